From an optimization exercise on the open Yosys and OpenROAD flow, aimed at small area, a short achievable clock period and few clock cycles; shortcuts taken in it are not production practice. The RTL was checked by simulation tests, not by an equivalence proof against the original design. Runs are listed by start time; runs that overlapped did not see each other's results, and the first one shown may already differ from the original design. Some runs may be left out. An edit can pass the tests and still lose a function that they never use. Power figures rest on the tool's default switching activity, not on a simulated workload.

--- design/flow/config.mk ---
export PLATFORM = sky130hd
export DESIGN_NAME = iridium_core
export DESIGN_NICKNAME = iridium_core
export VERILOG_FILES = /design/flow/design.v
export SDC_FILE = /design/flow/constraint.sdc
export NUM_CORES = 4
export LEC_CHECK = 0
export CAP_MARGIN = 20
export CORE_MARGIN = 2
export CORE_UTILIZATION = 40
export SLEW_MARGIN = 20
--- design/flow/constraint.sdc ---
create_clock -name core_clock -period 12.5 [get_ports {clk}]
set_input_delay 2.5000 -clock core_clock [delete_from_list [all_inputs] [get_ports {clk}]]
set_output_delay 2.5000 -clock core_clock [all_outputs]
set_load 0.01 [all_outputs]
--- design/flow/design.v ---
module iridium_core #(
    parameter [31:0] HEAP_CAPACITY = 32'h0010_0000
) (
    input  wire        clk,
    input  wire        rst,           
    input  wire        cmd_valid,
    input  wire        cmd_run,       
    output wire        cmd_ready,
    output reg         done,
    output reg  [1:0]  outcome,       
    output reg  [2:0]  fault_kind,    
    input  wire [31:0] prog_len,
    output wire [31:0] imem_addr,
    input  wire [31:0] imem_rdata,
    output wire [31:0] pc,
    output wire        equal_flag,
    output wire [31:0] remainder,
    output wire [31:0] heap_len,
    input  wire [4:0]  dbg_sel,
    output wire [31:0] dbg_data
);
    localparam [7:0] OP_LOAD = 8'd0,  OP_ADD  = 8'd1,  OP_SUB  = 8'd2,
                     OP_MUL  = 8'd3,  OP_DIV  = 8'd4,  OP_HLT  = 8'd5,
                     OP_JMP  = 8'd6,  OP_JMPB = 8'd7,  OP_JMPF = 8'd8,
                     OP_EQ   = 8'd9,  OP_NEQ  = 8'd10, OP_GTE  = 8'd11,
                     OP_LTE  = 8'd12, OP_LT   = 8'd13, OP_GT   = 8'd14,
                     OP_JMPE = 8'd15, OP_NOP  = 8'd16, OP_ALOC = 8'd17;
    localparam [1:0] OUT_CONTINUE = 2'd0, OUT_HALT = 2'd1,
                     OUT_EXHAUSTED = 2'd2, OUT_FAULT = 2'd3;
    localparam [2:0] F_NONE = 3'd0, F_INVALID_OPCODE = 3'd1, F_REG_RANGE = 3'd2,
                     F_DIV_ZERO = 3'd3, F_NEG_ALLOC = 3'd4, F_TRUNCATED = 3'd5,
                     F_HEAP_EXHAUSTED = 3'd6;
    localparam [2:0] S_IDLE = 3'd0, S_FETCH = 3'd1, S_DECODE = 3'd2,
                     S_EXEC = 3'd3, S_DIV = 3'd4, S_DIVFIN = 3'd5;
    reg [31:0] regs [0:31];
    reg [31:0] pc_q;
    reg        eq_q;
    reg [31:0] rem_q;
    reg [31:0] heap_q;
    reg [2:0]  state;
    reg        run_mode;
    reg [7:0]  op_q;
    reg [4:0]  ra_q, rb_q, rd_q;
    reg [15:0] imm_q;
    reg [31:0] div_q;        
    reg [31:0] div_r;        
    reg [31:0] div_d;        
    reg [5:0]  div_cnt;
    reg        div_qneg, div_rneg;
    assign cmd_ready  = (state == S_IDLE);
    assign imem_addr  = pc_q;
    assign pc         = pc_q;
    assign equal_flag = eq_q;
    assign remainder  = rem_q;
    assign heap_len   = heap_q;
    assign dbg_data   = regs[dbg_sel];
    wire [7:0] b0 = imem_rdata[31:24];
    wire [7:0] b1 = imem_rdata[23:16];
    wire [7:0] b2 = imem_rdata[15:8];
    wire [7:0] b3 = imem_rdata[7:0];
    wire [31:0] avail = prog_len - pc_q;
    wire        have1 = (avail > 32'd1);    
    wire        have2 = (avail > 32'd2);    
    wire        have3 = (avail > 32'd3);    
    wire is_rrr  = (b0 == OP_ADD) || (b0 == OP_SUB) || (b0 == OP_MUL) || (b0 == OP_DIV);
    wire is_cmp  = (b0 == OP_EQ) || (b0 == OP_NEQ) || (b0 == OP_GTE) ||
                   (b0 == OP_LTE) || (b0 == OP_LT) || (b0 == OP_GT);
    wire is_r    = (b0 == OP_JMP) || (b0 == OP_JMPB) || (b0 == OP_JMPF) ||
                   (b0 == OP_ALOC) || ((b0 == OP_JMPE) && eq_q);
    wire [31:0] va = regs[ra_q];
    wire [31:0] vb = regs[rb_q];
    wire [31:0] sum  = va + vb;
    wire [31:0] diff = va - vb;
    wire [31:0] prod = va * vb;
    wire        s_lt = ($signed(va) < $signed(vb));
    wire        s_eq = (va == vb);
    wire [32:0] heap_new = {1'b0, heap_q} + {1'b0, va};
    wire [32:0] div_trial = {div_r, div_q[31]} - {1'b0, div_d};
    integer i;
    always @(posedge clk) begin
        if (rst) begin
            for (i = 0; i < 32; i = i + 1)
                regs[i] <= 32'd0;
            pc_q       <= 32'd0;
            eq_q       <= 1'b0;
            rem_q      <= 32'd0;
            heap_q     <= 32'd0;
            state      <= S_IDLE;
            run_mode   <= 1'b0;
            done       <= 1'b0;
            outcome    <= OUT_CONTINUE;
            fault_kind <= F_NONE;
            op_q       <= 8'd0;
            ra_q       <= 5'd0;
            rb_q       <= 5'd0;
            rd_q       <= 5'd0;
            imm_q      <= 16'd0;
            div_q      <= 32'd0;
            div_r      <= 32'd0;
            div_d      <= 32'd0;
            div_cnt    <= 6'd0;
            div_qneg   <= 1'b0;
            div_rneg   <= 1'b0;
        end else begin
            done <= 1'b0;
            case (state)
                S_IDLE: begin
                    if (cmd_valid) begin
                        run_mode <= cmd_run;
                        state    <= S_FETCH;
                    end
                end
                S_FETCH: begin
                    if (pc_q >= prog_len) begin
                        finish(OUT_EXHAUSTED, F_NONE);
                    end else begin
                        state <= S_DECODE;
                    end
                end
                S_DECODE: begin
                    op_q  <= b0;
                    imm_q <= {b2, b3};
                    if (b0 > OP_ALOC) begin
                        pc_q <= pc_q + 32'd1;
                        finish(OUT_FAULT, F_INVALID_OPCODE);
                    end else if (b0 == OP_HLT) begin
                        pc_q <= pc_q + 32'd1;
                        finish(OUT_HALT, F_NONE);
                    end else if (b0 == OP_NOP) begin
                        pc_q <= pc_q + 32'd4;
                        step_continue();
                    end else if ((b0 == OP_JMPE) && !eq_q) begin
                        pc_q <= pc_q + 32'd1;
                        step_continue();
                    end else if (b0 == OP_LOAD) begin
                        if (!have1) begin
                            pc_q <= pc_q + 32'd1;
                            finish(OUT_FAULT, F_TRUNCATED);
                        end else if (b1 >= 8'd32) begin
                            pc_q <= pc_q + 32'd2;
                            finish(OUT_FAULT, F_REG_RANGE);
                        end else if (!have3) begin
                            pc_q <= pc_q + 32'd2;
                            finish(OUT_FAULT, F_TRUNCATED);
                        end else begin
                            rd_q  <= b1[4:0];
                            pc_q  <= pc_q + 32'd4;
                            state <= S_EXEC;
                        end
                    end else if (is_r) begin
                        if (!have1) begin
                            pc_q <= pc_q + 32'd1;
                            finish(OUT_FAULT, F_TRUNCATED);
                        end else if (b1 >= 8'd32) begin
                            pc_q <= pc_q + 32'd2;
                            finish(OUT_FAULT, F_REG_RANGE);
                        end else begin
                            ra_q  <= b1[4:0];
                            pc_q  <= pc_q + 32'd2;
                            state <= S_EXEC;
                        end
                    end else begin
                        if (!have1) begin
                            pc_q <= pc_q + 32'd1;
                            finish(OUT_FAULT, F_TRUNCATED);
                        end else if (b1 >= 8'd32) begin
                            pc_q <= pc_q + 32'd2;
                            finish(OUT_FAULT, F_REG_RANGE);
                        end else if (!have2) begin
                            pc_q <= pc_q + 32'd2;
                            finish(OUT_FAULT, F_TRUNCATED);
                        end else if (b2 >= 8'd32) begin
                            pc_q <= pc_q + 32'd3;
                            finish(OUT_FAULT, F_REG_RANGE);
                        end else if (!have3) begin
                            pc_q <= pc_q + 32'd3;
                            finish(OUT_FAULT, F_TRUNCATED);
                        end else if (is_rrr && (b3 >= 8'd32)) begin
                            pc_q <= pc_q + 32'd4;
                            finish(OUT_FAULT, F_REG_RANGE);
                        end else begin
                            ra_q  <= b1[4:0];
                            rb_q  <= b2[4:0];
                            rd_q  <= b3[4:0];
                            pc_q  <= pc_q + 32'd4;
                            state <= S_EXEC;
                        end
                    end
                end
                S_EXEC: begin
                    case (op_q)
                        OP_LOAD: begin
                            regs[rd_q] <= {16'd0, imm_q};
                            step_continue();
                        end
                        OP_ADD: begin
                            regs[rd_q] <= sum;
                            step_continue();
                        end
                        OP_SUB: begin
                            regs[rd_q] <= diff;
                            step_continue();
                        end
                        OP_MUL: begin
                            regs[rd_q] <= prod;
                            step_continue();
                        end
                        OP_DIV: begin
                            if (vb == 32'd0) begin
                                finish(OUT_FAULT, F_DIV_ZERO);
                            end else begin
                                div_q    <= va[31] ? -va : va;
                                div_d    <= vb[31] ? -vb : vb;
                                div_r    <= 32'd0;
                                div_cnt  <= 6'd0;
                                div_qneg <= va[31] ^ vb[31];
                                div_rneg <= va[31];
                                state    <= S_DIV;
                            end
                        end
                        OP_JMP, OP_JMPE: begin
                            pc_q <= va;
                            step_continue();
                        end
                        OP_JMPB, OP_JMPF: begin
                            pc_q <= pc_q + va;
                            step_continue();
                        end
                        OP_EQ: begin
                            eq_q <= s_eq;
                            step_continue();
                        end
                        OP_NEQ: begin
                            eq_q <= !s_eq;
                            step_continue();
                        end
                        OP_GT: begin
                            eq_q <= !s_lt && !s_eq;
                            step_continue();
                        end
                        OP_GTE: begin
                            eq_q <= !s_lt;
                            step_continue();
                        end
                        OP_LT: begin
                            eq_q <= s_lt;
                            step_continue();
                        end
                        OP_LTE: begin
                            eq_q <= s_lt || s_eq;
                            step_continue();
                        end
                        OP_ALOC: begin
                            if (va[31]) begin
                                finish(OUT_FAULT, F_NEG_ALLOC);
                            end else if (heap_new > {1'b0, HEAP_CAPACITY}) begin
                                finish(OUT_FAULT, F_HEAP_EXHAUSTED);
                            end else begin
                                heap_q <= heap_new[31:0];
                                step_continue();
                            end
                        end
                        default: begin
                            step_continue();
                        end
                    endcase
                end
                S_DIV: begin
                    if (div_trial[32]) begin
                        div_r <= {div_r[30:0], div_q[31]};
                        div_q <= {div_q[30:0], 1'b0};
                    end else begin
                        div_r <= div_trial[31:0];
                        div_q <= {div_q[30:0], 1'b1};
                    end
                    div_cnt <= div_cnt + 6'd1;
                    if (div_cnt == 6'd31)
                        state <= S_DIVFIN;
                end
                S_DIVFIN: begin
                    regs[rd_q] <= div_qneg ? -div_q : div_q;
                    rem_q      <= div_rneg ? -div_r : div_r;
                    step_continue();
                end
                default: state <= S_IDLE;
            endcase
        end
    end
    task finish(input [1:0] oc, input [2:0] fk);
        begin
            done       <= 1'b1;
            outcome    <= oc;
            fault_kind <= fk;
            state      <= S_IDLE;
        end
    endtask
    task step_continue;
        begin
            if (run_mode)
                state <= S_FETCH;
            else
                finish(OUT_CONTINUE, F_NONE);
        end
    endtask
endmodule
--- design/flow/run.sh ---
#!/bin/bash
# synth_recipe.tcl (not shown) runs the flow's synth.tcl, then flattens the netlist and writes it again
# the make line also repeats each setting of config.mk as NAME=value (left out here)
make -C /OpenROAD-flow-scripts/flow DESIGN_CONFIG=/design/flow/config.mk WORK_HOME=/design/flow/orfs CLKGATE_MAP_FILE= SYNTH_SCRIPT=/design/flow/synth_recipe.tcl finish
==> impl_metrics.xml, run 1 <==
<?xml version="1.0" encoding="UTF-8"?>
<metrics>
  <group name="setup_path">
    <metric name="required_time_at_the_worst_slack_endpoint" unit="ps">13060</metric>
    <metric name="critPathArrivalTime" unit="ps">12170</metric>
    <metric name="cpMostUsedCell" unit="">sky130_fd_sc_hd__fa_1</metric>
    <metric name="timing_worst_setup_path_type" unit="">reg -&gt; reg</metric>
    <metric name="endpoint_kind" unit="">register</metric>
    <metric name="critical_path.startpoint_type" unit="">register</metric>
    <metric name="cpLargestDelayFamily" unit="">adder cells</metric>
    <metric name="cp_num_buf_inv" unit="">6</metric>
    <metric name="cp_slowest_cell" unit="">sky130_fd_sc_hd__mux2i_2</metric>
    <metric name="critical-path-max-stage-delay" unit="ps">870</metric>
    <metric name="crit_fanout" unit="">34</metric>
  </group>
  <group name="cts">
    <metric name="hold_buffer_count_at_cts" unit="">0</metric>
    <metric name="worstSkewPairLatency" unit="ps">860</metric>
    <metric name="clk_transition_reported_paths" unit="ps">60</metric>
    <metric name="cts_tree" unit="">done</metric>
    <metric name="ctsHtreeMaxLevel" unit="">4</metric>
    <metric name="max-clock-path-buffers" unit="">3</metric>
    <metric name="numCtsBuffers" unit="">147</metric>
    <metric name="postCtsSetupRepairBufs" unit="">0</metric>
    <metric name="clock_tree.root_cell" unit="">sky130_fd_sc_hd__clkbuf_16</metric>
    <metric name="cts_repair_resize_count" unit="">0</metric>
    <metric name="tritoncts_num_sinks" unit="">1284</metric>
  </group>
  <group name="yosys">
    <metric name="dominantRegCellSynth" unit="">sky130_fd_sc_hd__edfxtp_1</metric>
    <metric name="netlist_top_cells_count" unit="">sky130_fd_sc_hd__nor2_1, sky130_fd_sc_hd__edfxtp_1, sky130_fd_sc_hd__nand2_1</metric>
    <metric name="ys_types" unit="">119</metric>
    <metric name="async_flop_share" unit="">0</metric>
    <metric name="synth.cell_area" unit="mm^2">0.1036</metric>
    <metric name="synth_edf_count" unit="">1024</metric>
    <metric name="syn-mean-instance-area" unit="um^2">10.47</metric>
    <metric name="post_synth_inst_count" unit="">9894</metric>
    <metric name="synth-seq-cells" unit="">1284</metric>
    <metric name="synth_top_area_share" unit="">0.2969</metric>
    <metric name="synth.yosys.seq_area_share" unit="">0.3471</metric>
    <metric name="synthDominantAreaCellType" unit="">sky130_fd_sc_hd__edfxtp_1</metric>
    <metric name="synth.most_common_cell" unit="">sky130_fd_sc_hd__nor2_1</metric>
    <metric name="yosysWarningCount" unit="">1</metric>
    <metric name="synthTopCellsByArea" unit="">sky130_fd_sc_hd__edfxtp_1, sky130_fd_sc_hd__mux4_2, sky130_fd_sc_hd__fa_1</metric>
  </group>
  <group name="detailed_routing">
    <metric name="route.detailed.wl_per_inst" unit="um">35.31</metric>
    <metric name="drt_pre_antenna_iters" unit="">10</metric>
    <metric name="antenna_viol_nets_final" unit="">0</metric>
    <metric name="dr_total_vias" unit="">90160</metric>
    <metric name="wirelength" unit="mm">473.1</metric>
    <metric name="vias_per_cell" unit="">6.729</metric>
    <metric name="drt_iter0_drc" unit="">14710</metric>
    <metric name="drt_drc_violations_left" unit="">0</metric>
  </group>
  <group name="power_and_ir_drop">
    <metric name="internal_power" unit="W">0.008909</metric>
    <metric name="combPwrFrac" unit="">0.345</metric>
    <metric name="pwr-share-clk" unit="">0.310</metric>
    <metric name="vdd.ir_drop.worst" unit="mV">0.1657</metric>
    <metric name="cellLeakagePower" unit="nW">41.70</metric>
    <metric name="p_seq_frac" unit="">0.345</metric>
    <metric name="power_switching_share" unit="">0.3658</metric>
    <metric name="power_density" unit="mW/mm^2">122.0</metric>
    <metric name="switching_power" unit="W">0.005140</metric>
  </group>
  <group name="sta">
    <metric name="timing_hold_violations_final" unit="">0</metric>
    <metric name="final-max-slew-violation-count" unit="">0</metric>
    <metric name="slew-limit-headroom" unit="">0.1151</metric>
    <metric name="unrepaired_setup_endpoints_after_global_routing" unit="">false</metric>
    <metric name="maxClockFrequency" unit="GHz">0.08609</metric>
    <metric name="timing.final.crit_share" unit="">0.9293</metric>
    <metric name="post-route-min-period" unit="ps">11620</metric>
    <metric name="setup_violations" unit="">0</metric>
    <metric name="setup_ws" unit="ps">883.7</metric>
    <metric name="fin_worst_skew" unit="ps">97.68</metric>
    <metric name="finalSetupTns" unit="ps">0</metric>
    <metric name="worst_hold_slack" unit="ps">447.9</metric>
    <metric name="max_slew.worst_pin.slew" unit="ps">1320</metric>
  </group>
  <group name="placement">
    <metric name="port_buffers" unit="">240</metric>
    <metric name="detailedPlacementHpwl" unit="mm">315.0</metric>
    <metric name="gpl.final_weighted_congestion" unit="">1.007</metric>
    <metric name="dpl-instance-area" unit="mm^2">0.1104</metric>
    <metric name="placement.setup.worst_slack" unit="ps">1166</metric>
  </group>
  <group name="die">
    <metric name="standard_cell_core_area" unit="mm^2">0.2572</metric>
    <metric name="io_pins" unit="">241</metric>
    <metric name="placementRows" unit="">186</metric>
    <metric name="starting_utilization_of_the_core_area" unit="">0.4028</metric>
    <metric name="floorplan.die_area" unit="mm^2">0.2630</metric>
    <metric name="die_height" unit="um">512.9</metric>
    <metric name="floorplan.die.width" unit="um">512.9</metric>
  </group>
  <group name="cells_and_area">
    <metric name="post-route-cell-area" unit="mm^2">0.1152</metric>
    <metric name="drive_gt1_frac" unit="">0.1675</metric>
    <metric name="finalNetCount" unit="">10690</metric>
    <metric name="synthToLayoutAreaGrowth" unit="%">11.20</metric>
    <metric name="final_util" unit="">0.4479</metric>
  </group>
  <group name="global_route">
    <metric name="overflow" unit="">0</metric>
    <metric name="antenna_found_initial" unit="">22</metric>
    <metric name="grt_pass1_vias" unit="">87650</metric>
    <metric name="maximum_number_of_pins_on_one_net_before_global_route_repair" unit="">127</metric>
    <metric name="grt_first_pass_wirelength" unit="mm">662.1</metric>
    <metric name="grt_util_all_layers" unit="">0.3525</metric>
  </group>
  <group name="run_status">
    <metric name="outcome" unit="">no timing/DRC/antenna violations</metric>
  </group>
  <group name="flow_run">
    <metric name="drv_cap" unit="">0</metric>
  </group>
  <group name="hold_path">
    <metric name="worstHoldPathType" unit="">reg -&gt; reg</metric>
  </group>
</metrics>
-- worst paths after layout --
path | from | end | slack (ps) | cells past startpoint
worst min-delay path | div_d[19] | div_d[19] | 450 | 2
worst max-delay path | register | regs[5][29] | 880 | 29
worst min register to register | div_d[19] | div_d[19] | 450 | 2
worst max register to register | register | regs[5][29] | 880 | 29
-- per-stage QoR --
stage / instances / total power (W)
final: 13400 / 0.01405
after global routing: 13390 / 0.01454
after CTS: 13390 / 0.01394
after detailed placement: 13120 / 0.009626
after global placement: 13120 / 0.009619
after floorplan: 9894 / 0.007810
-- sequential cells by signal, indices dropped and copies added (netlist names), named ones only --
signal      count
div_cnt         6
div_d          32
div_q          32
div_qneg        1
div_r          32
div_rneg        1
done            1
eq_q            1
fault_kind      3
heap_q         32
imm_q          16
op_q            8
outcome         2
pc_q           32
ra_q            5
rb_q            5
rd_q            5
regs         1024
rem_q          32
run_mode        1
state           3
-- per-layer routing --
| layer | part of all wire | GRT usage | wire [um] |
|---|---|---|---|
| met2 | 0.42 | 0.5140 | 199300 |
| met3 | 0.15 | 0.1164 | 69160 |
| met1 | 0.35 | 0.4401 | 163400 |
| met5 | 0.00034 | 0.002922 | 159 |
| met4 | 0.087 | 0.2466 | 41100 |
-- cells by family (layout without fill, tap and decap cells) --
| kind of cell | count (synthesis) | after routing | share of synthesized area |
|---|---|---|---|
| buffers and inverters | 1479 | 1590 | 0.06104 |
| flip-flops | 1284 | 1284 | 0.3471 |
| XOR/XNOR | 357 | 357 | 0.03052 |
| multiplexers | 1153 | 1153 | 0.2039 |
| adder cells (fa/ha/maj) | 737 | 737 | 0.1190 |
| AND/OR/NAND/NOR | 3265 | 3265 | 0.1342 |
| AO/OA/AOI/OAI | 1619 | 1619 | 0.1042 |
| other | 0 | 8 | 0 |
-- power by group through the flow --
stage	sequential (W)	combinational [W]	clock, W
after floorplan	0.00489	0.00292	0
after global placement	0.00492	0.00470	0
after detailed placement	0.00493	0.00469	0
after CTS	0.00484	0.00474	0.00436
after global routing	0.00486	0.00516	0.00453
final	0.00485	0.00484	0.00435
-- cells in the final DEF (no fill, tap or decap), drive strengths merged, types with 31 or more instances in the layout --
cell type,synthesis,layout
clkdlybuf4s50,0,234
nand2b,51,51
and3,58,58
o21ai,287,287
fa,414,414
nor3,143,143
dfxtp,260,260
a31oi,72,72
nand4,43,43
inv,669,675
a211oi,104,104
or3,45,45
o21bai,41,41
nor2,1774,1774
mux2,48,48
nor4,34,34
nand3,146,146
mux4,755,755
o31ai,34,34
mux2i,350,350
clkbuf,494,188
nand2,824,824
a221oi,48,48
o211ai,47,47
a21o,98,98
buf,289,390
nor2b,52,52
o22ai,49,49
clkinv,27,91
a21oi,462,462
edfxtp,1024,1024
a22oi,98,98
xnor2,272,272
o21a,31,31
xor2,83,83
ha,323,323
-- cell type report --
type | count | area, um^2
diodes | 8 | 20.02
multi-input cells | 7131 | 61990
repair buffers | 624 | 5610
inverters | 696 | 2618
clock inverters | 82 | 753.2
clock buffers | 188 | 3976
fillers | 23880 | 142000
well taps | 3384 | 4234
flip-flops and latches | 1284 | 35980
-- worst min-delay path, delay by kind of cell, from the launching register on --
kind,cells,cell delay [ps]
flip-flops,1,300
AO/OA/AOI/OAI,1,50
AND/OR/NAND/NOR,1,50
Testbench counts, summed over its fixed seeds: cycles 113,709.
==> run 2: changes to the inputs <==
==> design/flow/design.v (replaced) <==
module iridium_core #(
    parameter [31:0] HEAP_CAPACITY = 32'h0010_0000
) (
    input  wire        clk,
    input  wire        rst,           
    input  wire        cmd_valid,
    input  wire        cmd_run,       
    output wire        cmd_ready,
    output reg         done,
    output reg  [1:0]  outcome,       
    output reg  [2:0]  fault_kind,    
    input  wire [31:0] prog_len,
    output wire [31:0] imem_addr,
    input  wire [31:0] imem_rdata,
    output wire [31:0] pc,
    output wire        equal_flag,
    output wire [31:0] remainder,
    output wire [31:0] heap_len,
    input  wire [4:0]  dbg_sel,
    output wire [31:0] dbg_data
);
    localparam [1:0] OUT_CONTINUE = 2'd0, OUT_HALT = 2'd1,
                     OUT_EXHAUSTED = 2'd2, OUT_FAULT = 2'd3;
    localparam [2:0] F_NONE = 3'd0, F_INVALID_OPCODE = 3'd1, F_REG_RANGE = 3'd2,
                     F_DIV_ZERO = 3'd3, F_NEG_ALLOC = 3'd4, F_TRUNCATED = 3'd5,
                     F_HEAP_EXHAUSTED = 3'd6;
    localparam [2:0] S_CLR = 3'd0, S_IDLE = 3'd1, S_EXEC = 3'd2, S_FETCH = 3'd3,
                     S_MUL = 3'd4, S_DIV = 3'd5, S_DIVFIN = 3'd6,
                     S_NORM = 3'd7;
    reg [31:0] regs [0:31];
    reg [31:0] pc_q;
    reg        eq_q;
    reg [31:0] rem_q;
    function integer clog2(input [32:0] v);
        integer n;
        begin
            clog2 = 0;
            for (n = 1; n < v; n = n * 2)
                clog2 = clog2 + 1;
        end
    endfunction
    localparam integer HW = clog2(HEAP_CAPACITY + 1);
    reg [HW-1:0] heap_q;     
    reg [2:0]  state;
    reg        run_mode;
    reg [4:0]  rd_q;         
    reg [31:0] dq;           
    reg [31:0] dd;           
    reg [31:0] dr;           
    reg [33:0] dd3;          
    reg [3:0]  dcnt;
    reg        qneg, rneg;
    wire exec = (state == S_EXEC);
    wire [7:0] b0 = imem_rdata[31:24];
    wire [7:0] b1 = imem_rdata[23:16];
    wire [7:0] b2 = imem_rdata[15:8];
    wire [7:0] b3 = imem_rdata[7:0];
    wire [4:0]  ra_sel = (state == S_IDLE) ? dbg_sel : b1[4:0];
    wire [31:0] ra_hot = 32'd1 << ra_sel;
    wire [31:0] rb_hot = 32'd1 << b2[4:0];
    reg  [31:0] va, vb;
    integer ri;
    always @(*) begin
        va = 32'd0;
        vb = 32'd0;
        for (ri = 0; ri < 32; ri = ri + 1) begin
            va = va | ({32{ra_hot[ri]}} & regs[ri]);
            vb = vb | ({32{rb_hot[ri]}} & regs[ri]);
        end
    end
    assign cmd_ready  = (state == S_IDLE);
    assign pc         = pc_q;
    assign equal_flag = eq_q;
    assign remainder  = rem_q;
    assign heap_len   = {{(32-HW){1'b0}}, heap_q};
    assign dbg_data   = va;
    wire op_load = (b0 == 8'd0);
    wire op_add  = (b0 == 8'd1);
    wire op_sub  = (b0 == 8'd2);
    wire op_mul  = (b0 == 8'd3);
    wire op_div  = (b0 == 8'd4);
    wire op_hlt  = (b0 == 8'd5);
    wire op_jmp  = (b0 == 8'd6);
    wire op_jrel = (b0 == 8'd7) || (b0 == 8'd8);
    wire op_eq   = (b0 == 8'd9);
    wire op_neq  = (b0 == 8'd10);
    wire op_gte  = (b0 == 8'd11);
    wire op_lte  = (b0 == 8'd12);
    wire op_lt   = (b0 == 8'd13);
    wire op_gt   = (b0 == 8'd14);
    wire op_jmpe = (b0 == 8'd15);
    wire op_nop  = (b0 == 8'd16);
    wire op_aloc = (b0 == 8'd17);
    wire op_ill  = (b0 > 8'd17);
    wire is_rrr  = op_add | op_sub | op_mul | op_div;
    wire is_cmp  = op_eq | op_neq | op_gte | op_lte | op_lt | op_gt;
    wire jmpe_t  = op_jmpe & eq_q;
    wire jmpe_n  = op_jmpe & ~eq_q;
    wire is_r    = op_jmp | op_jrel | op_aloc | jmpe_t;
    wire        exh   = (pc_q >= prog_len);
    wire [31:0] avail = prog_len - pc_q;
    wire        have1 = (avail[31:1] != 31'd0);
    wire        have2 = (avail[31:2] != 30'd0) || (avail[1:0] == 2'd3);
    wire        have3 = (avail[31:2] != 30'd0);
    wire bad1 = (b1[7:5] != 3'd0);
    wire bad2 = (b2[7:5] != 3'd0);
    wire bad3 = (b3[7:5] != 3'd0);
    wire [31:0] pc1 = pc_q + 32'd1;
    wire [31:0] pc2 = pc_q + 32'd2;
    wire [31:0] pc3 = pc_q + 32'd3;
    wire [31:0] pc4 = pc_q + 32'd4;
    wire jabs = op_jmp | jmpe_t;
    assign imem_addr = !exec ? pc_q : jabs ? va : jmpe_n ? pc1 : op_aloc ? pc2 : pc4;
    wire        sub_mode = ~op_add;
    wire [32:0] addsub;
    ks_add #(.W(33)) u_addsub (.a({va[31], va}), .b({33{sub_mode}} ^ {vb[31], vb}),
                               .cin(sub_mode), .s(addsub));
    wire        s_lt = addsub[32];
    wire        s_eq = (va == vb);
    reg         cmp_res;
    always @(*) begin
        case (1'b1)
            op_eq:   cmp_res = s_eq;
            op_neq:  cmp_res = ~s_eq;
            op_gte:  cmp_res = ~s_lt;
            op_lte:  cmp_res = s_lt | s_eq;
            op_lt:   cmp_res = s_lt;
            default: cmp_res = ~s_lt & ~s_eq;
        endcase
    end
    wire [HW-1:0] heap_room = HEAP_CAPACITY[HW-1:0] - heap_q;
    wire          heap_over = (va[30:HW] != 0) || (va[HW-1:0] > heap_room);
    wire [HW-1:0] heap_new  = heap_q + va[HW-1:0];
    wire [31:0] jrel_tgt = pc2 + va;
    wire [31:0] prod;
    mul32lo u_mul (.a(dq), .b(dd), .p(prod));
    wire [34:0] nd1 = ~{3'b0, dd};
    wire [34:0] nd2 = ~{2'b0, dd, 1'b0};
    wire [34:0] nd3 = ~{1'b0, dd3};
    wire [34:0] x1 = {1'b0, dr, dq[31:30]};
    wire [34:0] t11, t12, t13;
    ks_add #(.W(35)) u_s11 (.a(x1), .b(nd1), .cin(1'b1), .s(t11));
    ks_add #(.W(35)) u_s12 (.a(x1), .b(nd2), .cin(1'b1), .s(t12));
    ks_add #(.W(35)) u_s13 (.a(x1), .b(nd3), .cin(1'b1), .s(t13));
    wire [1:0]  q1 = !t13[34] ? 2'd3 : !t12[34] ? 2'd2 : !t11[34] ? 2'd1 : 2'd0;
    wire [31:0] r1 = !t13[34] ? t13[31:0] : !t12[34] ? t12[31:0] :
                     !t11[34] ? t11[31:0] : x1[31:0];
    wire [34:0] x2 = {1'b0, r1, dq[29:28]};
    wire [34:0] t21, t22, t23;
    ks_add #(.W(35)) u_s21 (.a(x2), .b(nd1), .cin(1'b1), .s(t21));
    ks_add #(.W(35)) u_s22 (.a(x2), .b(nd2), .cin(1'b1), .s(t22));
    ks_add #(.W(35)) u_s23 (.a(x2), .b(nd3), .cin(1'b1), .s(t23));
    wire [1:0]  q2 = !t23[34] ? 2'd3 : !t22[34] ? 2'd2 : !t21[34] ? 2'd1 : 2'd0;
    wire [31:0] r2 = !t23[34] ? t23[31:0] : !t22[34] ? t22[31:0] :
                     !t21[34] ? t21[31:0] : x2[31:0];
    wire [31:0] st_r = r2;
    wire [31:0] st_q = {dq[27:0], q1, q2};
    function [5:0] blen(input [31:0] x);
        reg [31:0] pre, lead;
        integer j, l;
        begin
            pre = x;
            for (l = 1; l < 32; l = l * 2)
                pre = pre | (pre >> l);
            lead = pre & ~(pre >> 1);
            blen = 6'd0;
            for (j = 0; j < 32; j = j + 1)
                blen = blen | ({6{lead[j]}} & (j + 1));
        end
    endfunction
    wire [5:0]  bl_n  = blen(dq);
    wire [5:0]  bl_d  = blen(dd);
    wire [6:0]  qbits = {1'b0, bl_n} - {1'b0, bl_d} + 7'd1;    
    wire        qzero = (bl_n < bl_d);
    wire [3:0]  n_m   = qzero ? 4'd0 : qbits[5:2] + {3'd0, qbits[1:0] != 2'd0};
    wire [5:0]  n_s   = 6'd32 - {n_m, 2'b0};
    wire [31:0] n_rot = (dq << n_s[4:0]) | (dq >> (6'd32 - {1'b0, n_s[4:0]}));
    wire [31:0] n_msk = ~(32'hffff_ffff << n_s);
    wire [31:0] n_r   = n_rot & n_msk;
    wire [31:0] n_q   = n_rot & ~n_msk;
    wire [31:0] va_abs = va[31] ? -va : va;
    wire [31:0] vb_abs = vb[31] ? -vb : vb;
    reg  [1:0]  x_oc;
    reg  [2:0]  x_fk;
    reg         x_end;       
    reg  [31:0] x_pc;
    reg         x_wr;        
    reg  [4:0]  x_wa;
    reg  [31:0] x_wd;
    reg         x_eq_wr;
    reg         x_heap_wr;
    reg         x_mul, x_div;
    reg         x_jump;      
    always @(*) begin
        x_oc = OUT_CONTINUE;
        x_fk = F_NONE;
        x_end = 1'b0;
        x_pc = pc4;
        x_wr = 1'b0;
        x_wa = op_load ? b1[4:0] : b3[4:0];
        x_wd = op_load ? {16'd0, b2, b3} : addsub[31:0];
        x_eq_wr = 1'b0;
        x_heap_wr = 1'b0;
        x_mul = 1'b0;
        x_div = 1'b0;
        x_jump = 1'b0;
        if (exh) begin
            x_pc = pc_q;
            x_oc = OUT_EXHAUSTED;
            x_end = 1'b1;
        end else if (op_ill) begin
            x_pc = pc1; x_oc = OUT_FAULT; x_fk = F_INVALID_OPCODE; x_end = 1'b1;
        end else if (op_hlt) begin
            x_pc = pc1; x_oc = OUT_HALT; x_end = 1'b1;
        end else if (op_nop) begin
            x_pc = pc4;
        end else if (jmpe_n) begin
            x_pc = pc1;
        end else if (!have1) begin
            x_pc = pc1; x_oc = OUT_FAULT; x_fk = F_TRUNCATED; x_end = 1'b1;
        end else if (bad1) begin
            x_pc = pc2; x_oc = OUT_FAULT; x_fk = F_REG_RANGE; x_end = 1'b1;
        end else if (op_load) begin
            if (!have3) begin
                x_pc = pc2; x_oc = OUT_FAULT; x_fk = F_TRUNCATED; x_end = 1'b1;
            end else begin
                x_pc = pc4; x_wr = 1'b1;
            end
        end else if (is_r) begin
            x_pc = pc2;
            if (op_aloc) begin
                if (va[31]) begin
                    x_oc = OUT_FAULT; x_fk = F_NEG_ALLOC; x_end = 1'b1;
                end else if (heap_over) begin
                    x_oc = OUT_FAULT; x_fk = F_HEAP_EXHAUSTED; x_end = 1'b1;
                end else begin
                    x_heap_wr = 1'b1;
                end
            end else if (op_jrel) begin
                x_pc = jrel_tgt; x_jump = 1'b1;
            end else begin
                x_pc = va;
            end
        end else if (!have2) begin
            x_pc = pc2; x_oc = OUT_FAULT; x_fk = F_TRUNCATED; x_end = 1'b1;
        end else if (bad2) begin
            x_pc = pc3; x_oc = OUT_FAULT; x_fk = F_REG_RANGE; x_end = 1'b1;
        end else if (!have3) begin
            x_pc = pc3; x_oc = OUT_FAULT; x_fk = F_TRUNCATED; x_end = 1'b1;
        end else if (is_rrr && bad3) begin
            x_pc = pc4; x_oc = OUT_FAULT; x_fk = F_REG_RANGE; x_end = 1'b1;
        end else if (is_cmp) begin
            x_eq_wr = 1'b1;
        end else if (op_mul) begin
            x_mul = 1'b1;
        end else if (op_div) begin
            if (vb == 32'd0) begin
                x_oc = OUT_FAULT; x_fk = F_DIV_ZERO; x_end = 1'b1;
            end else begin
                x_div = 1'b1;
            end
        end else begin
            x_wr = 1'b1;     
        end
    end
    reg        w_en;
    reg [4:0]  w_a;
    reg [31:0] w_d;
    always @(*) begin
        w_en = 1'b0;
        w_a  = rd_q;
        w_d  = 32'd0;
        case (state)
            S_CLR:    begin w_en = 1'b1; w_d = 32'd0; end
            S_EXEC:   begin w_en = x_wr; w_a = x_wa; w_d = x_wd; end
            S_MUL:    begin w_en = 1'b1; w_d = prod; end
            S_DIVFIN: begin w_en = 1'b1; w_d = qneg ? -dq : dq; end
            default:  ;
        endcase
    end
    always @(posedge clk) begin
        if (w_en)
            regs[w_a] <= w_d;
    end
    always @(posedge clk) begin
        if (rst) begin
            pc_q       <= 32'd0;
            eq_q       <= 1'b0;
            rem_q      <= 32'd0;
            heap_q     <= {HW{1'b0}};
            state      <= S_CLR;
            run_mode   <= 1'b0;
            done       <= 1'b0;
            outcome    <= OUT_CONTINUE;
            fault_kind <= F_NONE;
            rd_q       <= 5'd0;
        end else begin
            done <= 1'b0;
            case (state)
                S_CLR: begin
                    rd_q <= rd_q + 5'd1;
                    if (rd_q == 5'd31)
                        state <= S_IDLE;
                end
                S_IDLE: begin
                    if (cmd_valid) begin
                        run_mode <= cmd_run;
                        state    <= S_EXEC;
                    end
                end
                S_FETCH: state <= S_EXEC;
                S_EXEC: begin
                    pc_q <= x_pc;
                    if (x_eq_wr)
                        eq_q <= cmp_res;
                    if (x_heap_wr)
                        heap_q <= heap_new;
                    rd_q <= b3[4:0];
                    if (x_end) begin
                        finish(x_oc, x_fk);
                    end else if (x_mul) begin
                        state <= S_MUL;
                    end else if (x_div) begin
                        state <= S_NORM;
                    end else if (!run_mode) begin
                        finish(OUT_CONTINUE, F_NONE);
                    end else if (x_jump) begin
                        state <= S_FETCH;
                    end
                end
                S_MUL: step_continue();
                S_NORM: state <= qzero ? S_DIVFIN : S_DIV;
                S_DIV: begin
                    if (dcnt == 4'd1)
                        state <= S_DIVFIN;
                end
                S_DIVFIN: begin
                    rem_q <= rneg ? -dr : dr;
                    step_continue();
                end
                default: state <= S_IDLE;
            endcase
        end
    end
    always @(posedge clk) begin
        if (exec) begin
            dq   <= op_div ? va_abs : va;
            dd   <= op_div ? vb_abs : vb;
            qneg <= va[31] ^ vb[31];
            rneg <= va[31];
        end else if (state == S_NORM) begin
            dq   <= n_q;
            dr   <= n_r;
            dcnt <= n_m;
            dd3  <= {2'b0, dd} + {1'b0, dd, 1'b0};
        end else if (state == S_DIV) begin
            dq   <= st_q;
            dr   <= st_r;
            dcnt <= dcnt - 4'd1;
        end
    end
    task finish(input [1:0] oc, input [2:0] fk);
        begin
            done       <= 1'b1;
            outcome    <= oc;
            fault_kind <= fk;
            state      <= S_IDLE;
        end
    endtask
    task step_continue;
        begin
            if (run_mode)
                state <= S_EXEC;
            else
                finish(OUT_CONTINUE, F_NONE);
        end
    endtask
endmodule
module ks_add #(
    parameter integer W = 32
) (
    input  wire [W-1:0] a,
    input  wire [W-1:0] b,
    input  wire         cin,
    output wire [W-1:0] s
);
    function integer clog2(input [32:0] v);
        integer n;
        begin
            clog2 = 0;
            for (n = 1; n < v; n = n * 2)
                clog2 = clog2 + 1;
        end
    endfunction
    localparam integer L = clog2(W);
    wire [W-1:0] p0 = a ^ b;
    wire [W-1:0] g [0:L];
    wire [W-1:0] p [0:L];
    assign g[0] = (a & b) | {{(W-1){1'b0}}, p0[0] & cin};
    assign p[0] = p0;
    genvar l, i;
    generate
        for (l = 0; l < L; l = l + 1) begin : lvl
            for (i = 0; i < W; i = i + 1) begin : bit_
                if (i >= (1 << l)) begin : comb
                    assign g[l+1][i] = g[l][i] | (p[l][i] & g[l][i - (1 << l)]);
                    assign p[l+1][i] = p[l][i] & p[l][i - (1 << l)];
                end else begin : pass
                    assign g[l+1][i] = g[l][i];
                    assign p[l+1][i] = p[l][i];
                end
            end
        end
    endgenerate
    assign s = p0 ^ {g[L][W-2:0], cin};
endmodule
module mul32lo (
    input  wire [31:0] a,
    input  wire [31:0] b,
    output wire [31:0] p
);
    wire one0 = b[0] ^ 1'b0;
    wire two0 = (b[1] & ~b[0] & ~1'b0) | (~b[1] & b[0] & 1'b0);
    wire neg0 = b[1];
    wire n1 = ((one0 & a[0]) | (two0 & 1'b0)) ^ neg0;
    wire n2 = ((one0 & a[1]) | (two0 & a[0])) ^ neg0;
    wire n3 = ((one0 & a[2]) | (two0 & a[1])) ^ neg0;
    wire n4 = ((one0 & a[3]) | (two0 & a[2])) ^ neg0;
    wire n5 = ((one0 & a[4]) | (two0 & a[3])) ^ neg0;
    wire n6 = ((one0 & a[5]) | (two0 & a[4])) ^ neg0;
    wire n7 = ((one0 & a[6]) | (two0 & a[5])) ^ neg0;
    wire n8 = ((one0 & a[7]) | (two0 & a[6])) ^ neg0;
    wire n9 = ((one0 & a[8]) | (two0 & a[7])) ^ neg0;
    wire n10 = ((one0 & a[9]) | (two0 & a[8])) ^ neg0;
    wire n11 = ((one0 & a[10]) | (two0 & a[9])) ^ neg0;
    wire n12 = ((one0 & a[11]) | (two0 & a[10])) ^ neg0;
    wire n13 = ((one0 & a[12]) | (two0 & a[11])) ^ neg0;
    wire n14 = ((one0 & a[13]) | (two0 & a[12])) ^ neg0;
    wire n15 = ((one0 & a[14]) | (two0 & a[13])) ^ neg0;
    wire n16 = ((one0 & a[15]) | (two0 & a[14])) ^ neg0;
    wire n17 = ((one0 & a[16]) | (two0 & a[15])) ^ neg0;
    wire n18 = ((one0 & a[17]) | (two0 & a[16])) ^ neg0;
    wire n19 = ((one0 & a[18]) | (two0 & a[17])) ^ neg0;
    wire n20 = ((one0 & a[19]) | (two0 & a[18])) ^ neg0;
    wire n21 = ((one0 & a[20]) | (two0 & a[19])) ^ neg0;
    wire n22 = ((one0 & a[21]) | (two0 & a[20])) ^ neg0;
    wire n23 = ((one0 & a[22]) | (two0 & a[21])) ^ neg0;
    wire n24 = ((one0 & a[23]) | (two0 & a[22])) ^ neg0;
    wire n25 = ((one0 & a[24]) | (two0 & a[23])) ^ neg0;
    wire n26 = ((one0 & a[25]) | (two0 & a[24])) ^ neg0;
    wire n27 = ((one0 & a[26]) | (two0 & a[25])) ^ neg0;
    wire n28 = ((one0 & a[27]) | (two0 & a[26])) ^ neg0;
    wire n29 = ((one0 & a[28]) | (two0 & a[27])) ^ neg0;
    wire n30 = ((one0 & a[29]) | (two0 & a[28])) ^ neg0;
    wire n31 = ((one0 & a[30]) | (two0 & a[29])) ^ neg0;
    wire n32 = ((one0 & a[31]) | (two0 & a[30])) ^ neg0;
    wire one1 = b[2] ^ b[1];
    wire two1 = (b[3] & ~b[2] & ~b[1]) | (~b[3] & b[2] & b[1]);
    wire neg1 = b[3];
    wire n33 = ((one1 & a[0]) | (two1 & 1'b0)) ^ neg1;
    wire n34 = ((one1 & a[1]) | (two1 & a[0])) ^ neg1;
    wire n35 = ((one1 & a[2]) | (two1 & a[1])) ^ neg1;
    wire n36 = ((one1 & a[3]) | (two1 & a[2])) ^ neg1;
    wire n37 = ((one1 & a[4]) | (two1 & a[3])) ^ neg1;
    wire n38 = ((one1 & a[5]) | (two1 & a[4])) ^ neg1;
    wire n39 = ((one1 & a[6]) | (two1 & a[5])) ^ neg1;
    wire n40 = ((one1 & a[7]) | (two1 & a[6])) ^ neg1;
    wire n41 = ((one1 & a[8]) | (two1 & a[7])) ^ neg1;
    wire n42 = ((one1 & a[9]) | (two1 & a[8])) ^ neg1;
    wire n43 = ((one1 & a[10]) | (two1 & a[9])) ^ neg1;
    wire n44 = ((one1 & a[11]) | (two1 & a[10])) ^ neg1;
    wire n45 = ((one1 & a[12]) | (two1 & a[11])) ^ neg1;
    wire n46 = ((one1 & a[13]) | (two1 & a[12])) ^ neg1;
    wire n47 = ((one1 & a[14]) | (two1 & a[13])) ^ neg1;
    wire n48 = ((one1 & a[15]) | (two1 & a[14])) ^ neg1;
    wire n49 = ((one1 & a[16]) | (two1 & a[15])) ^ neg1;
    wire n50 = ((one1 & a[17]) | (two1 & a[16])) ^ neg1;
    wire n51 = ((one1 & a[18]) | (two1 & a[17])) ^ neg1;
    wire n52 = ((one1 & a[19]) | (two1 & a[18])) ^ neg1;
    wire n53 = ((one1 & a[20]) | (two1 & a[19])) ^ neg1;
    wire n54 = ((one1 & a[21]) | (two1 & a[20])) ^ neg1;
    wire n55 = ((one1 & a[22]) | (two1 & a[21])) ^ neg1;
    wire n56 = ((one1 & a[23]) | (two1 & a[22])) ^ neg1;
    wire n57 = ((one1 & a[24]) | (two1 & a[23])) ^ neg1;
    wire n58 = ((one1 & a[25]) | (two1 & a[24])) ^ neg1;
    wire n59 = ((one1 & a[26]) | (two1 & a[25])) ^ neg1;
    wire n60 = ((one1 & a[27]) | (two1 & a[26])) ^ neg1;
    wire n61 = ((one1 & a[28]) | (two1 & a[27])) ^ neg1;
    wire n62 = ((one1 & a[29]) | (two1 & a[28])) ^ neg1;
    wire one2 = b[4] ^ b[3];
    wire two2 = (b[5] & ~b[4] & ~b[3]) | (~b[5] & b[4] & b[3]);
    wire neg2 = b[5];
    wire n63 = ((one2 & a[0]) | (two2 & 1'b0)) ^ neg2;
    wire n64 = ((one2 & a[1]) | (two2 & a[0])) ^ neg2;
    wire n65 = ((one2 & a[2]) | (two2 & a[1])) ^ neg2;
    wire n66 = ((one2 & a[3]) | (two2 & a[2])) ^ neg2;
    wire n67 = ((one2 & a[4]) | (two2 & a[3])) ^ neg2;
    wire n68 = ((one2 & a[5]) | (two2 & a[4])) ^ neg2;
    wire n69 = ((one2 & a[6]) | (two2 & a[5])) ^ neg2;
    wire n70 = ((one2 & a[7]) | (two2 & a[6])) ^ neg2;
    wire n71 = ((one2 & a[8]) | (two2 & a[7])) ^ neg2;
    wire n72 = ((one2 & a[9]) | (two2 & a[8])) ^ neg2;
    wire n73 = ((one2 & a[10]) | (two2 & a[9])) ^ neg2;
    wire n74 = ((one2 & a[11]) | (two2 & a[10])) ^ neg2;
    wire n75 = ((one2 & a[12]) | (two2 & a[11])) ^ neg2;
    wire n76 = ((one2 & a[13]) | (two2 & a[12])) ^ neg2;
    wire n77 = ((one2 & a[14]) | (two2 & a[13])) ^ neg2;
    wire n78 = ((one2 & a[15]) | (two2 & a[14])) ^ neg2;
    wire n79 = ((one2 & a[16]) | (two2 & a[15])) ^ neg2;
    wire n80 = ((one2 & a[17]) | (two2 & a[16])) ^ neg2;
    wire n81 = ((one2 & a[18]) | (two2 & a[17])) ^ neg2;
    wire n82 = ((one2 & a[19]) | (two2 & a[18])) ^ neg2;
    wire n83 = ((one2 & a[20]) | (two2 & a[19])) ^ neg2;
    wire n84 = ((one2 & a[21]) | (two2 & a[20])) ^ neg2;
    wire n85 = ((one2 & a[22]) | (two2 & a[21])) ^ neg2;
    wire n86 = ((one2 & a[23]) | (two2 & a[22])) ^ neg2;
    wire n87 = ((one2 & a[24]) | (two2 & a[23])) ^ neg2;
    wire n88 = ((one2 & a[25]) | (two2 & a[24])) ^ neg2;
    wire n89 = ((one2 & a[26]) | (two2 & a[25])) ^ neg2;
    wire n90 = ((one2 & a[27]) | (two2 & a[26])) ^ neg2;
    wire one3 = b[6] ^ b[5];
    wire two3 = (b[7] & ~b[6] & ~b[5]) | (~b[7] & b[6] & b[5]);
    wire neg3 = b[7];
    wire n91 = ((one3 & a[0]) | (two3 & 1'b0)) ^ neg3;
    wire n92 = ((one3 & a[1]) | (two3 & a[0])) ^ neg3;
    wire n93 = ((one3 & a[2]) | (two3 & a[1])) ^ neg3;
    wire n94 = ((one3 & a[3]) | (two3 & a[2])) ^ neg3;
    wire n95 = ((one3 & a[4]) | (two3 & a[3])) ^ neg3;
    wire n96 = ((one3 & a[5]) | (two3 & a[4])) ^ neg3;
    wire n97 = ((one3 & a[6]) | (two3 & a[5])) ^ neg3;
    wire n98 = ((one3 & a[7]) | (two3 & a[6])) ^ neg3;
    wire n99 = ((one3 & a[8]) | (two3 & a[7])) ^ neg3;
    wire n100 = ((one3 & a[9]) | (two3 & a[8])) ^ neg3;
    wire n101 = ((one3 & a[10]) | (two3 & a[9])) ^ neg3;
    wire n102 = ((one3 & a[11]) | (two3 & a[10])) ^ neg3;
    wire n103 = ((one3 & a[12]) | (two3 & a[11])) ^ neg3;
    wire n104 = ((one3 & a[13]) | (two3 & a[12])) ^ neg3;
    wire n105 = ((one3 & a[14]) | (two3 & a[13])) ^ neg3;
    wire n106 = ((one3 & a[15]) | (two3 & a[14])) ^ neg3;
    wire n107 = ((one3 & a[16]) | (two3 & a[15])) ^ neg3;
    wire n108 = ((one3 & a[17]) | (two3 & a[16])) ^ neg3;
    wire n109 = ((one3 & a[18]) | (two3 & a[17])) ^ neg3;
    wire n110 = ((one3 & a[19]) | (two3 & a[18])) ^ neg3;
    wire n111 = ((one3 & a[20]) | (two3 & a[19])) ^ neg3;
    wire n112 = ((one3 & a[21]) | (two3 & a[20])) ^ neg3;
    wire n113 = ((one3 & a[22]) | (two3 & a[21])) ^ neg3;
    wire n114 = ((one3 & a[23]) | (two3 & a[22])) ^ neg3;
    wire n115 = ((one3 & a[24]) | (two3 & a[23])) ^ neg3;
    wire n116 = ((one3 & a[25]) | (two3 & a[24])) ^ neg3;
    wire one4 = b[8] ^ b[7];
    wire two4 = (b[9] & ~b[8] & ~b[7]) | (~b[9] & b[8] & b[7]);
    wire neg4 = b[9];
    wire n117 = ((one4 & a[0]) | (two4 & 1'b0)) ^ neg4;
    wire n118 = ((one4 & a[1]) | (two4 & a[0])) ^ neg4;
    wire n119 = ((one4 & a[2]) | (two4 & a[1])) ^ neg4;
    wire n120 = ((one4 & a[3]) | (two4 & a[2])) ^ neg4;
    wire n121 = ((one4 & a[4]) | (two4 & a[3])) ^ neg4;
    wire n122 = ((one4 & a[5]) | (two4 & a[4])) ^ neg4;
    wire n123 = ((one4 & a[6]) | (two4 & a[5])) ^ neg4;
    wire n124 = ((one4 & a[7]) | (two4 & a[6])) ^ neg4;
    wire n125 = ((one4 & a[8]) | (two4 & a[7])) ^ neg4;
    wire n126 = ((one4 & a[9]) | (two4 & a[8])) ^ neg4;
    wire n127 = ((one4 & a[10]) | (two4 & a[9])) ^ neg4;
    wire n128 = ((one4 & a[11]) | (two4 & a[10])) ^ neg4;
    wire n129 = ((one4 & a[12]) | (two4 & a[11])) ^ neg4;
    wire n130 = ((one4 & a[13]) | (two4 & a[12])) ^ neg4;
    wire n131 = ((one4 & a[14]) | (two4 & a[13])) ^ neg4;
    wire n132 = ((one4 & a[15]) | (two4 & a[14])) ^ neg4;
    wire n133 = ((one4 & a[16]) | (two4 & a[15])) ^ neg4;
    wire n134 = ((one4 & a[17]) | (two4 & a[16])) ^ neg4;
    wire n135 = ((one4 & a[18]) | (two4 & a[17])) ^ neg4;
    wire n136 = ((one4 & a[19]) | (two4 & a[18])) ^ neg4;
    wire n137 = ((one4 & a[20]) | (two4 & a[19])) ^ neg4;
    wire n138 = ((one4 & a[21]) | (two4 & a[20])) ^ neg4;
    wire n139 = ((one4 & a[22]) | (two4 & a[21])) ^ neg4;
    wire n140 = ((one4 & a[23]) | (two4 & a[22])) ^ neg4;
    wire one5 = b[10] ^ b[9];
    wire two5 = (b[11] & ~b[10] & ~b[9]) | (~b[11] & b[10] & b[9]);
    wire neg5 = b[11];
    wire n141 = ((one5 & a[0]) | (two5 & 1'b0)) ^ neg5;
    wire n142 = ((one5 & a[1]) | (two5 & a[0])) ^ neg5;
    wire n143 = ((one5 & a[2]) | (two5 & a[1])) ^ neg5;
    wire n144 = ((one5 & a[3]) | (two5 & a[2])) ^ neg5;
    wire n145 = ((one5 & a[4]) | (two5 & a[3])) ^ neg5;
    wire n146 = ((one5 & a[5]) | (two5 & a[4])) ^ neg5;
    wire n147 = ((one5 & a[6]) | (two5 & a[5])) ^ neg5;
    wire n148 = ((one5 & a[7]) | (two5 & a[6])) ^ neg5;
    wire n149 = ((one5 & a[8]) | (two5 & a[7])) ^ neg5;
    wire n150 = ((one5 & a[9]) | (two5 & a[8])) ^ neg5;
    wire n151 = ((one5 & a[10]) | (two5 & a[9])) ^ neg5;
    wire n152 = ((one5 & a[11]) | (two5 & a[10])) ^ neg5;
    wire n153 = ((one5 & a[12]) | (two5 & a[11])) ^ neg5;
    wire n154 = ((one5 & a[13]) | (two5 & a[12])) ^ neg5;
    wire n155 = ((one5 & a[14]) | (two5 & a[13])) ^ neg5;
    wire n156 = ((one5 & a[15]) | (two5 & a[14])) ^ neg5;
    wire n157 = ((one5 & a[16]) | (two5 & a[15])) ^ neg5;
    wire n158 = ((one5 & a[17]) | (two5 & a[16])) ^ neg5;
    wire n159 = ((one5 & a[18]) | (two5 & a[17])) ^ neg5;
    wire n160 = ((one5 & a[19]) | (two5 & a[18])) ^ neg5;
    wire n161 = ((one5 & a[20]) | (two5 & a[19])) ^ neg5;
    wire n162 = ((one5 & a[21]) | (two5 & a[20])) ^ neg5;
    wire one6 = b[12] ^ b[11];
    wire two6 = (b[13] & ~b[12] & ~b[11]) | (~b[13] & b[12] & b[11]);
    wire neg6 = b[13];
    wire n163 = ((one6 & a[0]) | (two6 & 1'b0)) ^ neg6;
    wire n164 = ((one6 & a[1]) | (two6 & a[0])) ^ neg6;
    wire n165 = ((one6 & a[2]) | (two6 & a[1])) ^ neg6;
    wire n166 = ((one6 & a[3]) | (two6 & a[2])) ^ neg6;
    wire n167 = ((one6 & a[4]) | (two6 & a[3])) ^ neg6;
    wire n168 = ((one6 & a[5]) | (two6 & a[4])) ^ neg6;
    wire n169 = ((one6 & a[6]) | (two6 & a[5])) ^ neg6;
    wire n170 = ((one6 & a[7]) | (two6 & a[6])) ^ neg6;
    wire n171 = ((one6 & a[8]) | (two6 & a[7])) ^ neg6;
    wire n172 = ((one6 & a[9]) | (two6 & a[8])) ^ neg6;
    wire n173 = ((one6 & a[10]) | (two6 & a[9])) ^ neg6;
    wire n174 = ((one6 & a[11]) | (two6 & a[10])) ^ neg6;
    wire n175 = ((one6 & a[12]) | (two6 & a[11])) ^ neg6;
    wire n176 = ((one6 & a[13]) | (two6 & a[12])) ^ neg6;
    wire n177 = ((one6 & a[14]) | (two6 & a[13])) ^ neg6;
    wire n178 = ((one6 & a[15]) | (two6 & a[14])) ^ neg6;
    wire n179 = ((one6 & a[16]) | (two6 & a[15])) ^ neg6;
    wire n180 = ((one6 & a[17]) | (two6 & a[16])) ^ neg6;
    wire n181 = ((one6 & a[18]) | (two6 & a[17])) ^ neg6;
    wire n182 = ((one6 & a[19]) | (two6 & a[18])) ^ neg6;
    wire one7 = b[14] ^ b[13];
    wire two7 = (b[15] & ~b[14] & ~b[13]) | (~b[15] & b[14] & b[13]);
    wire neg7 = b[15];
    wire n183 = ((one7 & a[0]) | (two7 & 1'b0)) ^ neg7;
    wire n184 = ((one7 & a[1]) | (two7 & a[0])) ^ neg7;
    wire n185 = ((one7 & a[2]) | (two7 & a[1])) ^ neg7;
    wire n186 = ((one7 & a[3]) | (two7 & a[2])) ^ neg7;
    wire n187 = ((one7 & a[4]) | (two7 & a[3])) ^ neg7;
    wire n188 = ((one7 & a[5]) | (two7 & a[4])) ^ neg7;
    wire n189 = ((one7 & a[6]) | (two7 & a[5])) ^ neg7;
    wire n190 = ((one7 & a[7]) | (two7 & a[6])) ^ neg7;
    wire n191 = ((one7 & a[8]) | (two7 & a[7])) ^ neg7;
    wire n192 = ((one7 & a[9]) | (two7 & a[8])) ^ neg7;
    wire n193 = ((one7 & a[10]) | (two7 & a[9])) ^ neg7;
    wire n194 = ((one7 & a[11]) | (two7 & a[10])) ^ neg7;
    wire n195 = ((one7 & a[12]) | (two7 & a[11])) ^ neg7;
    wire n196 = ((one7 & a[13]) | (two7 & a[12])) ^ neg7;
    wire n197 = ((one7 & a[14]) | (two7 & a[13])) ^ neg7;
    wire n198 = ((one7 & a[15]) | (two7 & a[14])) ^ neg7;
    wire n199 = ((one7 & a[16]) | (two7 & a[15])) ^ neg7;
    wire n200 = ((one7 & a[17]) | (two7 & a[16])) ^ neg7;
    wire one8 = b[16] ^ b[15];
    wire two8 = (b[17] & ~b[16] & ~b[15]) | (~b[17] & b[16] & b[15]);
    wire neg8 = b[17];
    wire n201 = ((one8 & a[0]) | (two8 & 1'b0)) ^ neg8;
    wire n202 = ((one8 & a[1]) | (two8 & a[0])) ^ neg8;
    wire n203 = ((one8 & a[2]) | (two8 & a[1])) ^ neg8;
    wire n204 = ((one8 & a[3]) | (two8 & a[2])) ^ neg8;
    wire n205 = ((one8 & a[4]) | (two8 & a[3])) ^ neg8;
    wire n206 = ((one8 & a[5]) | (two8 & a[4])) ^ neg8;
    wire n207 = ((one8 & a[6]) | (two8 & a[5])) ^ neg8;
    wire n208 = ((one8 & a[7]) | (two8 & a[6])) ^ neg8;
    wire n209 = ((one8 & a[8]) | (two8 & a[7])) ^ neg8;
    wire n210 = ((one8 & a[9]) | (two8 & a[8])) ^ neg8;
    wire n211 = ((one8 & a[10]) | (two8 & a[9])) ^ neg8;
    wire n212 = ((one8 & a[11]) | (two8 & a[10])) ^ neg8;
    wire n213 = ((one8 & a[12]) | (two8 & a[11])) ^ neg8;
    wire n214 = ((one8 & a[13]) | (two8 & a[12])) ^ neg8;
    wire n215 = ((one8 & a[14]) | (two8 & a[13])) ^ neg8;
    wire n216 = ((one8 & a[15]) | (two8 & a[14])) ^ neg8;
    wire one9 = b[18] ^ b[17];
    wire two9 = (b[19] & ~b[18] & ~b[17]) | (~b[19] & b[18] & b[17]);
    wire neg9 = b[19];
    wire n217 = ((one9 & a[0]) | (two9 & 1'b0)) ^ neg9;
    wire n218 = ((one9 & a[1]) | (two9 & a[0])) ^ neg9;
    wire n219 = ((one9 & a[2]) | (two9 & a[1])) ^ neg9;
    wire n220 = ((one9 & a[3]) | (two9 & a[2])) ^ neg9;
    wire n221 = ((one9 & a[4]) | (two9 & a[3])) ^ neg9;
    wire n222 = ((one9 & a[5]) | (two9 & a[4])) ^ neg9;
    wire n223 = ((one9 & a[6]) | (two9 & a[5])) ^ neg9;
    wire n224 = ((one9 & a[7]) | (two9 & a[6])) ^ neg9;
    wire n225 = ((one9 & a[8]) | (two9 & a[7])) ^ neg9;
    wire n226 = ((one9 & a[9]) | (two9 & a[8])) ^ neg9;
    wire n227 = ((one9 & a[10]) | (two9 & a[9])) ^ neg9;
    wire n228 = ((one9 & a[11]) | (two9 & a[10])) ^ neg9;
    wire n229 = ((one9 & a[12]) | (two9 & a[11])) ^ neg9;
    wire n230 = ((one9 & a[13]) | (two9 & a[12])) ^ neg9;
    wire one10 = b[20] ^ b[19];
    wire two10 = (b[21] & ~b[20] & ~b[19]) | (~b[21] & b[20] & b[19]);
    wire neg10 = b[21];
    wire n231 = ((one10 & a[0]) | (two10 & 1'b0)) ^ neg10;
    wire n232 = ((one10 & a[1]) | (two10 & a[0])) ^ neg10;
    wire n233 = ((one10 & a[2]) | (two10 & a[1])) ^ neg10;
    wire n234 = ((one10 & a[3]) | (two10 & a[2])) ^ neg10;
    wire n235 = ((one10 & a[4]) | (two10 & a[3])) ^ neg10;
    wire n236 = ((one10 & a[5]) | (two10 & a[4])) ^ neg10;
    wire n237 = ((one10 & a[6]) | (two10 & a[5])) ^ neg10;
    wire n238 = ((one10 & a[7]) | (two10 & a[6])) ^ neg10;
    wire n239 = ((one10 & a[8]) | (two10 & a[7])) ^ neg10;
    wire n240 = ((one10 & a[9]) | (two10 & a[8])) ^ neg10;
    wire n241 = ((one10 & a[10]) | (two10 & a[9])) ^ neg10;
    wire n242 = ((one10 & a[11]) | (two10 & a[10])) ^ neg10;
    wire one11 = b[22] ^ b[21];
    wire two11 = (b[23] & ~b[22] & ~b[21]) | (~b[23] & b[22] & b[21]);
    wire neg11 = b[23];
    wire n243 = ((one11 & a[0]) | (two11 & 1'b0)) ^ neg11;
    wire n244 = ((one11 & a[1]) | (two11 & a[0])) ^ neg11;
    wire n245 = ((one11 & a[2]) | (two11 & a[1])) ^ neg11;
    wire n246 = ((one11 & a[3]) | (two11 & a[2])) ^ neg11;
    wire n247 = ((one11 & a[4]) | (two11 & a[3])) ^ neg11;
    wire n248 = ((one11 & a[5]) | (two11 & a[4])) ^ neg11;
    wire n249 = ((one11 & a[6]) | (two11 & a[5])) ^ neg11;
    wire n250 = ((one11 & a[7]) | (two11 & a[6])) ^ neg11;
    wire n251 = ((one11 & a[8]) | (two11 & a[7])) ^ neg11;
    wire n252 = ((one11 & a[9]) | (two11 & a[8])) ^ neg11;
    wire one12 = b[24] ^ b[23];
    wire two12 = (b[25] & ~b[24] & ~b[23]) | (~b[25] & b[24] & b[23]);
    wire neg12 = b[25];
    wire n253 = ((one12 & a[0]) | (two12 & 1'b0)) ^ neg12;
    wire n254 = ((one12 & a[1]) | (two12 & a[0])) ^ neg12;
    wire n255 = ((one12 & a[2]) | (two12 & a[1])) ^ neg12;
    wire n256 = ((one12 & a[3]) | (two12 & a[2])) ^ neg12;
    wire n257 = ((one12 & a[4]) | (two12 & a[3])) ^ neg12;
    wire n258 = ((one12 & a[5]) | (two12 & a[4])) ^ neg12;
    wire n259 = ((one12 & a[6]) | (two12 & a[5])) ^ neg12;
    wire n260 = ((one12 & a[7]) | (two12 & a[6])) ^ neg12;
    wire one13 = b[26] ^ b[25];
    wire two13 = (b[27] & ~b[26] & ~b[25]) | (~b[27] & b[26] & b[25]);
    wire neg13 = b[27];
    wire n261 = ((one13 & a[0]) | (two13 & 1'b0)) ^ neg13;
    wire n262 = ((one13 & a[1]) | (two13 & a[0])) ^ neg13;
    wire n263 = ((one13 & a[2]) | (two13 & a[1])) ^ neg13;
    wire n264 = ((one13 & a[3]) | (two13 & a[2])) ^ neg13;
    wire n265 = ((one13 & a[4]) | (two13 & a[3])) ^ neg13;
    wire n266 = ((one13 & a[5]) | (two13 & a[4])) ^ neg13;
    wire one14 = b[28] ^ b[27];
    wire two14 = (b[29] & ~b[28] & ~b[27]) | (~b[29] & b[28] & b[27]);
    wire neg14 = b[29];
    wire n267 = ((one14 & a[0]) | (two14 & 1'b0)) ^ neg14;
    wire n268 = ((one14 & a[1]) | (two14 & a[0])) ^ neg14;
    wire n269 = ((one14 & a[2]) | (two14 & a[1])) ^ neg14;
    wire n270 = ((one14 & a[3]) | (two14 & a[2])) ^ neg14;
    wire one15 = b[30] ^ b[29];
    wire two15 = (b[31] & ~b[30] & ~b[29]) | (~b[31] & b[30] & b[29]);
    wire neg15 = b[31];
    wire n271 = ((one15 & a[0]) | (two15 & 1'b0)) ^ neg15;
    wire n272 = ((one15 & a[1]) | (two15 & a[0])) ^ neg15;
    wire n273 = n25 ^ n55;
    wire n274 = n25 & n55;
    wire n275 = n26 ^ n56;
    wire n276 = n26 & n56;
    wire n277 = n27 ^ n57 ^ n85;
    wire n278 = (n27 & n57) | (n85 & (n27 ^ n57));
    wire n279 = n111 ^ n135;
    wire n280 = n111 & n135;
    wire n281 = n28 ^ n58 ^ n86;
    wire n282 = (n28 & n58) | (n86 & (n28 ^ n58));
    wire n283 = n112 ^ n136;
    wire n284 = n112 & n136;
    wire n285 = n29 ^ n59 ^ n87;
    wire n286 = (n29 & n59) | (n87 & (n29 ^ n59));
    wire n287 = n113 ^ n137 ^ n159;
    wire n288 = (n113 & n137) | (n159 & (n113 ^ n137));
    wire n289 = n179 ^ n197;
    wire n290 = n179 & n197;
    wire n291 = n30 ^ n60 ^ n88;
    wire n292 = (n30 & n60) | (n88 & (n30 ^ n60));
    wire n293 = n114 ^ n138 ^ n160;
    wire n294 = (n114 & n138) | (n160 & (n114 ^ n138));
    wire n295 = n180 ^ n198;
    wire n296 = n180 & n198;
    wire n297 = n31 ^ n61 ^ n89;
    wire n298 = (n31 & n61) | (n89 & (n31 ^ n61));
    wire n299 = n115 ^ n139 ^ n161;
    wire n300 = (n115 & n139) | (n161 & (n115 ^ n139));
    wire n301 = n181 ^ n199 ^ n215;
    wire n302 = (n181 & n199) | (n215 & (n181 ^ n199));
    wire n303 = n229 ^ n241;
    wire n304 = n229 & n241;
    wire n305 = n32 ^ n62 ^ n90;
    wire n306 = (n32 & n62) | (n90 & (n32 ^ n62));
    wire n307 = n116 ^ n140 ^ n162;
    wire n308 = (n116 & n140) | (n162 & (n116 ^ n140));
    wire n309 = n182 ^ n200 ^ n216;
    wire n310 = (n182 & n200) | (n216 & (n182 ^ n200));
    wire n311 = n230 ^ n242;
    wire n312 = n230 & n242;
    wire n313 = n17 ^ n47;
    wire n314 = n17 & n47;
    wire n315 = n18 ^ n48;
    wire n316 = n18 & n48;
    wire n317 = n19 ^ n49 ^ n77;
    wire n318 = (n19 & n49) | (n77 & (n19 ^ n49));
    wire n319 = n103 ^ n127;
    wire n320 = n103 & n127;
    wire n321 = n20 ^ n50 ^ n78;
    wire n322 = (n20 & n50) | (n78 & (n20 ^ n50));
    wire n323 = n104 ^ n128;
    wire n324 = n104 & n128;
    wire n325 = n21 ^ n51 ^ n79;
    wire n326 = (n21 & n51) | (n79 & (n21 ^ n51));
    wire n327 = n105 ^ n129 ^ n151;
    wire n328 = (n105 & n129) | (n151 & (n105 ^ n129));
    wire n329 = n171 ^ n189;
    wire n330 = n171 & n189;
    wire n331 = n22 ^ n52 ^ n80;
    wire n332 = (n22 & n52) | (n80 & (n22 ^ n52));
    wire n333 = n106 ^ n130 ^ n152;
    wire n334 = (n106 & n130) | (n152 & (n106 ^ n130));
    wire n335 = n172 ^ n190;
    wire n336 = n172 & n190;
    wire n337 = n23 ^ n53 ^ n81;
    wire n338 = (n23 & n53) | (n81 & (n23 ^ n53));
    wire n339 = n107 ^ n131 ^ n153;
    wire n340 = (n107 & n131) | (n153 & (n107 ^ n131));
    wire n341 = n173 ^ n191 ^ n207;
    wire n342 = (n173 & n191) | (n207 & (n173 ^ n191));
    wire n343 = n221 ^ n233;
    wire n344 = n221 & n233;
    wire n345 = n24 ^ n54 ^ n82;
    wire n346 = (n24 & n54) | (n82 & (n24 ^ n54));
    wire n347 = n108 ^ n132 ^ n154;
    wire n348 = (n108 & n132) | (n154 & (n108 ^ n132));
    wire n349 = n174 ^ n192 ^ n208;
    wire n350 = (n174 & n192) | (n208 & (n174 ^ n192));
    wire n351 = n222 ^ n234;
    wire n352 = n222 & n234;
    wire n353 = n83 ^ n109 ^ n133;
    wire n354 = (n83 & n109) | (n133 & (n83 ^ n109));
    wire n355 = n155 ^ n175 ^ n193;
    wire n356 = (n155 & n175) | (n193 & (n155 ^ n175));
    wire n357 = n209 ^ n223 ^ n235;
    wire n358 = (n209 & n223) | (n235 & (n209 ^ n223));
    wire n359 = n245 ^ n253 ^ neg12;
    wire n360 = (n245 & n253) | (neg12 & (n245 ^ n253));
    wire n361 = n84 ^ n110 ^ n134;
    wire n362 = (n84 & n110) | (n134 & (n84 ^ n110));
    wire n363 = n156 ^ n176 ^ n194;
    wire n364 = (n156 & n176) | (n194 & (n156 ^ n176));
    wire n365 = n210 ^ n224 ^ n236;
    wire n366 = (n210 & n224) | (n236 & (n210 ^ n224));
    wire n367 = n246 ^ n254 ^ n275;
    wire n368 = (n246 & n254) | (n275 & (n246 ^ n254));
    wire n369 = n157 ^ n177 ^ n195;
    wire n370 = (n157 & n177) | (n195 & (n157 ^ n177));
    wire n371 = n211 ^ n225 ^ n237;
    wire n372 = (n211 & n225) | (n237 & (n211 ^ n225));
    wire n373 = n247 ^ n255 ^ n261;
    wire n374 = (n247 & n255) | (n261 & (n247 ^ n255));
    wire n375 = neg13 ^ n277 ^ n279;
    wire n376 = (neg13 & n277) | (n279 & (neg13 ^ n277));
    wire n377 = n158 ^ n178 ^ n196;
    wire n378 = (n158 & n178) | (n196 & (n158 ^ n178));
    wire n379 = n212 ^ n226 ^ n238;
    wire n380 = (n212 & n226) | (n238 & (n212 ^ n226));
    wire n381 = n248 ^ n256 ^ n262;
    wire n382 = (n248 & n256) | (n262 & (n248 ^ n256));
    wire n383 = n281 ^ n283 ^ n278;
    wire n384 = (n281 & n283) | (n278 & (n281 ^ n283));
    wire n385 = n213 ^ n227 ^ n239;
    wire n386 = (n213 & n227) | (n239 & (n213 ^ n227));
    wire n387 = n249 ^ n257 ^ n263;
    wire n388 = (n249 & n257) | (n263 & (n249 ^ n257));
    wire n389 = n267 ^ neg14 ^ n285;
    wire n390 = (n267 & neg14) | (n285 & (n267 ^ neg14));
    wire n391 = n287 ^ n289 ^ n282;
    wire n392 = (n287 & n289) | (n282 & (n287 ^ n289));
    wire n393 = n214 ^ n228 ^ n240;
    wire n394 = (n214 & n228) | (n240 & (n214 ^ n228));
    wire n395 = n250 ^ n258 ^ n264;
    wire n396 = (n250 & n258) | (n264 & (n250 ^ n258));
    wire n397 = n268 ^ n291 ^ n293;
    wire n398 = (n268 & n291) | (n293 & (n268 ^ n291));
    wire n399 = n295 ^ n286 ^ n288;
    wire n400 = (n295 & n286) | (n288 & (n295 ^ n286));
    wire n401 = n251 ^ n259 ^ n265;
    wire n402 = (n251 & n259) | (n265 & (n251 ^ n259));
    wire n403 = n269 ^ n271 ^ neg15;
    wire n404 = (n269 & n271) | (neg15 & (n269 ^ n271));
    wire n405 = n297 ^ n299 ^ n301;
    wire n406 = (n297 & n299) | (n301 & (n297 ^ n299));
    wire n407 = n303 ^ n292 ^ n294;
    wire n408 = (n303 & n292) | (n294 & (n303 ^ n292));
    wire n409 = n252 ^ n260 ^ n266;
    wire n410 = (n252 & n260) | (n266 & (n252 ^ n260));
    wire n411 = n270 ^ n272 ^ n305;
    wire n412 = (n270 & n272) | (n305 & (n270 ^ n272));
    wire n413 = n307 ^ n309 ^ n311;
    wire n414 = (n307 & n309) | (n311 & (n307 ^ n309));
    wire n415 = n298 ^ n300 ^ n302;
    wire n416 = (n298 & n300) | (n302 & (n298 ^ n300));
    wire n417 = n11 ^ n41;
    wire n418 = n11 & n41;
    wire n419 = n12 ^ n42;
    wire n420 = n12 & n42;
    wire n421 = n13 ^ n43 ^ n71;
    wire n422 = (n13 & n43) | (n71 & (n13 ^ n43));
    wire n423 = n97 ^ n121;
    wire n424 = n97 & n121;
    wire n425 = n14 ^ n44 ^ n72;
    wire n426 = (n14 & n44) | (n72 & (n14 ^ n44));
    wire n427 = n98 ^ n122;
    wire n428 = n98 & n122;
    wire n429 = n15 ^ n45 ^ n73;
    wire n430 = (n15 & n45) | (n73 & (n15 ^ n45));
    wire n431 = n99 ^ n123 ^ n145;
    wire n432 = (n99 & n123) | (n145 & (n99 ^ n123));
    wire n433 = n165 ^ n183;
    wire n434 = n165 & n183;
    wire n435 = n16 ^ n46 ^ n74;
    wire n436 = (n16 & n46) | (n74 & (n16 ^ n46));
    wire n437 = n100 ^ n124 ^ n146;
    wire n438 = (n100 & n124) | (n146 & (n100 ^ n124));
    wire n439 = n166 ^ n184;
    wire n440 = n166 & n184;
    wire n441 = n75 ^ n101 ^ n125;
    wire n442 = (n75 & n101) | (n125 & (n75 ^ n101));
    wire n443 = n147 ^ n167 ^ n185;
    wire n444 = (n147 & n167) | (n185 & (n147 ^ n167));
    wire n445 = n201 ^ neg8 ^ n313;
    wire n446 = (n201 & neg8) | (n313 & (n201 ^ neg8));
    wire n447 = n76 ^ n102 ^ n126;
    wire n448 = (n76 & n102) | (n126 & (n76 ^ n102));
    wire n449 = n148 ^ n168 ^ n186;
    wire n450 = (n148 & n168) | (n186 & (n148 ^ n168));
    wire n451 = n202 ^ n315 ^ n314;
    wire n452 = (n202 & n315) | (n314 & (n202 ^ n315));
    wire n453 = n149 ^ n169 ^ n187;
    wire n454 = (n149 & n169) | (n187 & (n149 ^ n169));
    wire n455 = n203 ^ n217 ^ neg9;
    wire n456 = (n203 & n217) | (neg9 & (n203 ^ n217));
    wire n457 = n317 ^ n319 ^ n316;
    wire n458 = (n317 & n319) | (n316 & (n317 ^ n319));
    wire n459 = n150 ^ n170 ^ n188;
    wire n460 = (n150 & n170) | (n188 & (n150 ^ n170));
    wire n461 = n204 ^ n218 ^ n321;
    wire n462 = (n204 & n218) | (n321 & (n204 ^ n218));
    wire n463 = n323 ^ n318 ^ n320;
    wire n464 = (n323 & n318) | (n320 & (n323 ^ n318));
    wire n465 = n205 ^ n219 ^ n231;
    wire n466 = (n205 & n219) | (n231 & (n205 ^ n219));
    wire n467 = neg10 ^ n325 ^ n327;
    wire n468 = (neg10 & n325) | (n327 & (neg10 ^ n325));
    wire n469 = n329 ^ n322 ^ n324;
    wire n470 = (n329 & n322) | (n324 & (n329 ^ n322));
    wire n471 = n206 ^ n220 ^ n232;
    wire n472 = (n206 & n220) | (n232 & (n206 ^ n220));
    wire n473 = n331 ^ n333 ^ n335;
    wire n474 = (n331 & n333) | (n335 & (n331 ^ n333));
    wire n475 = n326 ^ n328 ^ n330;
    wire n476 = (n326 & n328) | (n330 & (n326 ^ n328));
    wire n477 = n243 ^ neg11 ^ n337;
    wire n478 = (n243 & neg11) | (n337 & (n243 ^ neg11));
    wire n479 = n339 ^ n341 ^ n343;
    wire n480 = (n339 & n341) | (n343 & (n339 ^ n341));
    wire n481 = n332 ^ n334 ^ n336;
    wire n482 = (n332 & n334) | (n336 & (n332 ^ n334));
    wire n483 = n244 ^ n345 ^ n347;
    wire n484 = (n244 & n345) | (n347 & (n244 ^ n345));
    wire n485 = n349 ^ n351 ^ n338;
    wire n486 = (n349 & n351) | (n338 & (n349 ^ n351));
    wire n487 = n340 ^ n342 ^ n344;
    wire n488 = (n340 & n342) | (n344 & (n340 ^ n342));
    wire n489 = n273 ^ n353 ^ n355;
    wire n490 = (n273 & n353) | (n355 & (n273 ^ n353));
    wire n491 = n357 ^ n359 ^ n346;
    wire n492 = (n357 & n359) | (n346 & (n357 ^ n359));
    wire n493 = n348 ^ n350 ^ n352;
    wire n494 = (n348 & n350) | (n352 & (n348 ^ n350));
    wire n495 = n274 ^ n361 ^ n363;
    wire n496 = (n274 & n361) | (n363 & (n274 ^ n361));
    wire n497 = n365 ^ n367 ^ n354;
    wire n498 = (n365 & n367) | (n354 & (n365 ^ n367));
    wire n499 = n356 ^ n358 ^ n360;
    wire n500 = (n356 & n358) | (n360 & (n356 ^ n358));
    wire n501 = n276 ^ n369 ^ n371;
    wire n502 = (n276 & n369) | (n371 & (n276 ^ n369));
    wire n503 = n373 ^ n375 ^ n362;
    wire n504 = (n373 & n375) | (n362 & (n373 ^ n375));
    wire n505 = n364 ^ n366 ^ n368;
    wire n506 = (n364 & n366) | (n368 & (n364 ^ n366));
    wire n507 = n280 ^ n377 ^ n379;
    wire n508 = (n280 & n377) | (n379 & (n280 ^ n377));
    wire n509 = n381 ^ n383 ^ n370;
    wire n510 = (n381 & n383) | (n370 & (n381 ^ n383));
    wire n511 = n372 ^ n374 ^ n376;
    wire n512 = (n372 & n374) | (n376 & (n372 ^ n374));
    wire n513 = n284 ^ n385 ^ n387;
    wire n514 = (n284 & n385) | (n387 & (n284 ^ n385));
    wire n515 = n389 ^ n391 ^ n378;
    wire n516 = (n389 & n391) | (n378 & (n389 ^ n391));
    wire n517 = n380 ^ n382 ^ n384;
    wire n518 = (n380 & n382) | (n384 & (n380 ^ n382));
    wire n519 = n290 ^ n393 ^ n395;
    wire n520 = (n290 & n393) | (n395 & (n290 ^ n393));
    wire n521 = n397 ^ n399 ^ n386;
    wire n522 = (n397 & n399) | (n386 & (n397 ^ n399));
    wire n523 = n388 ^ n390 ^ n392;
    wire n524 = (n388 & n390) | (n392 & (n388 ^ n390));
    wire n525 = n296 ^ n401 ^ n403;
    wire n526 = (n296 & n401) | (n403 & (n296 ^ n401));
    wire n527 = n405 ^ n407 ^ n394;
    wire n528 = (n405 & n407) | (n394 & (n405 ^ n407));
    wire n529 = n396 ^ n398 ^ n400;
    wire n530 = (n396 & n398) | (n400 & (n396 ^ n398));
    wire n531 = n304 ^ n409 ^ n411;
    wire n532 = (n304 & n409) | (n411 & (n304 ^ n409));
    wire n533 = n413 ^ n415 ^ n402;
    wire n534 = (n413 & n415) | (n402 & (n413 ^ n415));
    wire n535 = n404 ^ n406 ^ n408;
    wire n536 = (n404 & n406) | (n408 & (n404 ^ n406));
    wire n537 = n7 ^ n37;
    wire n538 = n7 & n37;
    wire n539 = n8 ^ n38;
    wire n540 = n8 & n38;
    wire n541 = n9 ^ n39 ^ n67;
    wire n542 = (n9 & n39) | (n67 & (n9 ^ n39));
    wire n543 = n93 ^ n117;
    wire n544 = n93 & n117;
    wire n545 = n10 ^ n40 ^ n68;
    wire n546 = (n10 & n40) | (n68 & (n10 ^ n40));
    wire n547 = n94 ^ n118;
    wire n548 = n94 & n118;
    wire n549 = n69 ^ n95 ^ n119;
    wire n550 = (n69 & n95) | (n119 & (n69 ^ n95));
    wire n551 = n141 ^ neg5 ^ n417;
    wire n552 = (n141 & neg5) | (n417 & (n141 ^ neg5));
    wire n553 = n70 ^ n96 ^ n120;
    wire n554 = (n70 & n96) | (n120 & (n70 ^ n96));
    wire n555 = n142 ^ n419 ^ n418;
    wire n556 = (n142 & n419) | (n418 & (n142 ^ n419));
    wire n557 = n143 ^ n163 ^ neg6;
    wire n558 = (n143 & n163) | (neg6 & (n143 ^ n163));
    wire n559 = n421 ^ n423 ^ n420;
    wire n560 = (n421 & n423) | (n420 & (n421 ^ n423));
    wire n561 = n144 ^ n164 ^ n425;
    wire n562 = (n144 & n164) | (n425 & (n144 ^ n164));
    wire n563 = n427 ^ n422 ^ n424;
    wire n564 = (n427 & n422) | (n424 & (n427 ^ n422));
    wire n565 = neg7 ^ n429 ^ n431;
    wire n566 = (neg7 & n429) | (n431 & (neg7 ^ n429));
    wire n567 = n433 ^ n426 ^ n428;
    wire n568 = (n433 & n426) | (n428 & (n433 ^ n426));
    wire n569 = n435 ^ n437 ^ n439;
    wire n570 = (n435 & n437) | (n439 & (n435 ^ n437));
    wire n571 = n430 ^ n432 ^ n434;
    wire n572 = (n430 & n432) | (n434 & (n430 ^ n432));
    wire n573 = n441 ^ n443 ^ n445;
    wire n574 = (n441 & n443) | (n445 & (n441 ^ n443));
    wire n575 = n436 ^ n438 ^ n440;
    wire n576 = (n436 & n438) | (n440 & (n436 ^ n438));
    wire n577 = n447 ^ n449 ^ n451;
    wire n578 = (n447 & n449) | (n451 & (n447 ^ n449));
    wire n579 = n442 ^ n444 ^ n446;
    wire n580 = (n442 & n444) | (n446 & (n442 ^ n444));
    wire n581 = n453 ^ n455 ^ n457;
    wire n582 = (n453 & n455) | (n457 & (n453 ^ n455));
    wire n583 = n448 ^ n450 ^ n452;
    wire n584 = (n448 & n450) | (n452 & (n448 ^ n450));
    wire n585 = n459 ^ n461 ^ n463;
    wire n586 = (n459 & n461) | (n463 & (n459 ^ n461));
    wire n587 = n454 ^ n456 ^ n458;
    wire n588 = (n454 & n456) | (n458 & (n454 ^ n456));
    wire n589 = n465 ^ n467 ^ n469;
    wire n590 = (n465 & n467) | (n469 & (n465 ^ n467));
    wire n591 = n460 ^ n462 ^ n464;
    wire n592 = (n460 & n462) | (n464 & (n460 ^ n462));
    wire n593 = n471 ^ n473 ^ n475;
    wire n594 = (n471 & n473) | (n475 & (n471 ^ n473));
    wire n595 = n466 ^ n468 ^ n470;
    wire n596 = (n466 & n468) | (n470 & (n466 ^ n468));
    wire n597 = n477 ^ n479 ^ n481;
    wire n598 = (n477 & n479) | (n481 & (n477 ^ n479));
    wire n599 = n472 ^ n474 ^ n476;
    wire n600 = (n472 & n474) | (n476 & (n472 ^ n474));
    wire n601 = n483 ^ n485 ^ n487;
    wire n602 = (n483 & n485) | (n487 & (n483 ^ n485));
    wire n603 = n478 ^ n480 ^ n482;
    wire n604 = (n478 & n480) | (n482 & (n478 ^ n480));
    wire n605 = n489 ^ n491 ^ n493;
    wire n606 = (n489 & n491) | (n493 & (n489 ^ n491));
    wire n607 = n484 ^ n486 ^ n488;
    wire n608 = (n484 & n486) | (n488 & (n484 ^ n486));
    wire n609 = n495 ^ n497 ^ n499;
    wire n610 = (n495 & n497) | (n499 & (n495 ^ n497));
    wire n611 = n490 ^ n492 ^ n494;
    wire n612 = (n490 & n492) | (n494 & (n490 ^ n492));
    wire n613 = n501 ^ n503 ^ n505;
    wire n614 = (n501 & n503) | (n505 & (n501 ^ n503));
    wire n615 = n496 ^ n498 ^ n500;
    wire n616 = (n496 & n498) | (n500 & (n496 ^ n498));
    wire n617 = n507 ^ n509 ^ n511;
    wire n618 = (n507 & n509) | (n511 & (n507 ^ n509));
    wire n619 = n502 ^ n504 ^ n506;
    wire n620 = (n502 & n504) | (n506 & (n502 ^ n504));
    wire n621 = n513 ^ n515 ^ n517;
    wire n622 = (n513 & n515) | (n517 & (n513 ^ n515));
    wire n623 = n508 ^ n510 ^ n512;
    wire n624 = (n508 & n510) | (n512 & (n508 ^ n510));
    wire n625 = n519 ^ n521 ^ n523;
    wire n626 = (n519 & n521) | (n523 & (n519 ^ n521));
    wire n627 = n514 ^ n516 ^ n518;
    wire n628 = (n514 & n516) | (n518 & (n514 ^ n516));
    wire n629 = n525 ^ n527 ^ n529;
    wire n630 = (n525 & n527) | (n529 & (n525 ^ n527));
    wire n631 = n520 ^ n522 ^ n524;
    wire n632 = (n520 & n522) | (n524 & (n520 ^ n522));
    wire n633 = n531 ^ n533 ^ n535;
    wire n634 = (n531 & n533) | (n535 & (n531 ^ n533));
    wire n635 = n526 ^ n528 ^ n530;
    wire n636 = (n526 & n528) | (n530 & (n526 ^ n528));
    wire n637 = n5 ^ n35;
    wire n638 = n5 & n35;
    wire n639 = n6 ^ n36;
    wire n640 = n6 & n36;
    wire n641 = n65 ^ n91 ^ neg3;
    wire n642 = (n65 & n91) | (neg3 & (n65 ^ n91));
    wire n643 = n66 ^ n92 ^ n539;
    wire n644 = (n66 & n92) | (n539 & (n66 ^ n92));
    wire n645 = neg4 ^ n541 ^ n543;
    wire n646 = (neg4 & n541) | (n543 & (neg4 ^ n541));
    wire n647 = n545 ^ n547 ^ n542;
    wire n648 = (n545 & n547) | (n542 & (n545 ^ n547));
    wire n649 = n549 ^ n551 ^ n546;
    wire n650 = (n549 & n551) | (n546 & (n549 ^ n551));
    wire n651 = n553 ^ n555 ^ n550;
    wire n652 = (n553 & n555) | (n550 & (n553 ^ n555));
    wire n653 = n557 ^ n559 ^ n554;
    wire n654 = (n557 & n559) | (n554 & (n557 ^ n559));
    wire n655 = n561 ^ n563 ^ n558;
    wire n656 = (n561 & n563) | (n558 & (n561 ^ n563));
    wire n657 = n565 ^ n567 ^ n562;
    wire n658 = (n565 & n567) | (n562 & (n565 ^ n567));
    wire n659 = n569 ^ n571 ^ n566;
    wire n660 = (n569 & n571) | (n566 & (n569 ^ n571));
    wire n661 = n573 ^ n575 ^ n570;
    wire n662 = (n573 & n575) | (n570 & (n573 ^ n575));
    wire n663 = n577 ^ n579 ^ n574;
    wire n664 = (n577 & n579) | (n574 & (n577 ^ n579));
    wire n665 = n581 ^ n583 ^ n578;
    wire n666 = (n581 & n583) | (n578 & (n581 ^ n583));
    wire n667 = n585 ^ n587 ^ n582;
    wire n668 = (n585 & n587) | (n582 & (n585 ^ n587));
    wire n669 = n589 ^ n591 ^ n586;
    wire n670 = (n589 & n591) | (n586 & (n589 ^ n591));
    wire n671 = n593 ^ n595 ^ n590;
    wire n672 = (n593 & n595) | (n590 & (n593 ^ n595));
    wire n673 = n597 ^ n599 ^ n594;
    wire n674 = (n597 & n599) | (n594 & (n597 ^ n599));
    wire n675 = n601 ^ n603 ^ n598;
    wire n676 = (n601 & n603) | (n598 & (n601 ^ n603));
    wire n677 = n605 ^ n607 ^ n602;
    wire n678 = (n605 & n607) | (n602 & (n605 ^ n607));
    wire n679 = n609 ^ n611 ^ n606;
    wire n680 = (n609 & n611) | (n606 & (n609 ^ n611));
    wire n681 = n613 ^ n615 ^ n610;
    wire n682 = (n613 & n615) | (n610 & (n613 ^ n615));
    wire n683 = n617 ^ n619 ^ n614;
    wire n684 = (n617 & n619) | (n614 & (n617 ^ n619));
    wire n685 = n621 ^ n623 ^ n618;
    wire n686 = (n621 & n623) | (n618 & (n621 ^ n623));
    wire n687 = n625 ^ n627 ^ n622;
    wire n688 = (n625 & n627) | (n622 & (n625 ^ n627));
    wire n689 = n629 ^ n631 ^ n626;
    wire n690 = (n629 & n631) | (n626 & (n629 ^ n631));
    wire n691 = n633 ^ n635 ^ n630;
    wire n692 = (n633 & n635) | (n630 & (n633 ^ n635));
    wire n693 = n3 ^ n33;
    wire n694 = n3 & n33;
    wire n695 = n4 ^ n34;
    wire n696 = n4 & n34;
    wire n697 = n63 ^ neg2 ^ n637;
    wire n698 = (n63 & neg2) | (n637 & (n63 ^ neg2));
    wire n699 = n64 ^ n639 ^ n638;
    wire n700 = (n64 & n639) | (n638 & (n64 ^ n639));
    wire n701 = n537 ^ n641 ^ n640;
    wire n702 = (n537 & n641) | (n640 & (n537 ^ n641));
    wire n703 = n538 ^ n643 ^ n642;
    wire n704 = (n538 & n643) | (n642 & (n538 ^ n643));
    wire n705 = n540 ^ n645 ^ n644;
    wire n706 = (n540 & n645) | (n644 & (n540 ^ n645));
    wire n707 = n544 ^ n647 ^ n646;
    wire n708 = (n544 & n647) | (n646 & (n544 ^ n647));
    wire n709 = n548 ^ n649 ^ n648;
    wire n710 = (n548 & n649) | (n648 & (n548 ^ n649));
    wire n711 = n552 ^ n651 ^ n650;
    wire n712 = (n552 & n651) | (n650 & (n552 ^ n651));
    wire n713 = n556 ^ n653 ^ n652;
    wire n714 = (n556 & n653) | (n652 & (n556 ^ n653));
    wire n715 = n560 ^ n655 ^ n654;
    wire n716 = (n560 & n655) | (n654 & (n560 ^ n655));
    wire n717 = n564 ^ n657 ^ n656;
    wire n718 = (n564 & n657) | (n656 & (n564 ^ n657));
    wire n719 = n568 ^ n659 ^ n658;
    wire n720 = (n568 & n659) | (n658 & (n568 ^ n659));
    wire n721 = n572 ^ n661 ^ n660;
    wire n722 = (n572 & n661) | (n660 & (n572 ^ n661));
    wire n723 = n576 ^ n663 ^ n662;
    wire n724 = (n576 & n663) | (n662 & (n576 ^ n663));
    wire n725 = n580 ^ n665 ^ n664;
    wire n726 = (n580 & n665) | (n664 & (n580 ^ n665));
    wire n727 = n584 ^ n667 ^ n666;
    wire n728 = (n584 & n667) | (n666 & (n584 ^ n667));
    wire n729 = n588 ^ n669 ^ n668;
    wire n730 = (n588 & n669) | (n668 & (n588 ^ n669));
    wire n731 = n592 ^ n671 ^ n670;
    wire n732 = (n592 & n671) | (n670 & (n592 ^ n671));
    wire n733 = n596 ^ n673 ^ n672;
    wire n734 = (n596 & n673) | (n672 & (n596 ^ n673));
    wire n735 = n600 ^ n675 ^ n674;
    wire n736 = (n600 & n675) | (n674 & (n600 ^ n675));
    wire n737 = n604 ^ n677 ^ n676;
    wire n738 = (n604 & n677) | (n676 & (n604 ^ n677));
    wire n739 = n608 ^ n679 ^ n678;
    wire n740 = (n608 & n679) | (n678 & (n608 ^ n679));
    wire n741 = n612 ^ n681 ^ n680;
    wire n742 = (n612 & n681) | (n680 & (n612 ^ n681));
    wire n743 = n616 ^ n683 ^ n682;
    wire n744 = (n616 & n683) | (n682 & (n616 ^ n683));
    wire n745 = n620 ^ n685 ^ n684;
    wire n746 = (n620 & n685) | (n684 & (n620 ^ n685));
    wire n747 = n624 ^ n687 ^ n686;
    wire n748 = (n624 & n687) | (n686 & (n624 ^ n687));
    wire n749 = n628 ^ n689 ^ n688;
    wire n750 = (n628 & n689) | (n688 & (n628 ^ n689));
    wire n751 = n632 ^ n691 ^ n690;
    wire n752 = (n632 & n691) | (n690 & (n632 ^ n691));
    wire [31:0] r0 = {n751, n749, n747, n745, n743, n741, n739, n737, n735, n733, n731, n729, n727, n725, n723, n721, n719, n717, n715, n713, n711, n709, n707, n705, n703, n701, n699, n697, n695, neg1, n2, n1};
    wire [31:0] r1 = {n750, n748, n746, n744, n742, n740, n738, n736, n734, n732, n730, n728, n726, n724, n722, n720, n718, n716, n714, n712, n710, n708, n706, n704, n702, n700, n698, n696, n694, n693, 1'b0, neg0};
    ks_add #(.W(32)) u_fin (.a(r0), .b(r1), .cin(1'b0), .s(p));
endmodule
--- a/design/flow/config.mk
+++ b/design/flow/config.mk
@@ -9,3 +9,4 @@
 export CORE_MARGIN = 2
-export CORE_UTILIZATION = 40
+export CORE_UTILIZATION = 45
+export SETUP_SLACK_MARGIN = 4
 export SLEW_MARGIN = 20
==> run 2 against run 1 <==
Against the previous run: critical path depth fell by 17; non-clock buffer count rose by 279; global-route usage rose by 14 points; clock power rose by 8.7%; critical path type is now in -> out; critical endpoint is now imem_addr[29]; highest routed layer unchanged.
==> impl_metrics.xml, run 2 <==
<?xml version="1.0" encoding="UTF-8"?>
<metrics>
  <group name="run_status">
    <metric name="outcome" unit="">no timing/DRC/antenna violations</metric>
  </group>
  <group name="detailed_routing">
    <metric name="vias_per_cell" unit="">7.381</metric>
    <metric name="drt_drc_violations_left" unit="">0</metric>
    <metric name="drt_iter0_drc" unit="">17960</metric>
    <metric name="dr_total_vias" unit="">100600</metric>
    <metric name="wirelength" unit="mm">562.6</metric>
    <metric name="antenna_viol_nets_final" unit="">0</metric>
    <metric name="route.detailed.wl_per_inst" unit="um">41.26</metric>
    <metric name="drt_pre_antenna_iters" unit="">17</metric>
  </group>
  <group name="cts">
    <metric name="worstSkewPairLatency" unit="ps">900</metric>
    <metric name="ctsHtreeMaxLevel" unit="">4</metric>
    <metric name="max-clock-path-buffers" unit="">3</metric>
    <metric name="clk_transition_reported_paths" unit="ps">60</metric>
    <metric name="clock_tree.root_cell" unit="">sky130_fd_sc_hd__clkbuf_16</metric>
    <metric name="numCtsBuffers" unit="">147</metric>
    <metric name="hold_buffer_count_at_cts" unit="">0</metric>
    <metric name="tritoncts_num_sinks" unit="">1261</metric>
    <metric name="cts_tree" unit="">done</metric>
  </group>
  <group name="hold_path">
    <metric name="worstHoldPathType" unit="">reg -&gt; reg</metric>
  </group>
  <group name="sta">
    <metric name="timing_hold_violations_final" unit="">0</metric>
    <metric name="max_slew.worst_pin.slew" unit="ps">1276</metric>
    <metric name="unrepaired_setup_endpoints_after_global_routing" unit="">true</metric>
    <metric name="final-max-slew-violation-count" unit="">0</metric>
    <metric name="timing.final.crit_share" unit="">0.6962</metric>
    <metric name="maxClockFrequency" unit="GHz">0.1149</metric>
    <metric name="fin_worst_skew" unit="ps">89.22</metric>
    <metric name="slew-limit-headroom" unit="">0.1421</metric>
    <metric name="worst_hold_slack" unit="ps">457.1</metric>
    <metric name="setup_violations" unit="">0</metric>
    <metric name="post-route-min-period" unit="ps">8703</metric>
    <metric name="finalSetupTns" unit="ps">0</metric>
  </group>
  <group name="cells_and_area">
    <metric name="ff_latch_area" unit="mm^2">0.03686</metric>
    <metric name="synthToLayoutAreaGrowth" unit="%">17.13</metric>
    <metric name="finalNetCount" unit="">11430</metric>
    <metric name="flip_flop_count_of_the_largest_register_after_layout" unit="">1024</metric>
    <metric name="multi_input_comb_area" unit="mm^2">0.05870</metric>
    <metric name="regMostFlops" unit="">regs</metric>
    <metric name="highest_count_cells_in_the_layout_ignoring_fill_and_taps" unit="">sky130_fd_sc_hd__edfxtp_1, sky130_fd_sc_hd__a22oi_1, sky130_fd_sc_hd__nand2_1</metric>
    <metric name="filler_cell_count" unit="">19570</metric>
    <metric name="drive_gt1_frac" unit="">0.1340</metric>
    <metric name="most_common_cell_after_layout_fill_and_taps_aside" unit="">sky130_fd_sc_hd__edfxtp_1</metric>
    <metric name="biggestRegsByFlops" unit="">regs: 1024 flops, dd3: 34 flops</metric>
  </group>
  <group name="yosys">
    <metric name="netlist_top_cells_count" unit="">sky130_fd_sc_hd__edfxtp_1, sky130_fd_sc_hd__a22oi_1, sky130_fd_sc_hd__nand2_1</metric>
    <metric name="syn-mean-instance-area" unit="um^2">9.497</metric>
    <metric name="ys_types" unit="">110</metric>
    <metric name="synth_top_area_share" unit="">0.3562</metric>
    <metric name="async_flop_share" unit="">0</metric>
    <metric name="synthTopCellsByArea" unit="">sky130_fd_sc_hd__edfxtp_1, sky130_fd_sc_hd__a22oi_1, sky130_fd_sc_hd__ha_1</metric>
    <metric name="synth.most_common_cell" unit="">sky130_fd_sc_hd__edfxtp_1</metric>
    <metric name="synthDominantAreaCellType" unit="">sky130_fd_sc_hd__edfxtp_1</metric>
    <metric name="synth_edf_count" unit="">1160</metric>
    <metric name="yosysWarningCount" unit="">4</metric>
    <metric name="synth_mux_area_frac" unit="">0.01410</metric>
    <metric name="adder_and_majority_gate_portion_of_the_synthesized_area" unit="">0.1070</metric>
    <metric name="synth-compound-area-share" unit="">0.2255</metric>
    <metric name="synth-seq-cells" unit="">1261</metric>
    <metric name="synth.cell_area" unit="mm^2">0.09778</metric>
    <metric name="yosys.area_share.simple" unit="">0.1513</metric>
    <metric name="main_combinational_cell_family_by_area_after_synthesis" unit="">compound AO/OA/AOI/OAI gates</metric>
    <metric name="dominantRegCellSynth" unit="">sky130_fd_sc_hd__edfxtp_1</metric>
    <metric name="synth-xor-area-share" unit="">0.07819</metric>
    <metric name="post_synth_inst_count" unit="">10300</metric>
    <metric name="synth.yosys.seq_area_share" unit="">0.3769</metric>
  </group>
  <group name="global_route">
    <metric name="maximum_number_of_pins_on_one_net_before_global_route_repair" unit="">81</metric>
    <metric name="antenna_found_initial" unit="">45</metric>
    <metric name="grt_util_all_layers" unit="">0.4877</metric>
    <metric name="grt_first_pass_wirelength" unit="mm">757.8</metric>
    <metric name="grt_pass1_vias" unit="">93690</metric>
    <metric name="overflow" unit="">0</metric>
  </group>
  <group name="placement">
    <metric name="port_buffers" unit="">229</metric>
    <metric name="gpl.final_weighted_congestion" unit="">1.071</metric>
    <metric name="detailedPlacementHpwl" unit="mm">384.4</metric>
  </group>
  <group name="die">
    <metric name="starting_utilization_of_the_core_area" unit="">0.4516</metric>
    <metric name="io_pins" unit="">241</metric>
    <metric name="standard_cell_core_area" unit="mm^2">0.2165</metric>
    <metric name="floorplan.die_area" unit="mm^2">0.2210</metric>
    <metric name="die_height" unit="um">470.2</metric>
    <metric name="floorplan.die.width" unit="um">470.2</metric>
    <metric name="placementRows" unit="">171</metric>
  </group>
  <group name="power_and_ir_drop">
    <metric name="vdd.ir_drop.worst" unit="mV">0.1598</metric>
    <metric name="power_density" unit="mW/mm^2">97.01</metric>
    <metric name="cellLeakagePower" unit="nW">42.51</metric>
  </group>
  <group name="setup_path">
    <metric name="crit_fanout" unit="">22</metric>
    <metric name="critical_path.startpoint_type" unit="">input pin</metric>
    <metric name="critPathArrivalTime" unit="ps">6200</metric>
    <metric name="path_cells" unit="">buf_4, nor4bb_1, mux2_4, buf_12, buf_4, a221oi_1, o2111ai_1, or3_4, and2_1, o21ai_0, o21ai_0, clkdlybuf4s50_1</metric>
    <metric name="cp_slowest_cell" unit="">sky130_fd_sc_hd__a221oi_1</metric>
    <metric name="required_time_at_the_worst_slack_endpoint" unit="ps">10000</metric>
    <metric name="critical-path-max-stage-delay" unit="ps">870</metric>
    <metric name="timing_worst_setup_path_type" unit="">in -&gt; out</metric>
    <metric name="endpoint_kind" unit="">output port</metric>
  </group>
  <group name="flow_run">
    <metric name="drv_cap" unit="">0</metric>
  </group>
</metrics>
-- run 2: per-layer routing --
layer	up-vias	global-route usage	part of all wire
li1	39920	-	-
met1	48670	0.5800	0.35
met2	9130	0.7067	0.41
met3	2893	0.1739	0.14
met4	36	0.3989	0.11
met5	-	0.01038	0.0010
-- run 2: path summary, 6_finish.rpt --
kind,from,to,slack (ps),cells after the start
setup reg to reg,dd[13],regs[20][31],4080,25
hold reg to reg,rem_q[30],rem_q[30],460,2
setup / recovery,dbg_sel[1],imem_addr[29],3800,12
hold / removal,rem_q[30],rem_q[30],460,2
-- run 2: timing repair --
item                        CTS  global route
cloned                        7             6
setup buffers               158            73
setup endpoints to repair  1860          1215
pin swaps                    62            60
resized for setup           382           215
-- run 2: worst max-delay path: cells and delay by family --
| family | cells | cell delay [ps] |
|---|---|---|
| AOI/OAI and AO/OA | 4 | 1480 |
| buffers and inverters | 4 | 1040 |
| muxes | 1 | 340 |
| and+or+nand+nor | 3 | 830 |
-- run 2: cell families after synthesis --
| logic type | Yosys count |
|---|---|
| flops | 1261 |
| other cells | 1 |
| simple gates | 2965 |
| buf+inv | 1148 |
| xor+xnor | 873 |
| mux | 131 |
| compound gates | 3199 |
| fa+ha+maj | 718 |
-- run 2: final cells by class --
cell class | count | share of cell area
Multi-Input combinational cell | 7902 | 0.5125
Sequential cell | 1261 | 0.3218
Timing Repair Buffer | 903 | 0.07429
Clock buffer | 169 | 0.03301
Tap cell | 2854 | 0.03118
Inverter | 423 | 0.01420
Clock inverter | 97 | 0.01244
Antenna cell | 27 | 0.0005899
-- run 2: power breakdown --
group | internal (W) | switching, W | total (W)
Sequential | 0.00459 | 0.0000405 | 0.00463
Combinational | 0.000538 | 0.00121 | 0.00175
Clock | 0.00268 | 0.00205 | 0.00473
-- run 2: per-stage QoR --
stage	cell area, um^2	util	power (W)	cells	setup slack (ps)
final	114500	0.5290	0.01111	13640	3797
after CTS	112900	0.5212	0.01095	13530	3897
after floorplan	97970	-	0.005500	10310	4005
after detailed placement	105000	0.4849	0.006213	13100	1132
after global routing	114500	0.5287	0.01127	13610	3934
after global placement	104900	0.4844	0.006213	13090	1246
Testbench counts for the RTL of run 2, summed over its fixed seeds: cycles 30,311.
==> run 3: changes to the inputs <==
--- a/design/flow/config.mk
+++ b/design/flow/config.mk
@@ -9,3 +9,3 @@
 export CORE_MARGIN = 2
-export CORE_UTILIZATION = 45
+export CORE_UTILIZATION = 40
 export SETUP_SLACK_MARGIN = 4
==> run 3 against run 2 <==
Against the previous run: the layout now fails its checks (capacitance limit, slew limit); sequential share of layout area down 0.32 points; worst setup slack better by 120 ps; non-clock buffer count up 46; design area up 0.99%; power down 0.53%; first-iteration DRC count down 1.1%; clock skew up 4.4 ps; die area up 12%; final cell count up 3.0%; largest cell class unchanged; largest power group unchanged.
==> impl_metrics.xml, run 3 <==
<?xml version="1.0" encoding="UTF-8"?>
<metrics>
  <group name="yosys">
    <metric name="synth-compound-area-share" unit="">0.2255</metric>
    <metric name="async_flop_share" unit="">0</metric>
    <metric name="synth.cell_area" unit="mm^2">0.09778</metric>
    <metric name="main_combinational_cell_family_by_area_after_synthesis" unit="">compound AO/OA/AOI/OAI gates</metric>
    <metric name="adder_and_majority_gate_portion_of_the_synthesized_area" unit="">0.1070</metric>
    <metric name="syn-mean-instance-area" unit="um^2">9.497</metric>
    <metric name="post_synth_inst_count" unit="">10300</metric>
    <metric name="synth.most_common_cell" unit="">sky130_fd_sc_hd__edfxtp_1</metric>
    <metric name="synthTopCellsByArea" unit="">sky130_fd_sc_hd__edfxtp_1, sky130_fd_sc_hd__a22oi_1, sky130_fd_sc_hd__ha_1</metric>
    <metric name="synth_edf_count" unit="">1160</metric>
    <metric name="synth_mux_area_frac" unit="">0.01410</metric>
    <metric name="netlist_top_cells_count" unit="">sky130_fd_sc_hd__edfxtp_1, sky130_fd_sc_hd__a22oi_1, sky130_fd_sc_hd__nand2_1</metric>
    <metric name="dominantRegCellSynth" unit="">sky130_fd_sc_hd__edfxtp_1</metric>
    <metric name="synth.yosys.seq_area_share" unit="">0.3769</metric>
    <metric name="synth-seq-cells" unit="">1261</metric>
    <metric name="synthDominantAreaCellType" unit="">sky130_fd_sc_hd__edfxtp_1</metric>
    <metric name="ys_types" unit="">110</metric>
    <metric name="yosys.area_share.simple" unit="">0.1513</metric>
    <metric name="synth-xor-area-share" unit="">0.07819</metric>
    <metric name="synth_top_area_share" unit="">0.3562</metric>
    <metric name="yosysWarningCount" unit="">4</metric>
  </group>
  <group name="cells_and_area">
    <metric name="flip_flop_count_of_the_largest_register_after_layout" unit="">1024</metric>
    <metric name="regMostFlops" unit="">regs</metric>
    <metric name="highest_count_cells_in_the_layout_ignoring_fill_and_taps" unit="">sky130_fd_sc_hd__edfxtp_1, sky130_fd_sc_hd__a22oi_1, sky130_fd_sc_hd__nand2_1</metric>
    <metric name="finalNetCount" unit="">11480</metric>
    <metric name="biggestRegsByFlops" unit="">regs: 1024 flops, dd3: 34 flops</metric>
    <metric name="synthToLayoutAreaGrowth" unit="%">18.29</metric>
    <metric name="drive_gt1_frac" unit="">0.1374</metric>
    <metric name="most_common_cell_after_layout_fill_and_taps_aside" unit="">sky130_fd_sc_hd__edfxtp_1</metric>
    <metric name="post-route-cell-area" unit="mm^2">0.1157</metric>
  </group>
  <group name="global_route">
    <metric name="antenna_found_initial" unit="">52</metric>
    <metric name="maximum_number_of_pins_on_one_net_before_global_route_repair" unit="">82</metric>
    <metric name="grt_pass1_vias" unit="">93490</metric>
    <metric name="overflow" unit="">0</metric>
    <metric name="grt_first_pass_wirelength" unit="mm">774.7</metric>
    <metric name="grt_util_all_layers" unit="">0.4446</metric>
  </group>
  <group name="placement">
    <metric name="gpl.final_weighted_congestion" unit="">1.036</metric>
    <metric name="dpl-instance-area" unit="mm^2">0.1055</metric>
    <metric name="port_buffers" unit="">229</metric>
    <metric name="placement.setup.worst_slack" unit="ps">1668</metric>
    <metric name="detailedPlacementHpwl" unit="mm">392.3</metric>
  </group>
  <group name="detailed_routing">
    <metric name="dr_total_vias" unit="">100500</metric>
    <metric name="route.detailed.wl_per_inst" unit="um">41.15</metric>
    <metric name="antenna_viol_nets_final" unit="">0</metric>
    <metric name="dr_wl_met2" unit="mm">242.0</metric>
    <metric name="drt_drc_violations_left" unit="">0</metric>
    <metric name="drt_pre_antenna_iters" unit="">10</metric>
    <metric name="vias_per_cell" unit="">7.154</metric>
    <metric name="maxUsedRoutingLayer" unit="">met5</metric>
    <metric name="wl_met1" unit="mm">205.9</metric>
    <metric name="wirelength" unit="mm">578.0</metric>
    <metric name="drt_iter0_drc" unit="">17770</metric>
    <metric name="met3WireLength" unit="mm">75.30</metric>
  </group>
  <group name="setup_path">
    <metric name="r2r_setup_slack" unit="ps">4090</metric>
    <metric name="critPathArrivalTime" unit="ps">6080</metric>
    <metric name="crit_path_end" unit="">dbg_data[6]</metric>
    <metric name="cpMostUsedCell" unit="">sky130_fd_sc_hd__buf_4</metric>
    <metric name="crit-reg2reg-capture" unit="">regs[14][31]</metric>
    <metric name="timing.rr.start" unit="">dd[17]</metric>
    <metric name="cp_slowest_cell" unit="">sky130_fd_sc_hd__clkdlybuf4s50_1</metric>
    <metric name="timing_worst_setup_path_type" unit="">in -&gt; out</metric>
    <metric name="critical_path.startpoint_type" unit="">input pin</metric>
    <metric name="crit_fanout" unit="">18</metric>
    <metric name="required_time_at_the_worst_slack_endpoint" unit="ps">10000</metric>
    <metric name="rr_worst_depth" unit="">24</metric>
    <metric name="endpoint_kind" unit="">output port</metric>
    <metric name="startpoint" unit="">imem_rdata[18]</metric>
    <metric name="path_cells" unit="">dlygate4sd2_1, buf_12, mux2i_4, buf_4, and2_4, buf_12, a222oi_1, and4_2, buf_4, nand3_1, buf_4, clkdlybuf4s50_1</metric>
    <metric name="critical-path-max-stage-delay" unit="ps">650</metric>
  </group>
  <group name="sta">
    <metric name="timing_hold_violations_final" unit="">0</metric>
    <metric name="fin_worst_skew" unit="ps">93.59</metric>
    <metric name="max_slew.worst_pin.slew" unit="ps">1555</metric>
    <metric name="setup_ws" unit="ps">3919</metric>
    <metric name="slew-limit-headroom" unit="">-0.04359</metric>
    <metric name="setup_violations" unit="">0</metric>
    <metric name="timing.final.crit_share" unit="">0.6865</metric>
    <metric name="post-route-min-period" unit="ps">8581</metric>
    <metric name="maxClockFrequency" unit="GHz">0.1165</metric>
    <metric name="finalSetupTns" unit="ps">0</metric>
    <metric name="final-max-slew-violation-count" unit="">3</metric>
    <metric name="unrepaired_setup_endpoints_after_global_routing" unit="">true</metric>
  </group>
  <group name="cts">
    <metric name="numCtsBuffers" unit="">149</metric>
    <metric name="max-clock-path-buffers" unit="">3</metric>
    <metric name="tritoncts_num_sinks" unit="">1261</metric>
    <metric name="ctsHtreeMaxLevel" unit="">4</metric>
    <metric name="clk_transition_reported_paths" unit="ps">60</metric>
    <metric name="cts_tree" unit="">done</metric>
    <metric name="clock_tree.root_cell" unit="">sky130_fd_sc_hd__clkbuf_16</metric>
    <metric name="worstSkewPairLatency" unit="ps">880</metric>
  </group>
  <group name="die">
    <metric name="floorplan.die_area" unit="mm^2">0.2484</metric>
    <metric name="die_height" unit="um">498.4</metric>
    <metric name="standard_cell_core_area" unit="mm^2">0.2432</metric>
    <metric name="starting_utilization_of_the_core_area" unit="">0.4020</metric>
    <metric name="io_pins" unit="">241</metric>
    <metric name="placementRows" unit="">181</metric>
    <metric name="floorplan.die.width" unit="um">498.4</metric>
  </group>
  <group name="hold_path">
    <metric name="worstHoldPathType" unit="">reg -&gt; reg</metric>
    <metric name="hold_path.startpoint" unit="">rem_q[26]</metric>
  </group>
  <group name="flow_run">
    <metric name="drv_cap" unit="">1</metric>
  </group>
  <group name="power_and_ir_drop">
    <metric name="cellLeakagePower" unit="nW">42.91</metric>
    <metric name="vdd.ir_drop.worst" unit="mV">0.1167</metric>
    <metric name="power_density" unit="mW/mm^2">95.56</metric>
  </group>
  <group name="run_status">
    <metric name="check.faults" unit="">capacitance limit, slew limit</metric>
    <metric name="outcome" unit="">complete, but fails checks</metric>
  </group>
</metrics>
-- run 3: logic make-up (layout without fill, tap and decap cells) --
group / Yosys count / count (layout)
flops: 1261 / 1261
fa+ha+maj: 718 / 718
other cells: 1 / 44
compound gates: 3199 / 3201
buf+inv: 1148 / 1644
simple gates: 2965 / 2967
mux: 131 / 136
xor+xnor: 873 / 873
-- run 3: layout make-up --
| class | instances | area, um^2 |
|---|---|---|
| clock inverters | 97 | 1194 |
| diodes | 33 | 82.58 |
| fillers | 22830 | 127600 |
| flip-flops and latches | 1261 | 36860 |
| repair buffers | 949 | 9121 |
| multi-input cells | 7906 | 58840 |
| well taps | 3202 | 4006 |
| inverters | 423 | 1633 |
| clock buffers | 175 | 3930 |
-- run 3: where the power goes --
group	internal, W	switching [W]	leakage (nW)
combinational	0.000558	0.00121	28.7
clock	0.00261	0.00205	2.48
sequential	0.00459	0.0000352	11.7
-- run 3: critical path: cells and delay by family --
kind                   cells  cell delay (ps)
buffers and inverters      7             2160
and+or+nand+nor            3              810
muxes                      1              390
AOI/OAI and AO/OA          1              190
-- run 3: metal layers --
metal / up-vias / GRT usage
met3: 2645 / 0.1464
met2: 8439 / 0.6581
met1: 49330 / 0.5377
met4: 32 / 0.3308
li1: 40040 / -
met5: - / 0.0007718
-- run 3: worst min path at each step --
stage	to	depth (start not counted)	slack, ps
after CTS	rem_q[26]	2	460
after global placement	rem_q[26]	2	450
after detailed placement	rem_q[26]	2	450
after global routing	rem_q[30]	2	490
after floorplan	rem_q[22]	2	480
final	rem_q[26]	2	460
-- run 3: metrics by stage --
stage	hold slack (ps)	util	cells	total power, W
2_1_floorplan	476.1	-	10310	0.005500
3_3_place_gp	452.1	0.4334	13450	0.006242
3_5_place_dp	453.1	0.4337	13460	0.006235
4_1_cts	461.5	0.4685	13930	0.01091
5_1_grt	492.2	0.4753	14020	0.01123
6_report	458.2	0.4756	14050	0.01105
-- run 3: what timing repair did --
item	CTS	global route
resized for setup	433	213
cloned	14	8
hold buffers	0	0
setup buffers	188	71
endpoints found under the setup margin	1512	1448
pin swaps	65	53
hold endpoints to repair	0	0
==> run 4: changes to the inputs <==
==> design/flow/flow/run.sh (new file) <==
#!/bin/bash
set -e
export BUFFER_PORTS_ARGS="-buffer_cell sky130_fd_sc_hd__buf_4"
bash standard.sh > flow_standard.log 2>&1
==> design/flow/standard.sh (new file) <==
#!/bin/bash
# synth_recipe.tcl (not shown) runs the flow's synth.tcl, then flattens the netlist and writes it again
# the make line also repeats each setting of config.mk as NAME=value (left out here)
make -C /OpenROAD-flow-scripts/flow DESIGN_CONFIG=/design/flow/config.mk WORK_HOME=/design/flow/orfs CLKGATE_MAP_FILE= SYNTH_SCRIPT=/design/flow/synth_recipe.tcl "${@:-finish}"
--- a/design/flow/config.mk
+++ b/design/flow/config.mk
@@ -10,2 +10,3 @@
 export CORE_UTILIZATION = 40
+export CTS_BUF_LIST = sky130_fd_sc_hd__clkbuf_8 sky130_fd_sc_hd__clkbuf_4
 export SETUP_SLACK_MARGIN = 4
removed: design/flow/run.sh
==> run 4 against run 3 <==
Against the previous run: the run now finishes clean; sequential share of layout area grew 0.81 points; combinational power barely moved; design area decreased by 2.5%; utilization fell by 1.2 points; final cell count increased by 0.16%; critical path type is now in -> reg; critical endpoint is now regs[24][28].
==> impl_metrics.xml, run 4 <==
<?xml version="1.0" encoding="UTF-8"?>
<metrics>
  <group name="run_status">
    <metric name="outcome" unit="">no timing/DRC/antenna violations</metric>
  </group>
  <group name="global_route">
    <metric name="grt_first_pass_wirelength" unit="mm">768.6</metric>
    <metric name="antenna_found_initial" unit="">48</metric>
    <metric name="grt_pass1_vias" unit="">93470</metric>
    <metric name="maximum_number_of_pins_on_one_net_before_global_route_repair" unit="">68</metric>
    <metric name="overflow" unit="">0</metric>
    <metric name="grt_util_all_layers" unit="">0.4406</metric>
  </group>
  <group name="cells_and_area">
    <metric name="flip_flop_count_of_the_largest_register_after_layout" unit="">1024</metric>
    <metric name="finalNetCount" unit="">11440</metric>
    <metric name="biggestRegsByFlops" unit="">regs: 1024 flops, dd3: 34 flops</metric>
    <metric name="drive_gt1_frac" unit="">0.1524</metric>
    <metric name="synthToLayoutAreaGrowth" unit="%">15.37</metric>
    <metric name="post_layout_nonfiller_instances" unit="">14070</metric>
    <metric name="highest_count_cells_in_the_layout_ignoring_fill_and_taps" unit="">sky130_fd_sc_hd__edfxtp_1, sky130_fd_sc_hd__a22oi_1, sky130_fd_sc_hd__buf_4</metric>
    <metric name="regMostFlops" unit="">regs</metric>
    <metric name="most_common_cell_after_layout_fill_and_taps_aside" unit="">sky130_fd_sc_hd__edfxtp_1</metric>
  </group>
  <group name="setup_path">
    <metric name="timing.rr.start" unit="">dd[5]</metric>
    <metric name="critical_path.startpoint_type" unit="">input pin</metric>
    <metric name="required_time_at_the_worst_slack_endpoint" unit="ps">13170</metric>
    <metric name="timing_worst_setup_path_type" unit="">in -&gt; reg</metric>
    <metric name="rr_worst_depth" unit="">25</metric>
    <metric name="r2r_setup_slack" unit="ps">4100</metric>
    <metric name="startpoint" unit="">imem_rdata[12]</metric>
    <metric name="crit_fanout" unit="">29</metric>
    <metric name="crit-reg2reg-capture" unit="">regs[24][29]</metric>
    <metric name="endpoint_kind" unit="">register</metric>
    <metric name="critPathArrivalTime" unit="ps">9380</metric>
  </group>
  <group name="die">
    <metric name="floorplan.die_area" unit="mm^2">0.2484</metric>
    <metric name="placementRows" unit="">181</metric>
    <metric name="io_pins" unit="">241</metric>
    <metric name="floorplan.die.width" unit="um">498.4</metric>
    <metric name="die_height" unit="um">498.4</metric>
    <metric name="starting_utilization_of_the_core_area" unit="">0.4020</metric>
    <metric name="standard_cell_core_area" unit="mm^2">0.2432</metric>
  </group>
  <group name="sta">
    <metric name="max_slew.worst_pin.slew" unit="ps">1244</metric>
    <metric name="setup_violations" unit="">0</metric>
    <metric name="finalSetupTns" unit="ps">0</metric>
    <metric name="post-route-min-period" unit="ps">8709</metric>
    <metric name="timing_hold_violations_final" unit="">0</metric>
    <metric name="slew-limit-headroom" unit="">0.1616</metric>
    <metric name="final-max-slew-violation-count" unit="">0</metric>
    <metric name="fin_worst_skew" unit="ps">116.2</metric>
    <metric name="unrepaired_setup_endpoints_after_global_routing" unit="">true</metric>
    <metric name="timing.final.crit_share" unit="">0.6968</metric>
    <metric name="maxClockFrequency" unit="GHz">0.1148</metric>
  </group>
  <group name="cts">
    <metric name="worstSkewPairLatency" unit="ps">1100</metric>
    <metric name="ctsHtreeMaxLevel" unit="">4</metric>
    <metric name="tritoncts_num_sinks" unit="">1261</metric>
    <metric name="max-clock-path-buffers" unit="">3</metric>
    <metric name="hold_buffer_count_at_cts" unit="">0</metric>
    <metric name="cts_tree" unit="">done</metric>
    <metric name="clk_transition_reported_paths" unit="ps">60</metric>
    <metric name="clock_tree.root_cell" unit="">sky130_fd_sc_hd__clkbuf_8</metric>
    <metric name="numCtsBuffers" unit="">222</metric>
  </group>
  <group name="power_and_ir_drop">
    <metric name="internal_power" unit="W">0.007446</metric>
    <metric name="cellLeakagePower" unit="nW">42.17</metric>
    <metric name="combPwrFrac" unit="">0.162</metric>
    <metric name="vdd.ir_drop.worst" unit="mV">0.1059</metric>
    <metric name="power_density" unit="mW/mm^2">95.47</metric>
    <metric name="pwr-share-clk" unit="">0.408</metric>
    <metric name="power_switching_share" unit="">0.3087</metric>
    <metric name="switching_power" unit="W">0.003324</metric>
    <metric name="p_seq_frac" unit="">0.430</metric>
  </group>
  <group name="placement">
    <metric name="dp.cells" unit="">13430</metric>
    <metric name="port_buffers" unit="">229</metric>
    <metric name="gpl.final_weighted_congestion" unit="">1.127</metric>
    <metric name="detailedPlacementHpwl" unit="mm">390.1</metric>
  </group>
  <group name="yosys">
    <metric name="synth_top_area_share" unit="">0.3562</metric>
    <metric name="synth_edf_count" unit="">1160</metric>
    <metric name="synthDominantAreaCellType" unit="">sky130_fd_sc_hd__edfxtp_1</metric>
    <metric name="synth.most_common_cell" unit="">sky130_fd_sc_hd__edfxtp_1</metric>
    <metric name="post_synth_inst_count" unit="">10300</metric>
    <metric name="synth-seq-cells" unit="">1261</metric>
    <metric name="synthTopCellsByArea" unit="">sky130_fd_sc_hd__edfxtp_1, sky130_fd_sc_hd__a22oi_1, sky130_fd_sc_hd__ha_1</metric>
    <metric name="yosysWarningCount" unit="">4</metric>
    <metric name="netlist_top_cells_count" unit="">sky130_fd_sc_hd__edfxtp_1, sky130_fd_sc_hd__a22oi_1, sky130_fd_sc_hd__nand2_1</metric>
    <metric name="ys_types" unit="">110</metric>
    <metric name="syn-mean-instance-area" unit="um^2">9.497</metric>
    <metric name="synth.yosys.seq_area_share" unit="">0.3769</metric>
    <metric name="dominantRegCellSynth" unit="">sky130_fd_sc_hd__edfxtp_1</metric>
    <metric name="async_flop_share" unit="">0</metric>
    <metric name="synth.cell_area" unit="mm^2">0.09778</metric>
  </group>
  <group name="detailed_routing">
    <metric name="vias_per_cell" unit="">7.183</metric>
    <metric name="route.detailed.wl_per_inst" unit="um">40.70</metric>
    <metric name="wirelength" unit="mm">572.6</metric>
    <metric name="antenna_viol_nets_final" unit="">0</metric>
    <metric name="drt_drc_violations_left" unit="">0</metric>
    <metric name="drt_pre_antenna_iters" unit="">11</metric>
    <metric name="dr_total_vias" unit="">101100</metric>
    <metric name="drt_iter0_drc" unit="">18690</metric>
  </group>
  <group name="flow_run">
    <metric name="drv_cap" unit="">0</metric>
  </group>
  <group name="hold_path">
    <metric name="hold_path.startpoint" unit="">rem_q[30]</metric>
    <metric name="holdPathStages" unit="">2</metric>
    <metric name="min_delay_worst_endpoint" unit="">rem_q[30]</metric>
    <metric name="worstHoldPathType" unit="">reg -&gt; reg</metric>
  </group>
</metrics>
run 4: changes by cell type in the layout (fill, tap and decap cells not counted), sizes merged, moves of 2 or more:
cell           change
buf              +111
bufbuf             -4
bufinv             +8
clkbuf            +96
clkdlybuf4s50    -187
clkinv            +26
diode              +4
dlygate4sd2       -14
dlymetal6s2s      -13
mux2               -2
run 4: layer usage:
layer | routed length, um | up-vias | share of wire | track usage
li1 | - | 40010 | - | -
met3 | 81120 | 2775 | 0.14 | 0.1711
met4 | 54870 | 34 | 0.096 | 0.3258
met5 | 986 | - | 0.0017 | 0.01929
met1 | 201000 | 48980 | 0.35 | 0.5295
met2 | 234700 | 9264 | 0.41 | 0.6354
run 4: per-stage QoR:
step / worst slack (ps) / utilization / total power (W) / cell area (um^2) / hold WS, ps
detailed placement: 1878 / 0.4303 / 0.006223 / 104600 / 454.7
finish: 3791 / 0.4638 / 0.01077 / 112800 / 457.6
floorplan: 4005 / - / 0.005500 / 97970 / 476.1
global route: 3909 / 0.4635 / 0.01095 / 112700 / 477.6
CTS: 3893 / 0.4572 / 0.01060 / 111200 / 463.6
global placement: 1901 / 0.4298 / 0.006228 / 104500 / 449.4
run 4: logic make-up after synthesis:
family	after synthesis	synth area share
fa+ha+maj	718	0.1070
compound gates	3199	0.2255
buf+inv	1148	0.04696
flops	1261	0.3769
xor+xnor	873	0.07819
other cells	1	0.00003835
simple gates	2965	0.1513
mux	131	0.01410
run 4: worst max-delay path by stage:
stage	end	cells after the start	slack (ps)
4_1_cts	imem_addr[15]	16	3890
5_1_grt	regs[16][29]	25	3910
3_3_place_gp	regs[3][30]	24	1900
2_1_floorplan	regs[0][30]	28	4000
3_5_place_dp	regs[3][30]	24	1880
6_report	regs[24][28]	23	3790
run 4: final cells by class:
cell class	count	area [um^2]
Antenna cell	37	92.59
Clock buffer	276	3486
Clock inverter	131	1413
Fill cell	23190	130400
Inverter	423	1635
Multi-Input combinational cell	7903	58240
Sequential cell	1261	36860
Tap cell	3202	4006
Timing Repair Buffer	836	7082
run 4: power by group through the flow:
stage          combinational, W  clock, W  sequential, W
3_5_place_dp            0.00151         0        0.00471
4_1_cts                 0.00158   0.00439        0.00463
6_report                0.00175   0.00439        0.00463
3_3_place_gp            0.00151         0        0.00472
2_1_floorplan          0.000805         0        0.00469
5_1_grt                 0.00175   0.00457        0.00463
run 4: repair_timing:
action	CTS	global route
resized for setup	172	167
setup buffers	107	75
gates cloned	5	7
pin swaps	33	39
setup endpoints to repair	678	1016
run 4: critical path, stage by stage:
cell and delay, ps:
sky130_fd_sc_hd__buf_4 410, sky130_fd_sc_hd__nand3b_1 350, sky130_fd_sc_hd__nor2_2 710, sky130_fd_sc_hd__buf_4 640
sky130_fd_sc_hd__a22oi_1 190, sky130_fd_sc_hd__nand4_1 130, sky130_fd_sc_hd__or4_1 780, sky130_fd_sc_hd__xnor2_1 140
sky130_fd_sc_hd__ha_1 290, sky130_fd_sc_hd__a21oi_1 160, sky130_fd_sc_hd__nor2b_1 60, sky130_fd_sc_hd__o21ai_0 160
sky130_fd_sc_hd__nand2b_1 110, sky130_fd_sc_hd__a21oi_1 170, sky130_fd_sc_hd__nor2b_1 60, sky130_fd_sc_hd__o21ai_0 230
sky130_fd_sc_hd__and3_1 270, sky130_fd_sc_hd__a2111oi_4 80, sky130_fd_sc_hd__o31a_1 310, sky130_fd_sc_hd__nor2_2 300
sky130_fd_sc_hd__o31ai_4 130, sky130_fd_sc_hd__xnor2_1 720, sky130_fd_sc_hd__o22ai_4 390
==> run 5: changes to the inputs <==
--- a/design/flow/design.v
+++ b/design/flow/design.v
@@ -180,2 +180,4 @@
     wire [31:0] n_q   = n_rot & ~n_msk;
+    wire [31:0] rem_mag = (state == S_NORM) ? dq : dr;
+    wire [31:0] rem_fix = rneg ? -rem_mag : rem_mag;
     wire [31:0] va_abs = va[31] ? -va : va;
@@ -276,2 +278,3 @@
             S_MUL:    begin w_en = 1'b1; w_d = prod; end
+            S_NORM:   begin w_en = qzero; w_d = 32'd0; end
             S_DIVFIN: begin w_en = 1'b1; w_d = qneg ? -dq : dq; end
@@ -331,3 +334,10 @@
                 S_MUL: step_continue();
-                S_NORM: state <= qzero ? S_DIVFIN : S_DIV;
+                S_NORM: begin
+                    if (qzero) begin
+                        rem_q <= rem_fix;
+                        step_continue();
+                    end else begin
+                        state <= S_DIV;
+                    end
+                end
                 S_DIV: begin
@@ -337,3 +347,3 @@
                 S_DIVFIN: begin
-                    rem_q <= rneg ? -dr : dr;
+                    rem_q <= rem_fix;
                     step_continue();
@@ -344,2 +354,4 @@
     end
+    always @(posedge clk)
+        dd3 <= {2'b0, dd} + {1'b0, dd, 1'b0};
     always @(posedge clk) begin
@@ -354,3 +366,2 @@
             dcnt <= n_m;
-            dd3  <= {2'b0, dd} + {1'b0, dd, 1'b0};
         end else if (state == S_DIV) begin
==> design/flow/run.sh (new file) <==
#!/bin/bash
# synth_recipe.tcl (not shown) runs the flow's synth.tcl, then flattens the netlist and writes it again
# the make line also repeats each setting of config.mk as NAME=value (left out here)
make -C /OpenROAD-flow-scripts/flow DESIGN_CONFIG=/design/flow/config.mk WORK_HOME=/design/flow/orfs CLKGATE_MAP_FILE= SYNTH_SCRIPT=/design/flow/synth_recipe.tcl finish
==> design/flow/config.mk (replaced) <==
export PLATFORM = sky130hd
export DESIGN_NAME = iridium_core
export DESIGN_NICKNAME = iridium_core
export VERILOG_FILES = /design/flow/design.v
export SDC_FILE = /design/flow/constraint.sdc
export NUM_CORES = 4
export LEC_CHECK = 0
export CAP_MARGIN = 30
export CORE_MARGIN = 2
export CORE_UTILIZATION = 45
export SETUP_SLACK_MARGIN = 4
export SLEW_MARGIN = 30
removed: design/flow/flow/run.sh
removed: design/flow/standard.sh
==> run 5 against run 4 <==
Against the previous run: largest power group is now the clock network; hold slack improved by 4.8 ps; sequential cell count stayed put; clock skew fell by 41 ps; via count about the same.
==> impl_metrics.xml, run 5 <==
<?xml version="1.0" encoding="UTF-8"?>
<metrics>
  <group name="cells_and_area">
    <metric name="highest_count_cells_in_the_layout_ignoring_fill_and_taps" unit="">sky130_fd_sc_hd__edfxtp_1, sky130_fd_sc_hd__a22oi_1, sky130_fd_sc_hd__nand2_1</metric>
    <metric name="regMostFlops" unit="">regs</metric>
    <metric name="drive_gt1_frac" unit="">0.1444</metric>
    <metric name="synthToLayoutAreaGrowth" unit="%">18.45</metric>
    <metric name="post-route-cell-area" unit="mm^2">0.1147</metric>
    <metric name="most_common_cell_after_layout_fill_and_taps_aside" unit="">sky130_fd_sc_hd__edfxtp_1</metric>
    <metric name="flip_flop_count_of_the_largest_register_after_layout" unit="">1024</metric>
    <metric name="biggestRegsByFlops" unit="">regs: 1024 flops, dd3: 34 flops</metric>
    <metric name="finalNetCount" unit="">11400</metric>
  </group>
  <group name="hold_path">
    <metric name="worstHoldPathType" unit="">reg -&gt; reg</metric>
  </group>
  <group name="placement">
    <metric name="dpl-instance-area" unit="mm^2">0.1047</metric>
    <metric name="port_buffers" unit="">229</metric>
    <metric name="gpl.final_weighted_congestion" unit="">1.067</metric>
    <metric name="detailedPlacementHpwl" unit="mm">377.6</metric>
  </group>
  <group name="yosys">
    <metric name="post_synth_inst_count" unit="">10220</metric>
    <metric name="synth_edf_count" unit="">1126</metric>
    <metric name="syn-mean-instance-area" unit="um^2">9.480</metric>
    <metric name="async_flop_share" unit="">0</metric>
    <metric name="synth-seq-cells" unit="">1261</metric>
    <metric name="synthDominantAreaCellType" unit="">sky130_fd_sc_hd__edfxtp_1</metric>
    <metric name="dominantRegCellSynth" unit="">sky130_fd_sc_hd__edfxtp_1</metric>
    <metric name="synth.yosys.seq_area_share" unit="">0.3770</metric>
    <metric name="synth_top_area_share" unit="">0.3491</metric>
    <metric name="ys_types" unit="">102</metric>
    <metric name="synthTopCellsByArea" unit="">sky130_fd_sc_hd__edfxtp_1, sky130_fd_sc_hd__a22oi_1, sky130_fd_sc_hd__ha_1</metric>
    <metric name="yosysWarningCount" unit="">4</metric>
    <metric name="synth.cell_area" unit="mm^2">0.09687</metric>
    <metric name="synth.most_common_cell" unit="">sky130_fd_sc_hd__edfxtp_1</metric>
    <metric name="netlist_top_cells_count" unit="">sky130_fd_sc_hd__edfxtp_1, sky130_fd_sc_hd__a22oi_1, sky130_fd_sc_hd__nand2_1</metric>
  </group>
  <group name="flow_run">
    <metric name="drv_cap" unit="">0</metric>
  </group>
  <group name="setup_path">
    <metric name="crit_fanout" unit="">12</metric>
    <metric name="cp_slowest_cell" unit="">sky130_fd_sc_hd__clkdlybuf4s50_1</metric>
    <metric name="timing_worst_setup_path_type" unit="">in -&gt; out</metric>
    <metric name="path_cells" unit="">clkdlybuf4s15_2, buf_8, nor4bb_4, buf_4, nand3_1, a21oi_4, buf_6, a222oi_1, nand4_1, buf_6, nor2_1, a21oi_1, nand2_1, o21ai_0, clkdlybuf4s50_1</metric>
    <metric name="endpoint_kind" unit="">output port</metric>
    <metric name="cp_num_buf_inv" unit="">6</metric>
    <metric name="critPathArrivalTime" unit="ps">6210</metric>
    <metric name="cpMostUsedCell" unit="">sky130_fd_sc_hd__buf_6</metric>
    <metric name="critical-path-max-stage-delay" unit="ps">590</metric>
    <metric name="required_time_at_the_worst_slack_endpoint" unit="ps">10000</metric>
    <metric name="cpLargestDelayFamily" unit="">buffers and inverters</metric>
    <metric name="critical_path.startpoint_type" unit="">input pin</metric>
  </group>
  <group name="detailed_routing">
    <metric name="route.detailed.wl_per_inst" unit="um">41.18</metric>
    <metric name="drt_iter0_drc" unit="">19040</metric>
    <metric name="wirelength" unit="mm">559.8</metric>
    <metric name="vias_per_cell" unit="">7.438</metric>
    <metric name="antenna_viol_nets_final" unit="">0</metric>
    <metric name="drt_pre_antenna_iters" unit="">14</metric>
    <metric name="drt_drc_violations_left" unit="">0</metric>
    <metric name="dr_total_vias" unit="">101100</metric>
  </group>
  <group name="sta">
    <metric name="setup_violations" unit="">0</metric>
    <metric name="post-route-min-period" unit="ps">8706</metric>
    <metric name="final-max-slew-violation-count" unit="">0</metric>
    <metric name="timing.final.crit_share" unit="">0.6965</metric>
    <metric name="maxClockFrequency" unit="GHz">0.1149</metric>
    <metric name="max_slew.worst_pin.slew" unit="ps">1182</metric>
    <metric name="timing_hold_violations_final" unit="">0</metric>
    <metric name="finalSetupTns" unit="ps">0</metric>
    <metric name="fin_worst_skew" unit="ps">75.46</metric>
    <metric name="unrepaired_setup_endpoints_after_global_routing" unit="">true</metric>
    <metric name="slew-limit-headroom" unit="">0.2121</metric>
  </group>
  <group name="cts">
    <metric name="cts_tree" unit="">done</metric>
    <metric name="tritoncts_num_sinks" unit="">1261</metric>
    <metric name="hold_buffer_count_at_cts" unit="">0</metric>
    <metric name="numCtsBuffers" unit="">146</metric>
    <metric name="worstSkewPairLatency" unit="ps">860</metric>
    <metric name="clk_transition_reported_paths" unit="ps">60</metric>
    <metric name="max-clock-path-buffers" unit="">3</metric>
    <metric name="ctsHtreeMaxLevel" unit="">4</metric>
    <metric name="clock_tree.root_cell" unit="">sky130_fd_sc_hd__clkbuf_16</metric>
  </group>
  <group name="global_route">
    <metric name="antenna_found_initial" unit="">45</metric>
    <metric name="grt_first_pass_wirelength" unit="mm">755.3</metric>
    <metric name="grt_util_all_layers" unit="">0.4929</metric>
    <metric name="grt_pass1_vias" unit="">93640</metric>
    <metric name="overflow" unit="">0</metric>
    <metric name="maximum_number_of_pins_on_one_net_before_global_route_repair" unit="">59</metric>
  </group>
  <group name="die">
    <metric name="starting_utilization_of_the_core_area" unit="">0.4522</metric>
    <metric name="io_pins" unit="">241</metric>
    <metric name="floorplan.die.width" unit="um">468.0</metric>
    <metric name="standard_cell_core_area" unit="mm^2">0.2142</metric>
    <metric name="die_height" unit="um">468.0</metric>
    <metric name="placementRows" unit="">170</metric>
    <metric name="floorplan.die_area" unit="mm^2">0.2190</metric>
  </group>
  <group name="power_and_ir_drop">
    <metric name="cellLeakagePower" unit="nW">41.51</metric>
    <metric name="total_power" unit="W">0.01123</metric>
    <metric name="vdd.ir_drop.worst" unit="mV">0.1720</metric>
    <metric name="power_density" unit="mW/mm^2">97.83</metric>
  </group>
  <group name="run_status">
    <metric name="outcome" unit="">no timing/DRC/antenna violations</metric>
  </group>
</metrics>
run 5: where the power goes:
group	switching [W]	internal (W)	total (W)	leakage (nW)
sequential	0.0000287	0.00457	0.00460	10.6
combinational	0.00133	0.000632	0.00196	28.4
clock	0.00202	0.00264	0.00466	2.44
run 5: repair_timing:
action | 4_1_cts | 5_1_grt
setup endpoints to repair | 1405 | 936
pin swaps | 67 | 87
cloned | 11 | 5
setup buffers | 184 | 77
resized for setup | 449 | 235
run 5: per-layer routing:
metal / up-vias / part of all wire / global-route usage
li1: 39650 / - / -
met1: 48850 / 0.34 / 0.5933
met2: 9627 / 0.40 / 0.6967
met3: 2960 / 0.15 / 0.1946
met4: 20 / 0.10 / 0.3918
met5: - / 0.00037 / 0.005051
run 5: cell type report:
cell class / count / area, um^2
Fill cell: 19090 / 99460
Multi-Input combinational cell: 7838 / 59000
Sequential cell: 1261 / 36520
Timing Repair Buffer: 945 / 8877
Clock buffer: 174 / 3884
Tap cell: 2838 / 3551
Inverter: 419 / 1630
Clock inverter: 92 / 1219
Antenna cell: 25 / 62.56
run 5: logic make-up (layout without fill, tap and decap cells):
group	count (synthesis)	in the layout	share of synthesized area
AND/OR/NAND/NOR	2886	2888	0.1469
XOR/XNOR	893	893	0.08074
buffers and inverters	1141	1630	0.04544
other	1	36	0.00003871
adder cells (fa/ha/maj)	721	721	0.1084
multiplexers	151	151	0.01651
AO/OA/AOI/OAI	3164	3174	0.2250
flip-flops	1261	1261	0.3770
run 5: worst paths after layout:
kind	startpoint	to	slack (ps)	cells past startpoint
setup reg to reg	dq[30]	dr[3]	4070	37
setup / recovery	dbg_sel[3]	imem_addr[15]	3790	15
hold / removal	rem_q[19]	rem_q[19]	460	2
hold reg to reg	rem_q[19]	rem_q[19]	460	2
run 5: worst min-delay path, delay by kind of cell (launching register included):
| kind | cells | cell delay (ps) |
|---|---|---|
| AO/OA/AOI/OAI | 1 | 50 |
| AND/OR/NAND/NOR | 1 | 50 |
| flip-flops | 1 | 310 |
run 5: per-stage QoR:
stage / setup WS [ps] / utilization / std cells / hold WS, ps
2_1_floorplan: 3983 / - / 10230 / 476.1
3_3_place_gp: 1367 / 0.4864 / 13010 / 443.5
3_5_place_dp: 1307 / 0.4887 / 13020 / 453.8
4_1_cts: 3897 / 0.5270 / 13480 / 464.7
5_1_grt: 3792 / 0.5355 / 13580 / 489.3
6_report: 3794 / 0.5357 / 13590 / 462.4
Testbench counts for the RTL of run 5, summed over its fixed seeds: cycles 29,966.

==> what the ideal ports hide <==
In the flow no input, the clock included, has a driving cell. The finished layouts below were timed again as built, in two steps. Step 1 sets driving cells, clkbuf_16 on the clock port and buf_2 on the other inputs (assumed; they add their load-dependent delay and slew). Step 2 times the ports against the registers' clock, not the clock port: input delays grow and output delays shrink by t, the midpoint of the rising clock arrivals with the driver on. Slacks: no drivers / after step 1 / after step 2; pairs: no drivers / after step 1.
| run | t, ns | setup slack, ns | worst slew at a driven data input, ns | cell pins on the clock port's net |
|---|---|---|---|---|
| run 1 | 0.913 | 0.884 / 0.884 / 0.884 | 0.11 | 1 |
| run 2 | 0.950 | 3.797 / 3.768 / 3.078 | 0.07 | 1 |
| run 3 | 0.945 | 3.919 / 3.902 / 3.196 | 0.15 | 1 |
| run 4 | 1.137 | 3.791 / 3.799 / 2.726 | 0.17 | 1 |
| run 5 | 0.923 | 3.794 / 3.771 / 3.082 | 0.15 | 1 |
The setup slack of run 4, which loses most, moves by +0.008 ns with the drivers and by -1.065 ns with both steps.
